Source: an optimization exercise on an open RTL-to-GDS flow (aim: small area, a short achievable clock period and few clock cycles per item). Production flows keep margins and buffers that such runs may drop. Where RTL was checked, it was by simulation tests only, not by an equivalence proof against the original. Runs are listed by start time; runs that overlapped did not see each other's results, and the first one shown may already differ from the original design. The series may have gaps, and a smaller design here may also do less where the tests do not look. No functional check of the RTL was part of runs 1, 2 and 6.

## design.v

```verilog
module wsr_clz #(parameter W = 28, parameter OW = 6) (
    input  wire [W-1:0]  x,
    output reg  [OW-1:0] n
);
    integer k;
    always @* begin
        n = W[OW-1:0];
        for (k = 0; k < W; k = k + 1)
            if (x[k]) n = (W - 1 - k);
    end
endmodule
module wsr_ramp_acc (
    input  wire        clk,
    input  wire        load,       
    input  wire        d_sign,
    input  wire [7:0]  d_exp,
    input  wire [23:0] d_sig,
    input  wire        d_nan,
    input  wire        d_inf,
    input  wire        step,       
    output reg  [31:0] prod
);
    reg  [39:0] acc, add;
    reg  [8:0]  e;
    reg         first, sg, fnan, finf;
    wire [40:0] s = {1'b0, acc} + {1'b0, add};
    always @(posedge clk) begin
        if (load) begin
            acc   <= {d_sig, 16'd0};
            add   <= {d_sig, 16'd0};
            e     <= (d_exp == 8'd0) ? 9'd1 : {1'b0, d_exp};
            first <= 1'b1;
            sg    <= d_sign;
            fnan  <= d_nan;
            finf  <= d_inf;
        end else if (step) begin
            first <= 1'b0;
            if (!first) begin
                if (s[40]) begin
                    acc <= s[40:1];
                    add <= {1'b0, add[39:1]};
                    e   <= e + 9'd1;
                end else begin
                    acc <= s[39:0];
                end
            end
        end
    end
    wire        inc = acc[15] & (acc[16] | (|acc[14:0]));
    wire [31:0] pk  = {e - 9'd1, 23'd0} + {8'd0, acc[39:16]} + {31'd0, inc};
    wire        ovf = (pk[31:23] >= 9'd255);
    always @* begin
        if (fnan || (first && finf))
            prod = 32'h7FC00000;
        else if (finf)
            prod = {sg, 8'hFF, 23'd0};
        else if (first)
            prod = {sg, 31'd0};
        else if (ovf)
            prod = {sg, 8'hFF, 23'd0};
        else
            prod = {sg, pk[30:0]};
    end
endmodule
module wsr_fp_add_s1 (
    input  wire [31:0] a,
    input  wire [31:0] b,
    output wire [27:0] sum,
    output wire [7:0]  e_big,
    output wire        sign,
    output wire        zsign,
    output wire        nan,
    output wire        inf
);
    wire        a_nan = (a[30:23] == 8'hFF) && (a[22:0] != 0);
    wire        b_nan = (b[30:23] == 8'hFF) && (b[22:0] != 0);
    wire        a_inf = (a[30:23] == 8'hFF) && (a[22:0] == 0);
    wire        b_inf = (b[30:23] == 8'hFF) && (b[22:0] == 0);
    wire        swap    = (a[30:0] < b[30:0]);
    wire [31:0] larger  = swap ? b : a;
    wire [31:0] lesser  = swap ? a : b;
    wire [7:0]  e_small = (lesser[30:23] == 0) ? 8'd1 : lesser[30:23];
    wire [23:0] s_big   = {larger[30:23] != 0, larger[22:0]};
    wire [23:0] s_small = {lesser[30:23] != 0, lesser[22:0]};
    wire        sub     = larger[31] ^ lesser[31];
    assign e_big = (larger[30:23] == 0) ? 8'd1 : larger[30:23];
    wire [7:0]  d    = e_big - e_small;
    wire [4:0]  dsh  = (d > 8'd27) ? 5'd27 : d[4:0];
    wire [50:0] al   = {s_small, 27'd0} >> dsh;
    wire [26:0] s_al = {al[50:25], |al[24:0]};
    wire [26:0] s_bg = {s_big, 3'b000};
    assign sum   = sub ? ({1'b0, s_bg} - {1'b0, s_al})
                       : ({1'b0, s_bg} + {1'b0, s_al});
    assign sign  = larger[31];
    assign zsign = larger[31] & ~sub;
    assign nan   = a_nan || b_nan || (a_inf && b_inf && (a[31] != b[31]));
    assign inf   = a_inf || b_inf;
endmodule
module wsr_fp_add_s2 (
    input  wire [27:0]       sum,
    input  wire [7:0]        e_big,
    input  wire              sign,
    input  wire              zsign,
    input  wire              nan,
    input  wire              inf,
    output wire              y_sign,
    output wire signed [9:0] y_exp,
    output wire [23:0]       y_sig,
    output wire              y_nan,
    output wire              y_inf,
    output wire              y_zero
);
    wire [4:0]  lz;
    wsr_clz #(.W(28), .OW(5)) u_clz (.x(sum), .n(lz));
    wire [27:0] sn  = sum << lz;
    wire signed [9:0] ex = $signed({2'b0, e_big}) + 10'sd1 - $signed({5'b0, lz});
    wire        inc = sn[3] & ((|sn[2:0]) | sn[4]);
    wire [24:0] m25 = {1'b0, sn[27:4]} + {24'd0, inc};
    wire signed [9:0] ex_r = m25[24] ? ex + 10'sd1 : ex;
    wire        ovf = (ex_r > 10'sd254);
    wire        zero = (sum == 28'd0);
    assign y_nan  = nan;
    assign y_inf  = !nan && (inf || (!zero && ovf));
    assign y_zero = !nan && !inf && zero;
    assign y_sign = zero ? zsign : sign;
    assign y_exp  = ex_r;
    assign y_sig  = m25[24] ? 24'h800000 : m25[23:0];
endmodule
module wsr_fp_mul_s1 (
    input  wire [31:0]        x,
    input  wire               g_sign,
    input  wire signed [9:0]  g_exp,
    input  wire [23:0]        g_sig,
    input  wire               g_nan,
    input  wire               g_inf,
    input  wire               g_zero,
    output wire [47:0]        prod,
    output wire signed [10:0] e47,
    output wire               sign,
    output wire [1:0]         kind      
);
    wire        x_nan  = (x[30:23] == 8'hFF) && (x[22:0] != 0);
    wire        x_inf  = (x[30:23] == 8'hFF) && (x[22:0] == 0);
    wire        x_zero = (x[30:0] == 0);
    wire [23:0] sx = {x[30:23] != 0, x[22:0]};
    wire [4:0]  lz;
    wsr_clz #(.W(24), .OW(5)) u_clz (.x(sx), .n(lz));
    wire [23:0] nx = sx << lz;
    wire signed [10:0] ex = ((x[30:23] == 0) ? 11'sd1 : $signed({3'b0, x[30:23]}))
                          - $signed({6'b0, lz});
    assign prod = nx * g_sig;
    assign e47  = ex + $signed({g_exp[9], g_exp}) - 11'sd126;
    assign sign = x[31] ^ g_sign;
    wire nan = x_nan || g_nan || (x_inf && g_zero) || (g_inf && x_zero);
    wire inf = x_inf || g_inf;
    wire zer = x_zero || g_zero;
    assign kind = nan ? 2'd3 : inf ? 2'd2 : zer ? 2'd1 : 2'd0;
endmodule
module wsr_fp_mul_s2 (
    input  wire [47:0]        prod,
    input  wire signed [10:0] e47,
    input  wire               sign,
    input  wire [1:0]         kind,
    output reg  [31:0]        y
);
    wire [47:0] top = prod[47] ? prod : {prod[46:0], 1'b0};
    wire signed [10:0] e = prod[47] ? e47 : e47 - 11'sd1;
    wire [25:0] xm   = {top[47:23], |top[22:0]};    
    wire        subn = (e < 11'sd1);
    wire signed [11:0] rs = 12'sd1 - $signed({e[10], e});
    wire [4:0]  r    = !subn ? 5'd0 : (rs > 12'sd26) ? 5'd26 : rs[4:0];
    wire [51:0] sh   = {xm, 26'd0} >> r;
    wire [23:0] m    = sh[51:28];
    wire        g    = sh[27];
    wire        st   = |sh[26:0];
    wire        inc  = g & (st | m[0]);
    wire [8:0]  ef   = subn ? 9'd0 : e[8:0] - 9'd1;
    wire [31:0] pk   = {ef, 23'd0} + {8'd0, m} + {31'd0, inc};
    wire        ovf  = (!subn && (e > 11'sd254)) || (pk[31:23] >= 9'd255);
    always @* begin
        case (kind)
            2'd3:    y = 32'h7FC00000;
            2'd2:    y = {sign, 8'hFF, 23'd0};
            2'd1:    y = {sign, 31'd0};
            default: y = ovf ? {sign, 8'hFF, 23'd0} : {sign, pk[30:0]};
        endcase
    end
endmodule
module wsr_fp_div (
    input  wire              clk,
    input  wire              rst,
    input  wire              load_n,     
    input  wire [15:0]       n,
    input  wire              start,      
    input  wire              a_sign,
    input  wire signed [9:0] a_exp,
    input  wire [23:0]       a_sig,
    input  wire              a_nan,
    input  wire              a_inf,
    input  wire              a_zero,
    output wire              ready,
    output wire              d_sign,
    output wire [7:0]        d_exp,
    output wire [23:0]       d_sig,
    output wire              d_nan,
    output wire              d_inf
);
    localparam S_IDLE = 2'd0, S_DIV = 2'd1, S_DEN = 2'd2, S_DONE = 2'd3;
    reg  [1:0]  state;
    reg  [15:0] mb;
    reg  [3:0]  sn;
    reg  [24:0] rem;
    reg  [25:0] q;
    reg  [4:0]  cnt;
    reg signed [10:0] ex;
    reg         sg, fnan, finf, fzero;
    wire [16:0] dif = rem[24:8] - {1'b0, mb};
    wire        qb  = !dif[16];
    always @(posedge clk) begin
        if (rst) begin
            state <= S_IDLE;
        end else begin
            if (load_n) begin
                mb <= n;
                sn <= 4'd0;
            end else if (!mb[15]) begin
                mb <= {mb[14:0], 1'b0};
                sn <= sn + 4'd1;
            end
            case (state)
                S_IDLE: if (start) begin
                    rem   <= {1'b0, a_sig};
                    q     <= 26'd0;
                    cnt   <= 5'd0;
                    ex    <= $signed({a_exp[9], a_exp}) - 11'sd15;
                    sg    <= a_sign;
                    fnan  <= a_nan;
                    finf  <= a_inf;
                    fzero <= a_zero;
                    state <= (a_nan || a_inf || a_zero) ? S_DONE : S_DIV;
                end
                S_DIV: if (mb[15]) begin
                    rem <= {(qb ? dif[15:0] : rem[23:8]), rem[7:0], 1'b0};
                    q   <= {q[24:0], qb};
                    cnt <= cnt + 5'd1;
                    if (cnt >= 5'd25 && (cnt == 5'd26 || q[24])) begin
                        ex    <= ex + $signed({7'b0, sn}) - ((cnt == 5'd26) ? 11'sd1 : 11'sd0);
                        state <= S_DEN;
                    end
                end
                S_DEN: begin
                    if (ex < 11'sd1) begin
                        q   <= {1'b0, q[25:2], q[1] | q[0] | (rem != 0)};
                        rem <= 25'd0;
                        ex  <= ex + 11'sd1;
                    end else begin
                        q[0]  <= q[0] | (rem != 0);
                        rem   <= 25'd0;
                        state <= S_DONE;
                    end
                end
                default: if (load_n) state <= S_IDLE;
            endcase
        end
    end
    wire        inc = q[1] & (q[0] | q[2]);
    wire [30:0] pk  = {ex[7:0] - 8'd1, 23'd0} + {7'd0, q[25:2]} + {30'd0, inc};
    assign ready  = (state == S_DONE);
    assign d_sign = sg;
    assign d_nan  = fnan;
    assign d_inf  = finf;
    assign d_exp  = fzero ? 8'd0 : pk[30:23];
    assign d_sig  = fzero ? 24'd0 : {pk[30:23] != 0, pk[22:0]};
endmodule
module wsr_ramp_scaler (
    input  wire        clk,
    input  wire        rst,
    input  wire        cmd_valid,
    output wire        cmd_ready,
    input  wire [31:0] cmd_gs,
    input  wire [31:0] cmd_ge,
    input  wire [15:0] cmd_n,
    input  wire [7:0]  cmd_c,
    input  wire        in_valid,
    output wire        in_ready,
    input  wire [31:0] in_data,
    output reg         out_valid,
    input  wire        out_ready,
    output reg  [31:0] out_data,
    output reg         out_last
);
    reg         p_valid, p_subbed, p_loaded;
    reg  [31:0] p_gs, p_ge;
    reg  [15:0] p_n;
    reg  [7:0]  p_c;
    assign cmd_ready = !p_valid;
    reg         a1_valid, a1_sub, a1_first, a1_lastf;
    reg  [27:0] a1_sum;
    reg  [7:0]  a1_ebig;
    reg         a1_sign, a1_zsign, a1_nan, a1_inf;
    reg         g_valid, g_first, g_lastf;
    reg         g_sign, g_nan, g_inf, g_zero;
    reg  signed [9:0] g_exp;
    reg  [23:0] g_sig;
    reg         r_active, r_first;
    reg  [15:0] r_cnt;           
    reg  [31:0] gs_cur;
    reg         s0_valid;
    reg  [31:0] s0_data;
    reg  [7:0]  chan, cm1;
    reg         s1_valid, s1_last, s1_sign;
    reg  [47:0] s1_prod;
    reg  signed [10:0] s1_e47;
    reg  [1:0]  s1_kind;
    reg         ob_valid, ob_last;
    reg  [31:0] ob_data;
    wire        go = !ob_valid;
    wire        s0_dep    = s0_valid && go && g_valid;
    wire        last_chan = (chan == cm1);
    wire        consume   = s0_dep && last_chan;
    assign in_ready = !s0_valid || (go && g_valid);
    wire        g_free    = !g_valid || consume;
    wire        a1_move   = a1_valid && (a1_sub || g_free);
    wire        a1_accept = !a1_valid || a1_move;
    wire        inject    = p_valid && !p_subbed && a1_accept;
    wire        r_issue   = r_active && a1_accept && !inject;
    wire        r_last    = (r_cnt == 16'd0);
    wire        div_ready, d_sign, d_nan, d_inf;
    wire [7:0]  d_exp;
    wire [23:0] d_sig;
    wire        y_sign, y_nan, y_inf, y_zero;
    wire signed [9:0] y_exp;
    wire [23:0] y_sig;
    wsr_fp_div u_div (
        .clk(clk), .rst(rst), .load_n(!p_valid), .n(cmd_n),
        .start(a1_valid && a1_sub),
        .a_sign(y_sign), .a_exp(y_exp), .a_sig(y_sig),
        .a_nan(y_nan), .a_inf(y_inf), .a_zero(y_zero),
        .ready(div_ready), .d_sign(d_sign), .d_exp(d_exp), .d_sig(d_sig),
        .d_nan(d_nan), .d_inf(d_inf));
    wire        r_load = p_valid && div_ready && !p_loaded && (!r_active || (r_issue && r_last));
    wire [31:0] r_prod;
    wsr_ramp_acc u_acc (
        .clk(clk), .load(r_load),
        .d_sign(d_sign), .d_exp(d_exp), .d_sig(d_sig), .d_nan(d_nan), .d_inf(d_inf),
        .step(r_issue), .prod(r_prod));
    wire [31:0] add_a = inject ? p_ge : gs_cur;
    wire [31:0] add_b = inject ? {~p_gs[31], p_gs[30:0]} : r_prod;
    wire [27:0] h_sum;
    wire [7:0]  h_ebig;
    wire        h_sign, h_zsign, h_nan, h_inf;
    wsr_fp_add_s1 u_add1 (.a(add_a), .b(add_b), .sum(h_sum), .e_big(h_ebig),
                          .sign(h_sign), .zsign(h_zsign), .nan(h_nan), .inf(h_inf));
    wsr_fp_add_s2 u_add2 (.sum(a1_sum), .e_big(a1_ebig), .sign(a1_sign), .zsign(a1_zsign),
                          .nan(a1_nan), .inf(a1_inf),
                          .y_sign(y_sign), .y_exp(y_exp), .y_sig(y_sig),
                          .y_nan(y_nan), .y_inf(y_inf), .y_zero(y_zero));
    wire [47:0] m_prod;
    wire signed [10:0] m_e47;
    wire        m_sign;
    wire [1:0]  m_kind;
    wsr_fp_mul_s1 u_mul1 (.x(s0_data), .g_sign(g_sign), .g_exp(g_exp), .g_sig(g_sig),
                          .g_nan(g_nan), .g_inf(g_inf), .g_zero(g_zero),
                          .prod(m_prod), .e47(m_e47), .sign(m_sign), .kind(m_kind));
    wire [31:0] m_y;
    wsr_fp_mul_s2 u_mul2 (.prod(s1_prod), .e47(s1_e47), .sign(s1_sign), .kind(s1_kind), .y(m_y));
    wire        s1_out = go && s1_valid;
    wire        out_free = !out_valid || out_ready;
    always @(posedge clk) begin
        if (!p_valid) begin
            p_gs <= cmd_gs;
            p_ge <= cmd_ge;
            p_n  <= cmd_n;
            p_c  <= cmd_c;
        end
        if (a1_accept) begin
            a1_sub   <= inject;
            a1_first <= r_first;
            a1_lastf <= r_last;
            a1_sum   <= h_sum;
            a1_ebig  <= h_ebig;
            a1_sign  <= h_sign;
            a1_zsign <= h_zsign;
            a1_nan   <= h_nan;
            a1_inf   <= h_inf;
        end
        if (a1_valid && !a1_sub && g_free) begin
            g_first <= a1_first;
            g_lastf <= a1_lastf;
            g_sign  <= y_sign;
            g_exp   <= y_exp;
            g_sig   <= y_sig;
            g_nan   <= y_nan;
            g_inf   <= y_inf;
            g_zero  <= y_zero;
            if (a1_first)
                cm1 <= p_c - 8'd1;
        end
        if (r_load) begin
            gs_cur <= p_gs;
            r_cnt  <= p_n - 16'd1;
        end else if (r_issue) begin
            r_cnt  <= r_cnt - 16'd1;
        end
        if (in_ready)
            s0_data <= in_data;
        if (go) begin
            s1_prod <= m_prod;
            s1_e47  <= m_e47;
            s1_sign <= m_sign;
            s1_kind <= m_kind;
            s1_last <= last_chan && g_lastf;
        end
        if (!ob_valid) begin
            ob_data <= m_y;
            ob_last <= s1_last;
        end
        if (out_free) begin
            out_data <= ob_valid ? ob_data : m_y;
            out_last <= ob_valid ? ob_last : s1_last;
        end
        if (rst) begin
            p_valid   <= 1'b0;
            p_subbed  <= 1'b0;
            p_loaded  <= 1'b0;
            a1_valid  <= 1'b0;
            g_valid   <= 1'b0;
            r_active  <= 1'b0;
            r_first   <= 1'b0;
            s0_valid  <= 1'b0;
            s1_valid  <= 1'b0;
            ob_valid  <= 1'b0;
            out_valid <= 1'b0;
            chan      <= 8'd0;
        end else begin
            if (!p_valid) begin
                p_valid  <= cmd_valid && (cmd_n != 16'd0);
                p_subbed <= 1'b0;
                p_loaded <= 1'b0;
            end else begin
                if (inject)
                    p_subbed <= 1'b1;
                if (r_load)
                    p_loaded <= 1'b1;
                if (a1_valid && !a1_sub && g_free && a1_first)
                    p_valid <= 1'b0;
            end
            if (r_load) begin
                r_active <= 1'b1;
                r_first  <= 1'b1;
            end else if (r_issue) begin
                r_first <= 1'b0;
                if (r_last)
                    r_active <= 1'b0;
            end
            if (a1_accept)
                a1_valid <= inject || r_issue;
            if (a1_valid && !a1_sub && g_free)
                g_valid <= 1'b1;
            else if (consume)
                g_valid <= 1'b0;
            if (in_ready)
                s0_valid <= in_valid;
            else if (s0_dep)
                s0_valid <= 1'b0;
            if (s0_dep)
                chan <= last_chan ? 8'd0 : chan + 8'd1;
            if (go)
                s1_valid <= s0_dep;
            if (ob_valid) begin
                if (out_free) begin
                    ob_valid  <= 1'b0;
                    out_valid <= 1'b1;
                end
            end else if (s1_out) begin
                if (out_free)
                    out_valid <= 1'b1;
                else
                    ob_valid  <= 1'b1;
            end else if (out_ready) begin
                out_valid <= 1'b0;
            end
        end
    end
endmodule
```

## run.sh

```bash
#!/bin/bash
# synth_recipe.tcl (not shown) runs the flow's synth.tcl, then flattens the netlist and writes it again
# the make line also repeats each setting of config.mk as NAME=value (left out here)
make -C /OpenROAD-flow-scripts/flow DESIGN_CONFIG=/design/flow/config.mk WORK_HOME=/design/flow/orfs CLKGATE_MAP_FILE= SYNTH_SCRIPT=/design/flow/synth_recipe.tcl finish
```

## config.mk

```make
export PLATFORM = sky130hd
export DESIGN_NAME = wsr_ramp_scaler
export DESIGN_NICKNAME = wsr_ramp_scaler
export VERILOG_FILES = /design/flow/design.v
export SDC_FILE = /design/flow/constraint.sdc
export NUM_CORES = 4
export LEC_CHECK = 0
export CAP_MARGIN = 20
export CORE_MARGIN = 2
export CORE_UTILIZATION = 40
export SLEW_MARGIN = 20
```

## constraint.sdc

```tcl
create_clock -name core_clock -period 36.0 [get_ports {clk}]
set_input_delay 7.2000 -clock core_clock [delete_from_list [all_inputs] [get_ports {clk}]]
set_output_delay 7.2000 -clock core_clock [all_outputs]
set_load 0.01 [all_outputs]
```

==> results of run 1 <==
-- synthesized netlist by cell type (32+ instances only) --
| master | n | share of area |
|---|---|---|
| inv_1 | 749 | 0.046 |
| nand4_1 | 61 | 0.0062 |
| buf_2 | 32 | 0.0026 |
| o211ai_1 | 83 | 0.010 |
| a21oi_1 | 339 | 0.028 |
| a21o_1 | 79 | 0.0097 |
| nor3_1 | 112 | 0.0091 |
| nand3_1 | 181 | 0.015 |
| edfxtp_1 | 505 | 0.25 |
| nor2_1 | 428 | 0.026 |
| a211oi_1 | 41 | 0.0050 |
| o22ai_1 | 73 | 0.0074 |
| and3_1 | 87 | 0.0089 |
| nor4_1 | 61 | 0.0062 |
| xor2_1 | 139 | 0.020 |
| fa_1 | 494 | 0.16 |
| a22o_1 | 65 | 0.0093 |
| or3_1 | 41 | 0.0042 |
| ha_1 | 394 | 0.080 |
| o21bai_1 | 58 | 0.0071 |
| mux2i_1 | 221 | 0.036 |
| clkbuf_1 | 269 | 0.016 |
| a31oi_1 | 55 | 0.0056 |
| xnor2_1 | 213 | 0.030 |
| dfxtp_1 | 87 | 0.028 |
| nand2_1 | 800 | 0.049 |
| o21ai_0 | 211 | 0.017 |
| nand2b_1 | 45 | 0.0046 |
| and2_1 | 219 | 0.022 |
-- kinds of logic after synthesis --
| family | Yosys count | share of synthesized area |
|---|---|---|
| adders and majority gates | 889 | 0.241 |
| AOI/OAI and AO/OA | 1361 | 0.150 |
| xor gates and xnor gates | 353 | 0.0504 |
| DFF | 592 | 0.275 |
| and+or+nand+nor | 2175 | 0.170 |
| buffers and inverters | 1086 | 0.0678 |
| muxes | 262 | 0.0455 |
-- critical path, delay by kind of cell (launching register included) --
| family | cells | cell delay (ns) |
|---|---|---|
| and+or+nand+nor | 15 | 4.56 |
| adders and majority gates | 6 | 2.02 |
| muxes | 1 | 0.13 |
| DFF | 1 | 0.47 |
| buffers and inverters | 5 | 1.34 |
| AOI/OAI and AO/OA | 36 | 8.01 |
-- state kept, by name, summed over array words and instances, names as in the netlist, 24 cells and up --
register and cells:
u_div.q 26, gs_cur 32, s0_data 32, p_ge 32, out_data 32, a1_sum 28, g_sig 24, u_div.rem 25
u_acc.add 40, u_acc.acc 40, s1_prod 48, ob_data 32, p_gs 32
-- per-layer routing --
layer,vias to the layer above,part of all wire
li1,23400,-
met1,24900,0.43
met2,1879,0.47
met3,432,0.062
met4,4,0.043
met5,-,0.00013
-- area by class of cell --
cell class	instances	share of cell area
flip-flops and latches	592	0.249
well taps	2030	0.0375
inverters	759	0.0421
diodes	1	0.0000369
clock buffers	83	0.0273
clock inverters	47	0.00659
repair buffers	294	0.0386
multi-input cells	5040	0.598
-- stage by stage --
step,utilization,worst slack [ns],cell area [sq um],hold slack [ns],cells
after global routing,0.445,17.98,67800,0.422,8845
after CTS,0.445,19.49,67800,0.415,8845
after floorplan,-,19.64,61400,0.400,6718
after global placement,0.430,19.66,65500,0.404,8714
final,0.445,19.16,67800,0.416,8846
after detailed placement,0.430,19.59,65500,0.407,8715
-- final timing paths --
kind | to | slack [ns] | cells past startpoint | startpoint
worst min register to register | u_acc.finf | 0.42 | 0 | u_div.finf
worst min-delay path | u_acc.finf | 0.42 | 0 | u_div.finf
worst max register to register | a1_sum[27] | 19.16 | 63 | u_acc.e[0]
worst max-delay path | a1_sum[27] | 19.16 | 63 | u_acc.e[0]
==> impl_metrics.py, run 1 <==
metrics = {
    "critical_path": {
        "critPathMaxStageDelay_ns": 0.91,
        "crit_path_frequent_cell": "a21oi_1",
        "required_ns": 36.40,
        "worst-setup-path-type": "flip-flop to flip-flop",
        "arrival_ns": 17.24,
        "cp-start-kind": "flip-flop",
        "crit_path_max_fanout": 66,
        "slowest_stage": "nor3_4",
        "cp-end-kind": "flip-flop",
    },
    "global_routing": {
        "grt_pass1_wl_mm": 306,
        "met3_usage": 0.0368,
        "grt_overflow_total": 0,
        "antenna_found_initial": 4,
        "use_met2": 0.418,
        "grt_max_degree": 71,
        "use_met1": 0.329,
        "grt_pass1_vias": 50100,
        "grt-busiest-layer": "met2",
        "grt_usage": 0.251,
    },
    "detailed_routing": {
        "remaining_drc_errors": 0,
        "first_pass_iters": 6,
        "via_count": 50700,
        "wl_mm": 200,
        "ant_nets": 0,
        "dr.first_iter.drc_count": 3693,
        "wire_per_inst_microns": 22.6,
        "via_per_inst": 5.73,
    },
    "clock_tree": {
        "clk_latency_ns": 0.69,
        "ctsHtreeMaxLevel": 3,
        "cts_made_buffers": 70,
        "cts.clk_slew.worst_paths_ns": 0.06,
        "cts_num_sinks": 592,
        "root_buffer": "clkbuf_16",
        "cts_tree": "done",
        "cts_setup_buffers": 0,
        "cts-resized-gates": 0,
        "clockBufferDepth": 3,
        "hold_buffers": 0,
    },
    "timing": {
        "max_freq_ghz": 0.0594,
        "fin_setup_tns_ns": 0,
        "rsz0062_at_grt": "no",
        "relSlewSlack": 0.220,
        "slew_viol_final": 0,
        "finalSetupViolCount": 0,
        "finClkSkew_ns": 0.0496,
        "hold_violations": 0,
        "min_period_ns": 16.84,
        "worst_pin_slew_ns": 1.17,
        "finalCritPeriodShare": 0.468,
    },
    "synth": {
        "seq_area_frac_synth": 0.275,
        "synthArstFlopShare": 0,
        "synthCells": 6718,
        "synth_edf_count": 505,
        "synth_seq_cells": 592,
        "synth_cell_types": 117,
        "syn_area_sq_um": 61400,
        "yosys_warnings": 6,
        "syn_avg_cell_area_sq_um": 9.14,
        "yosys_most_used_dff": "edfxtp_1",
    },
    "floorplan": {
        "ios": 161,
        "die_h_microns": 396,
        "core.rowCount": 143,
        "start_util": 0.403,
        "die_w_microns": 396,
        "core_area_sq_um": 152000,
        "fp.dieArea_sq_um": 157000,
    },
    "cells_and_area": {
        "fin_nets": 7770,
        "area_growth_pct": 10.3,
        "final_common_cell": "nand2_1",
        "nFillCells": 14600,
        "drive_above_1_share": 0.0597,
        "register_area_sq_um": 16900,
        "mostFrequentLayoutCells": "nand2_1, inv_1, edfxtp_1",
        "multi_input_area_sq_um": 40600,
    },
    "placed_design": {
        "post-dp-hpwl_mm": 151,
        "globalplace.congestion": 0.964,
        "port_buffers": 160,
    },
    "min_path": {
        "hold_class": "flip-flop to flip-flop",
    },
    "flow_run": {
        "max_cap_viol_count": 0,
    },
    "outcome": {
        "status": "timing/DRC/antenna clean",
    },
}
Power of run 1 is left out: the tool's default activity adds up to more than one toggle a clock period on the data nets, which glitch-free logic cannot reach.
==> run 2: changes to the inputs <==
==> design.v (replaced) <==
module wsr_clz #(parameter W = 28, parameter OW = 6) (
    input  wire [W-1:0]  x,
    output reg  [OW-1:0] n
);
    integer k;
    always @* begin
        n = W[OW-1:0];
        for (k = 0; k < W; k = k + 1)
            if (x[k]) n = (W - 1 - k);
    end
endmodule
module wsr_ramp_acc (
    input  wire        clk,
    input  wire        load,       
    input  wire        d_sign,
    input  wire [7:0]  d_exp,
    input  wire [23:0] d_sig,
    input  wire        d_nan,
    input  wire        d_inf,
    input  wire        step,       
    output reg  [31:0] prod
);
    reg  [39:0] acc, add;
    reg  [8:0]  e;
    reg         first, sg, fnan, finf;
    wire [40:0] s = {1'b0, acc} + {1'b0, add};
    always @(posedge clk) begin
        if (load) begin
            acc   <= {d_sig, 16'd0};
            add   <= {d_sig, 16'd0};
            e     <= (d_exp == 8'd0) ? 9'd1 : {1'b0, d_exp};
            first <= 1'b1;
            sg    <= d_sign;
            fnan  <= d_nan;
            finf  <= d_inf;
        end else if (step) begin
            first <= 1'b0;
            if (!first) begin
                if (s[40]) begin
                    acc <= s[40:1];
                    add <= {1'b0, add[39:1]};
                    e   <= e + 9'd1;
                end else begin
                    acc <= s[39:0];
                end
            end
        end
    end
    wire        inc = acc[15] & (acc[16] | (|acc[14:0]));
    wire [31:0] pk  = {acc[39] ? e : 9'd0, acc[38:16]} + {31'd0, inc};
    wire        ovf = (pk[31:23] >= 9'd255);
    always @* begin
        if (fnan || (first && finf))
            prod = 32'h7FC00000;
        else if (finf)
            prod = {sg, 8'hFF, 23'd0};
        else if (first)
            prod = {sg, 31'd0};
        else if (ovf)
            prod = {sg, 8'hFF, 23'd0};
        else
            prod = {sg, pk[30:0]};
    end
endmodule
module wsr_fp_add_s0 (
    input  wire [31:0] a,
    input  wire [31:0] b,
    output wire [23:0] m_big,
    output wire [23:0] m_small,
    output wire [4:0]  dsh,        
    output wire [7:0]  e_big,
    output wire        sub,
    output wire        sign,
    output wire        zsign,
    output wire        nan,
    output wire        inf
);
    wire        a_ez  = (a[30:23] == 8'h00);
    wire        b_ez  = (b[30:23] == 8'h00);
    wire        a_ef  = (a[30:23] == 8'hFF);
    wire        b_ef  = (b[30:23] == 8'hFF);
    wire        a_mz  = (a[22:0] == 23'd0);
    wire        b_mz  = (b[22:0] == 23'd0);
    wire [7:0]  ea    = a_ez ? 8'd1 : a[30:23];
    wire [7:0]  eb    = b_ez ? 8'd1 : b[30:23];
    wire        swap  = (a[30:0] < b[30:0]);
    wire [7:0]  d_ab  = ea - eb;
    wire [7:0]  d_ba  = eb - ea;
    wire [7:0]  d     = swap ? d_ba : d_ab;
    assign dsh     = (d > 8'd27) ? 5'd27 : d[4:0];
    assign m_big   = swap ? {!b_ez, b[22:0]} : {!a_ez, a[22:0]};
    assign m_small = swap ? {!a_ez, a[22:0]} : {!b_ez, b[22:0]};
    assign e_big   = swap ? eb : ea;
    assign sub     = a[31] ^ b[31];
    assign sign    = swap ? b[31] : a[31];
    assign zsign   = a[31] & b[31];
    assign nan     = (a_ef && !a_mz) || (b_ef && !b_mz) || (a_ef && b_ef && (a[31] != b[31]));
    assign inf     = a_ef || b_ef;
endmodule
module wsr_fp_add_s1 (
    input  wire [23:0] m_big,
    input  wire [23:0] m_small,
    input  wire [4:0]  dsh,
    input  wire        sub,
    output wire [27:0] sum
);
    wire [50:0] al   = {m_small, 27'd0} >> dsh;
    wire [26:0] s_al = {al[50:25], |al[24:0]};
    wire [26:0] s_bg = {m_big, 3'b000};
    assign sum = sub ? ({1'b0, s_bg} - {1'b0, s_al})
                     : ({1'b0, s_bg} + {1'b0, s_al});
endmodule
module wsr_fp_add_s2 (
    input  wire [27:0]       sum,
    input  wire [7:0]        e_big,
    input  wire              sign,
    input  wire              zsign,
    input  wire              nan,
    input  wire              inf,
    output wire              y_sign,
    output wire signed [9:0] y_exp,
    output wire [23:0]       y_sig,
    output wire              y_nan,
    output wire              y_inf,
    output wire              y_zero
);
    wire [4:0]  lz;
    wsr_clz #(.W(28), .OW(5)) u_clz (.x(sum), .n(lz));
    wire [27:0] sn  = sum << lz;
    wire signed [9:0] ex = $signed({2'b0, e_big}) + 10'sd1 - $signed({5'b0, lz});
    wire        inc = sn[3] & ((|sn[2:0]) | sn[4]);
    wire [24:0] m25 = {1'b0, sn[27:4]} + {24'd0, inc};
    wire signed [9:0] ex_r = m25[24] ? ex + 10'sd1 : ex;
    wire        ovf = (ex_r > 10'sd254);
    wire        zero = (sum == 28'd0);
    assign y_nan  = nan;
    assign y_inf  = !nan && (inf || (!zero && ovf));
    assign y_zero = !nan && !inf && zero;
    assign y_sign = zero ? zsign : sign;
    assign y_exp  = ex_r;
    assign y_sig  = m25[24] ? 24'h800000 : m25[23:0];
endmodule
module wsr_fp_mul_s1 (
    input  wire               x_sign,
    input  wire [7:0]         x_expf,    
    input  wire [22:0]        x_man,     
    input  wire [4:0]         x_k,       
    input  wire               g_sign,
    input  wire signed [9:0]  g_exp,
    input  wire [22:0]        g_man,
    input  wire               g_nan,
    input  wire               g_inf,
    input  wire               g_zero,
    output wire [25:0]        p_hi,      
    output wire               p_st,      
    output wire signed [10:0] e47,       
    output wire               sign,
    output wire [1:0]         kind       
);
    wire        x_nan  = (x_expf == 8'hFF) && (x_man != 0);
    wire        x_inf  = (x_expf == 8'hFF) && (x_man == 0);
    wire        x_zero = (x_expf == 8'h00) && (x_k == 5'd0);
    wire [47:0] prod = {1'b1, x_man} * {1'b1, g_man};
    assign p_hi = prod[47:22];
    assign p_st = |prod[21:0];
    wire signed [10:0] ex = (x_expf == 8'd0) ? (11'sd1 - $signed({6'b0, x_k}))
                                             : $signed({3'b0, x_expf});
    assign e47  = ex + $signed({g_exp[9], g_exp}) - 11'sd126;
    assign sign = x_sign ^ g_sign;
    wire nan = x_nan || g_nan || (x_inf && g_zero) || (g_inf && x_zero);
    wire inf = x_inf || g_inf;
    wire zer = x_zero || g_zero;
    assign kind = nan ? 2'd3 : inf ? 2'd2 : zer ? 2'd1 : 2'd0;
endmodule
module wsr_fp_mul_s2 (
    input  wire [25:0]        p_hi,
    input  wire               p_st,
    input  wire signed [10:0] e47,
    input  wire               sign,
    input  wire [1:0]         kind,
    output reg  [31:0]        y
);
    wire        n47  = p_hi[25];
    wire [23:0] mant = n47 ? p_hi[25:2] : p_hi[24:1];
    wire        g    = n47 ? p_hi[1] : p_hi[0];
    wire        st   = p_st | (n47 & p_hi[0]);
    wire signed [10:0] e = n47 ? e47 : e47 - 11'sd1;
    wire        inc  = g & (st | mant[0]);
    wire [30:0] pk   = {mant[23] ? e[7:0] : 8'd0, mant[22:0]} + {30'd0, inc};
    wire        ovf  = (e > 11'sd254) || (pk[30:23] == 8'hFF);
    always @* begin
        case (kind)
            2'd3:    y = 32'h7FC00000;
            2'd2:    y = {sign, 8'hFF, 23'd0};
            2'd1:    y = {sign, 31'd0};
            default: y = ovf ? {sign, 8'hFF, 23'd0} : {sign, pk};
        endcase
    end
endmodule
module wsr_fp_div (
    input  wire              clk,
    input  wire              rst,
    input  wire              load_n,     
    input  wire [15:0]       n,
    input  wire              start,      
    input  wire              a_sign,
    input  wire signed [9:0] a_exp,
    input  wire [23:0]       a_sig,
    input  wire              a_nan,
    input  wire              a_inf,
    input  wire              a_zero,
    output wire              ready,
    output wire              d_sign,
    output wire [7:0]        d_exp,
    output wire [23:0]       d_sig,
    output wire              d_nan,
    output wire              d_inf
);
    localparam S_IDLE = 2'd0, S_DIV = 2'd1, S_DEN = 2'd2, S_DONE = 2'd3;
    reg  [1:0]  state;
    reg  [15:0] mb;
    reg  [3:0]  sn;
    reg  [24:0] rem;
    reg  [25:0] q;
    reg  [4:0]  cnt;
    reg signed [10:0] ex;
    reg         sg, fnan, finf, fzero;
    wire [16:0] dif = rem[24:8] - {1'b0, mb};
    wire        qb  = !dif[16];
    wire        fin = (cnt >= 5'd25) && (cnt == 5'd26 || q[24]);
    always @(posedge clk) begin
        if (rst) begin
            state <= S_IDLE;
        end else begin
            case (state)
                S_IDLE:  if (start)
                             state <= (a_nan || a_inf || a_zero) ? S_DONE : S_DIV;
                S_DIV:   if (mb[15] && fin)
                             state <= S_DEN;
                S_DEN:   if (!(ex < 11'sd1))
                             state <= S_DONE;
                default: if (load_n)
                             state <= S_IDLE;
            endcase
        end
    end
    always @(posedge clk) begin
        if (load_n) begin
            mb <= n;
            sn <= 4'd0;
        end else if (!mb[15]) begin
            mb <= {mb[14:0], 1'b0};
            sn <= sn + 4'd1;
        end
        case (state)
            S_IDLE: begin
                rem   <= {1'b0, a_sig};
                q     <= 26'd0;
                cnt   <= 5'd0;
                ex    <= $signed({a_exp[9], a_exp}) - 11'sd15;
                sg    <= a_sign;
                fnan  <= a_nan;
                finf  <= a_inf;
                fzero <= a_zero;
            end
            S_DIV: if (mb[15]) begin
                rem <= {(qb ? dif[15:0] : rem[23:8]), rem[7:0], 1'b0};
                q   <= {q[24:0], qb};
                cnt <= cnt + 5'd1;
                if (fin)
                    ex <= ex + $signed({7'b0, sn}) - ((cnt == 5'd26) ? 11'sd1 : 11'sd0);
            end
            S_DEN: begin
                if (ex < 11'sd1) begin
                    q  <= {1'b0, q[25:2], q[1] | q[0] | (rem != 0)};
                    ex <= ex + 11'sd1;
                end else begin
                    q[0] <= q[0] | (rem != 0);
                end
                rem <= 25'd0;
            end
            default: ;
        endcase
    end
    wire        inc = q[1] & (q[0] | q[2]);
    wire [30:0] pk  = {ex[7:0] - 8'd1, 23'd0} + {7'd0, q[25:2]} + {30'd0, inc};
    assign ready  = (state == S_DONE);
    assign d_sign = sg;
    assign d_nan  = fnan;
    assign d_inf  = finf;
    assign d_exp  = fzero ? 8'd0 : pk[30:23];
    assign d_sig  = fzero ? 24'd0 : {pk[30:23] != 0, pk[22:0]};
endmodule
module wsr_ramp_scaler (
    input  wire        clk,
    input  wire        rst,
    input  wire        cmd_valid,
    output wire        cmd_ready,
    input  wire [31:0] cmd_gs,
    input  wire [31:0] cmd_ge,
    input  wire [15:0] cmd_n,
    input  wire [7:0]  cmd_c,
    input  wire        in_valid,
    output wire        in_ready,
    input  wire [31:0] in_data,
    output reg         out_valid,
    input  wire        out_ready,
    output reg  [31:0] out_data,
    output reg         out_last
);
    reg         cmd_rdy, in_rdy;
    assign cmd_ready = cmd_rdy;
    assign in_ready  = in_rdy;
    reg         p_valid, p_subbed, p_loaded;
    reg  [31:0] p_gs, p_ge;
    reg  [15:0] p_n;
    reg  [7:0]  p_c;
    reg         r_active, r_first;
    reg  [15:0] r_cnt;           
    reg  [31:0] gs_cur;
    reg         q_valid, q_sub, q_first, q_lastf;
    reg  [23:0] x_mbig, x_msmall;
    reg  [4:0]  x_dsh;
    reg  [7:0]  x_ebig;
    reg         x_addsub, x_sign, x_zsign, x_nan, x_inf;
    reg         a1_valid, a1_sub, a1_first, a1_lastf;
    reg  [27:0] a1_sum;
    reg  [7:0]  a1_ebig;
    reg         a1_sign, a1_zsign, a1_nan, a1_inf;
    reg         g_valid, g_lastf;
    reg         g_sign, g_nan, g_inf, g_zero;
    reg  signed [9:0] g_exp;
    reg  [22:0] g_man;
    reg         s0_valid, s0_nrm, s0_sign, s0_hid;
    reg  [7:0]  s0_expf;
    reg  [22:0] s0_man;
    reg  [4:0]  s0_k;
    reg  [7:0]  chan, cm1;
    reg         s1_valid, s1_dn, s1_last, s1_sign, s1_st;
    reg  [25:0] s1_p;
    reg  signed [10:0] s1_e;
    reg  [1:0]  s1_kind;
    reg         ob_valid, ob_last;
    reg  [31:0] ob_data;
    wire        go        = !ob_valid;
    wire        s1_stall  = s1_valid && s1_dn;
    wire        s1_adv    = go && !s1_stall;
    wire        s0_dep    = s0_valid && !s0_nrm && s1_adv && g_valid;
    wire        last_chan = (chan == cm1);
    wire        consume   = s0_dep && last_chan;
    wire        in_fire   = in_valid && in_rdy;
    wire        g_load    = a1_valid && !a1_sub && (!g_valid || consume);
    wire        a1_move   = a1_valid && (a1_sub || !g_valid || consume);
    wire        a1_accept = !a1_valid || a1_move;
    wire        q_accept  = !q_valid || a1_accept;
    wire        sub_pend  = p_valid && !p_subbed;
    wire        inject    = sub_pend && q_accept;
    wire        r_issue   = r_active && q_accept && !sub_pend;
    wire        r_last    = (r_cnt == 16'd0);
    wire        div_ready, d_sign, d_nan, d_inf;
    wire [7:0]  d_exp;
    wire [23:0] d_sig;
    wire        y_sign, y_nan, y_inf, y_zero;
    wire signed [9:0] y_exp;
    wire [23:0] y_sig;
    wsr_fp_div u_div (
        .clk(clk), .rst(rst), .load_n(!p_valid), .n(cmd_n),
        .start(a1_valid && a1_sub),
        .a_sign(y_sign), .a_exp(y_exp), .a_sig(y_sig),
        .a_nan(y_nan), .a_inf(y_inf), .a_zero(y_zero),
        .ready(div_ready), .d_sign(d_sign), .d_exp(d_exp), .d_sig(d_sig),
        .d_nan(d_nan), .d_inf(d_inf));
    wire        r_load = p_valid && div_ready && !p_loaded && (!r_active || (r_issue && r_last));
    wire [31:0] r_prod;
    wsr_ramp_acc u_acc (
        .clk(clk), .load(r_load),
        .d_sign(d_sign), .d_exp(d_exp), .d_sig(d_sig), .d_nan(d_nan), .d_inf(d_inf),
        .step(r_issue), .prod(r_prod));
    wire [31:0] add_a = sub_pend ? p_ge : gs_cur;
    wire [31:0] add_b = sub_pend ? {~p_gs[31], p_gs[30:0]} : r_prod;
    wire [23:0] h_mbig, h_msmall;
    wire [4:0]  h_dsh;
    wire [7:0]  h_ebig;
    wire        h_addsub, h_sign, h_zsign, h_nan, h_inf;
    wsr_fp_add_s0 u_add0 (.a(add_a), .b(add_b), .m_big(h_mbig), .m_small(h_msmall),
                          .dsh(h_dsh), .e_big(h_ebig), .sub(h_addsub), .sign(h_sign),
                          .zsign(h_zsign), .nan(h_nan), .inf(h_inf));
    wire [27:0] h_sum;
    wsr_fp_add_s1 u_add1 (.m_big(x_mbig), .m_small(x_msmall), .dsh(x_dsh), .sub(x_addsub),
                          .sum(h_sum));
    wsr_fp_add_s2 u_add2 (.sum(a1_sum), .e_big(a1_ebig), .sign(a1_sign), .zsign(a1_zsign),
                          .nan(a1_nan), .inf(a1_inf),
                          .y_sign(y_sign), .y_exp(y_exp), .y_sig(y_sig),
                          .y_nan(y_nan), .y_inf(y_inf), .y_zero(y_zero));
    wire [25:0] m_phi;
    wire        m_pst, m_sign;
    wire signed [10:0] m_e47;
    wire [1:0]  m_kind;
    wsr_fp_mul_s1 u_mul1 (.x_sign(s0_sign), .x_expf(s0_expf), .x_man(s0_man), .x_k(s0_k),
                          .g_sign(g_sign), .g_exp(g_exp), .g_man(g_man),
                          .g_nan(g_nan), .g_inf(g_inf), .g_zero(g_zero),
                          .p_hi(m_phi), .p_st(m_pst), .e47(m_e47), .sign(m_sign), .kind(m_kind));
    wire [31:0] m_y;
    wsr_fp_mul_s2 u_mul2 (.p_hi(s1_p), .p_st(s1_st), .e47(s1_e), .sign(s1_sign),
                          .kind(s1_kind), .y(m_y));
    wire        s1_out   = go && s1_valid && !s1_dn;
    wire        out_free = !out_valid || out_ready;
    wire        p_valid_n  = !p_valid ? (cmd_valid && (cmd_n != 16'd0))
                                      : !(g_load && a1_first);
    wire        g_valid_n  = g_load || (g_valid && !consume);
    wire        in_nrm     = (in_data[30:23] == 8'd0) && (in_data[22:0] != 23'd0);
    wire        s0_valid_n = in_fire || (s0_valid && !s0_dep);
    wire        s0_nrm_n   = in_fire ? in_nrm : (s0_nrm && !s0_man[22]);
    wire        s1_valid_n = s1_adv ? s0_dep : s1_valid;
    wire        s1_dn_n    = s1_adv ? ((m_e47 < 11'sd2) && (m_kind == 2'd0))
                                    : (s1_dn && (s1_e < 11'sd1));
    wire        ob_valid_n = ob_valid ? !out_free : (s1_out && !out_free);
    wire        s0_dep_n   = s0_valid_n && !s0_nrm_n && !ob_valid_n
                             && !(s1_valid_n && s1_dn_n) && g_valid_n;
    always @(posedge clk) begin
        if (!p_valid) begin
            p_gs <= cmd_gs;
            p_ge <= cmd_ge;
            p_n  <= cmd_n;
            p_c  <= cmd_c;
        end
        if (r_load)
            r_cnt <= p_n - 16'd1;
        else if (r_issue)
            r_cnt <= r_cnt - 16'd1;
        if (q_accept) begin
            q_sub   <= inject;
            q_first <= r_first;
            q_lastf <= r_last;
            x_mbig   <= h_mbig;
            x_msmall <= h_msmall;
            x_dsh    <= h_dsh;
            x_ebig   <= h_ebig;
            x_addsub <= h_addsub;
            x_sign   <= h_sign;
            x_zsign  <= h_zsign;
            x_nan    <= h_nan;
            x_inf    <= h_inf;
        end
        if (r_load)
            gs_cur <= p_gs;
        if (a1_accept) begin
            a1_sub   <= q_sub;
            a1_first <= q_first;
            a1_lastf <= q_lastf;
            a1_sum   <= h_sum;
            a1_ebig  <= x_ebig;
            a1_sign  <= x_sign;
            a1_zsign <= x_zsign;
            a1_nan   <= x_nan;
            a1_inf   <= x_inf;
        end
        if (g_load) begin
            g_lastf <= a1_lastf;
            g_sign  <= y_sign;
            g_exp   <= y_exp;
            g_man   <= y_sig[22:0];
            g_nan   <= y_nan;
            g_inf   <= y_inf;
            g_zero  <= y_zero;
            if (a1_first)
                cm1 <= p_c - 8'd1;
        end
        if (in_rdy) begin
            s0_sign <= in_data[31];
            s0_expf <= in_data[30:23];
            s0_man  <= in_data[22:0];
            s0_k    <= 5'd0;
        end else if (s0_nrm) begin
            s0_man  <= {s0_man[21:0], 1'b0};
            s0_k    <= s0_k + 5'd1;
        end
        if (s1_adv) begin
            s1_p    <= m_phi;
            s1_st   <= m_pst;
            s1_e    <= m_e47;
            s1_sign <= m_sign;
            s1_kind <= m_kind;
            s1_last <= last_chan && g_lastf;
        end else if (s1_stall) begin
            s1_p    <= {1'b0, s1_p[25:1]};
            s1_st   <= s1_st | s1_p[0];
            s1_e    <= s1_e + 11'sd1;
        end
        if (!ob_valid) begin
            ob_data <= m_y;
            ob_last <= s1_last;
        end
        if (out_free) begin
            out_data <= ob_valid ? ob_data : m_y;
            out_last <= ob_valid ? ob_last : s1_last;
        end
        if (rst) begin
            cmd_rdy   <= 1'b0;
            in_rdy    <= 1'b0;
            p_valid   <= 1'b0;
            p_subbed  <= 1'b0;
            p_loaded  <= 1'b0;
            r_active  <= 1'b0;
            r_first   <= 1'b0;
            q_valid   <= 1'b0;
            a1_valid  <= 1'b0;
            g_valid   <= 1'b0;
            s0_valid  <= 1'b0;
            s0_nrm    <= 1'b0;
            s1_valid  <= 1'b0;
            s1_dn     <= 1'b0;
            ob_valid  <= 1'b0;
            out_valid <= 1'b0;
            chan      <= 8'd0;
        end else begin
            cmd_rdy <= !p_valid_n;
            in_rdy  <= !s0_valid_n || s0_dep_n;
            p_valid <= p_valid_n;
            if (!p_valid) begin
                p_subbed <= 1'b0;
                p_loaded <= 1'b0;
            end else begin
                if (inject)
                    p_subbed <= 1'b1;
                if (r_load)
                    p_loaded <= 1'b1;
            end
            if (r_load) begin
                r_active <= 1'b1;
                r_first  <= 1'b1;
            end else if (r_issue) begin
                r_first <= 1'b0;
                if (r_last)
                    r_active <= 1'b0;
            end
            if (q_accept)
                q_valid <= inject || r_issue;
            if (a1_accept)
                a1_valid <= q_valid;
            g_valid <= g_valid_n;
            s0_valid <= s0_valid_n;
            s0_nrm   <= s0_nrm_n;
            if (s0_dep)
                chan <= last_chan ? 8'd0 : chan + 8'd1;
            s1_valid <= s1_valid_n;
            s1_dn    <= s1_dn_n;
            ob_valid <= ob_valid_n;
            if (ob_valid)
                out_valid <= out_valid || out_free;
            else if (s1_out)
                out_valid <= 1'b1;
            else if (out_ready)
                out_valid <= 1'b0;
        end
    end
endmodule
==> run 2 against run 1 <==
  * Area after synthesis down 3.4%
  * Utilization up 0.22 points
  * Via count down 11%
  * Synthesized cell count shrank 9.2%
  * Flip-flop and latch count rose by 57
  * First-iteration DRC count down 13%
  * Maximum frequency grew 81%
  * Routed wire length decreased by 16%
  * Highest routed layer unchanged
==> impl_metrics.py, run 2 <==
metrics = {
    "outcome": {
        "status": "timing/DRC/antenna clean",
    },
    "timing": {
        "finalSetupViolCount": 0,
        "fin_setup_tns_ns": 0,
        "hold_violations": 0,
        "relSlewSlack": 0.250,
        "rsz0062_at_grt": "no",
        "finClkSkew_ns": 0.0931,
        "whs_ns": 0.414,
        "slew_viol_final": 0,
        "max_freq_ghz": 0.107,
        "worst_pin_slew_ns": 1.13,
        "finalCritPeriodShare": 0.259,
        "min_period_ns": 9.31,
    },
    "cells_and_area": {
        "mostFrequentLayoutCells": "nand2_1, inv_1, edfxtp_1",
        "final_cells": 8152,
        "area_growth_pct": 11.2,
        "reg_top3": "u_acc.acc (40), u_acc.add (40)",
        "fin_nets": 7172,
        "nFillCells": 14100,
        "final_common_cell": "nand2_1",
        "final_cell_area_sq_um": 66000,
        "drive_above_1_share": 0.0593,
    },
    "flow_run": {
        "max_cap_viol_count": 0,
    },
    "floorplan": {
        "start_util": 0.402,
        "ios": 161,
        "fp.dieArea_sq_um": 151000,
        "die_h_microns": 389,
        "core_area_sq_um": 147000,
        "core.rowCount": 141,
        "die_w_microns": 389,
    },
    "clock_tree": {
        "root_buffer": "clkbuf_16",
        "clk_latency_ns": 0.75,
        "clockBufferDepth": 3,
        "cts_tree": "done",
        "cts.clk_slew.worst_paths_ns": 0.06,
        "cts_num_sinks": 649,
        "hold_buffers": 0,
        "cts_made_buffers": 82,
        "cts_setup_buffers": 0,
        "ctsHtreeMaxLevel": 3,
        "cts-resized-gates": 0,
    },
    "global_routing": {
        "grt_pass1_wl_mm": 263,
        "use_met1": 0.295,
        "grt-busiest-layer": "met2",
        "grt_overflow_total": 0,
        "antenna_found_initial": 7,
        "grt_usage": 0.221,
        "grt_pass1_vias": 45600,
        "grt_max_degree": 82,
        "met3_usage": 0.0388,
        "use_met2": 0.367,
    },
    "detailed_routing": {
        "wire_per_inst_microns": 20.5,
        "via_count": 45100,
        "ant_nets": 0,
        "first_pass_iters": 6,
        "remaining_drc_errors": 0,
        "via_per_inst": 5.53,
        "dr.first_iter.drc_count": 3227,
        "wl_mm": 167,
    },
    "critical_path": {
        "crit_family": "buffers and inverters",
        "path_buf_inv": 2,
        "startpoint": "in_rdy",
        "r2r_start": "s0_man[3]",
        "critPathMaxStageDelay_ns": 0.65,
        "worst-setup-path-type": "flip-flop to primary output",
        "arrival_ns": 2.11,
        "required_ns": 28.80,
        "cp-start-kind": "flip-flop",
        "cp.depth": 2,
        "cp-end-kind": "primary output",
        "reg2regPathDepth": 26,
        "r2r_slack_ns": 27.05,
        "slowest_stage": "clkdlybuf4s50_1",
        "crit_path_max_fanout": 40,
        "r2r_end": "s1_p[24]",
        "path_cells": "buf_4 -> clkdlybuf4s50_1",
    },
    "synth": {
        "synth_seq_cells": 649,
        "synth.most_common_cell": "nand2_1",
        "synthArstFlopShare": 0,
        "ys_top_cells_by_area": "edfxtp_1, fa_1, ha_1, nand2_1, inv_1",
        "yosys_warnings": 5,
        "synthCells": 6103,
        "syn_area_sq_um": 59300,
        "synth_top_area_share": 0.277,
        "yosys_most_used_dff": "edfxtp_1",
        "seq_area_frac_synth": 0.311,
        "synth_cell_types": 102,
        "synth_edf_count": 547,
        "yosys.area.top_type": "edfxtp_1",
        "syn_avg_cell_area_sq_um": 9.72,
        "synth_common_cells": "nand2_1, inv_1, edfxtp_1",
    },
    "min_path": {
        "hp-start": "x_ebig[3]",
        "hold_class": "flip-flop to flip-flop",
        "hold_depth": 0,
        "hold_end": "a1_ebig[3]",
    },
    "placed_design": {
        "dpl-instance-area_sq_um": 63000,
        "post-dp-hpwl_mm": 126,
        "place_inst": 7997,
        "port_buffers": 160,
        "globalplace.congestion": 0.935,
    },
}
-- run 2: changes by cell type after synthesis, sizes merged, moves of 63 or more --
cell | previous run | this run
a21oi | 343 | 276
inv | 752 | 687
mux2i | 221 | 146
nand2 | 803 | 704
nor2 | 429 | 341
o211ai | 84 | 21
-- run 2: worst max path at each step --
| stage | endpoint | slack (ns) |
|---|---|---|
| finish | in_ready | 26.69 |
| global route | s1_p[24] | 26.43 |
| CTS | in_ready | 26.62 |
| detailed placement | cmd_rdy | 26.57 |
| global placement | in_rdy | 26.21 |
| floorplan | in_rdy | 27.28 |
-- run 2: metrics by stage --
stage,worst slack (ns),util
after floorplan,27.28,-
after detailed placement,26.57,0.427
final,26.69,0.447
after global routing,26.43,0.447
after global placement,26.21,0.427
after CTS,26.62,0.447
-- run 2: worst reg2reg max path, delay by kind of cell, from the launching register on --
| family | cells | cell delay (ns) |
|---|---|---|
| xor gates and xnor gates | 1 | 0.16 |
| AOI/OAI and AO/OA | 10 | 3.06 |
| adders and majority gates | 8 | 3.44 |
| buffers and inverters | 4 | 0.49 |
| DFF | 1 | 0.88 |
| and+or+nand+nor | 3 | 0.64 |
-- run 2: cells by family (layout without fill, tap and decap cells) --
| logic type | Yosys count | count (layout) | synth area share |
|---|---|---|---|
| flops | 649 | 649 | 0.311 |
| compound gates | 1092 | 1092 | 0.125 |
| simple gates | 1919 | 1919 | 0.156 |
| buf+inv | 981 | 1099 | 0.0625 |
| other cells | 0 | 1 | 0 |
| xor+xnor | 353 | 353 | 0.0522 |
| fa+ha+maj | 894 | 894 | 0.251 |
| mux | 215 | 215 | 0.0423 |
-- run 2: final cells by class --
type                       instances  area (sq um)  share of cell area
antenna                            1          2.50           0.0000379
tap                             1930          2410              0.0366
timing repair buffer             254          2320              0.0352
multi-input combinational       4473         37300               0.565
clock inverter                    58           766              0.0116
clock buffer                      94          2130              0.0322
sequential                       649         18500               0.280
inverter                         693          2610              0.0396
-- run 2: routing by layer --
metal | routed length (microns) | vias to the layer above
met3 | 9860 | 248
met5 | 51 | -
met2 | 79800 | 1317
met4 | 4680 | 8
met1 | 72900 | 22400
li1 | - | 21100
Power of run 2 is left out for the same reason.
==> run 3: changes to the inputs <==
--- a/design.v
+++ b/design.v
@@ -10,4 +10,15 @@
     end
 endmodule
+module wsr_ctz24 (
+    input  wire [23:0] x,
+    output reg  [4:0]  n
+);
+    integer k;
+    always @* begin
+        n = 5'd24;
+        for (k = 23; k >= 0; k = k - 1)
+            if (x[k]) n = k;
+    end
+endmodule
 module wsr_ramp_acc (
     input  wire        clk,
@@ -105,6 +116,9 @@
     output wire [27:0] sum
 );
-    wire [50:0] al   = {m_small, 27'd0} >> dsh;
-    wire [26:0] s_al = {al[50:25], |al[24:0]};
+    wire [49:0] al   = {m_small, 26'd0} >> dsh;
+    wire [4:0]  tz;
+    wsr_ctz24 u_tz (.x(m_small), .n(tz));
+    wire        st   = (m_small != 24'd0) && ({1'b0, tz} + 6'd2 < {1'b0, dsh});
+    wire [26:0] s_al = {al[49:24], st};
     wire [26:0] s_bg = {m_big, 3'b000};
     assign sum = sub ? ({1'b0, s_bg} - {1'b0, s_al})
@@ -284,5 +298,5 @@
     end
     wire        inc = q[1] & (q[0] | q[2]);
-    wire [30:0] pk  = {ex[7:0] - 8'd1, 23'd0} + {7'd0, q[25:2]} + {30'd0, inc};
+    wire [30:0] pk  = {q[25] ? ex[7:0] : 8'd0, q[24:2]} + {30'd0, inc};
     assign ready  = (state == S_DONE);
     assign d_sign = sg;
@@ -309,8 +323,8 @@
     output reg         out_last
 );
-    reg         cmd_rdy, in_rdy;
+    reg         cmd_rdy, in_rdy, in_rdy_o;
     assign cmd_ready = cmd_rdy;
-    assign in_ready  = in_rdy;
-    reg         p_valid, p_subbed, p_loaded;
+    assign in_ready  = in_rdy_o;     
+    reg         p_valid, p_subbed, p_loaded, p_nz;
     reg  [31:0] p_gs, p_ge;
     reg  [15:0] p_n;
@@ -354,5 +368,5 @@
     wire        a1_accept = !a1_valid || a1_move;
     wire        q_accept  = !q_valid || a1_accept;
-    wire        sub_pend  = p_valid && !p_subbed;
+    wire        sub_pend  = p_valid && p_nz && !p_subbed;
     wire        inject    = sub_pend && q_accept;
     wire        r_issue   = r_active && q_accept && !sub_pend;
@@ -406,6 +420,6 @@
     wire        s1_out   = go && s1_valid && !s1_dn;
     wire        out_free = !out_valid || out_ready;
-    wire        p_valid_n  = !p_valid ? (cmd_valid && (cmd_n != 16'd0))
-                                      : !(g_load && a1_first);
+    wire        p_valid_n  = !p_valid ? cmd_valid
+                                      : (p_nz && !(g_load && a1_first));
     wire        g_valid_n  = g_load || (g_valid && !consume);
     wire        in_nrm     = (in_data[30:23] == 8'd0) && (in_data[22:0] != 23'd0);
@@ -424,4 +438,5 @@
             p_n  <= cmd_n;
             p_c  <= cmd_c;
+            p_nz <= (cmd_n != 16'd0);
         end
         if (r_load)
@@ -499,4 +514,5 @@
             cmd_rdy   <= 1'b0;
             in_rdy    <= 1'b0;
+            in_rdy_o  <= 1'b0;
             p_valid   <= 1'b0;
             p_subbed  <= 1'b0;
@@ -516,5 +532,6 @@
         end else begin
             cmd_rdy <= !p_valid_n;
-            in_rdy  <= !s0_valid_n || s0_dep_n;
+            in_rdy   <= !s0_valid_n || s0_dep_n;
+            in_rdy_o <= !s0_valid_n || s0_dep_n;
             p_valid <= p_valid_n;
             if (!p_valid) begin
==> run 3 against run 2 <==
  * Synthesized cell count up 1.6%
  * Global-route usage down 0.46 points
  * Non-clock buffer count down 10
==> impl_metrics.py, run 3 <==
metrics = {
    "placed_design": {
        "globalplace.congestion": 0.911,
        "port_buffers": 160,
        "place_inst": 8085,
        "post-dp-hpwl_mm": 122,
    },
    "synth": {
        "syn_avg_cell_area_sq_um": 9.60,
        "synth_cell_types": 98,
        "synth_common_cells": "inv_1, nand2_1, edfxtp_1",
        "synth_seq_cells": 650,
        "seq_area_frac_synth": 0.311,
        "synth.most_common_cell": "inv_1",
        "synth_edf_count": 548,
        "yosys_warnings": 6,
        "synthCells": 6200,
        "ys_top_cells_by_area": "edfxtp_1, fa_1, ha_1, inv_1, nand2_1",
        "yosys_most_used_dff": "edfxtp_1",
        "syn_area_sq_um": 59500,
        "synthArstFlopShare": 0,
        "yosys.area.top_type": "edfxtp_1",
        "synth_top_area_share": 0.277,
    },
    "floorplan": {
        "core_area_sq_um": 148000,
        "fp.dieArea_sq_um": 152000,
        "core.rowCount": 141,
        "die_h_microns": 390,
        "die_w_microns": 390,
        "ios": 161,
        "start_util": 0.403,
    },
    "global_routing": {
        "grt_pass1_vias": 45300,
        "grt_usage": 0.216,
        "antenna_found_initial": 4,
        "grt_pass1_wl_mm": 260,
        "grt_overflow_total": 0,
        "grt_max_degree": 73,
    },
    "flow_run": {
        "max_cap_viol_count": 0,
    },
    "timing": {
        "fin_setup_tns_ns": 0,
        "relSlewSlack": 0.266,
        "worst_pin_slew_ns": 1.09,
        "finClkSkew_ns": 0.0420,
        "finalCritPeriodShare": 0.266,
        "min_period_ns": 9.56,
        "hold_violations": 0,
        "slew_viol_final": 0,
        "rsz0062_at_grt": "no",
        "max_freq_ghz": 0.105,
        "finalSetupViolCount": 0,
    },
    "clock_tree": {
        "cts.clk_slew.worst_paths_ns": 0.06,
        "cts-resized-gates": 0,
        "clockBufferDepth": 3,
        "hold_buffers": 0,
        "root_buffer": "clkbuf_16",
        "clk_latency_ns": 0.69,
        "cts_setup_buffers": 0,
        "cts_num_sinks": 650,
        "cts_made_buffers": 76,
        "cts_tree": "done",
        "ctsHtreeMaxLevel": 3,
    },
    "critical_path": {
        "cp-end-kind": "flip-flop",
        "reg2regPathDepth": 27,
        "arrival_ns": 10.15,
        "path_cells": "clkdlybuf4s50_1 -> nor4_2 -> and4_1 -> a311oi_1 -> a31oi_1 -> o2111ai_1 -> o21ai_0",
        "crit_family": "simple AND/OR/NAND/NOR gates",
        "crit_path_max_fanout": 2,
        "cp.depth": 7,
        "slowest_stage": "nor4_2",
        "cp-start-kind": "input port",
        "required_ns": 36.59,
        "worst-setup-path-type": "input port to flip-flop",
        "critPathMaxStageDelay_ns": 0.83,
        "path_buf_inv": 1,
    },
    "cells_and_area": {
        "final_common_cell": "inv_1",
        "reg_top3": "u_acc.acc (40), u_acc.add (40)",
        "fin_nets": 7256,
        "mostFrequentLayoutCells": "inv_1, nand2_1, edfxtp_1",
        "drive_above_1_share": 0.0508,
        "area_growth_pct": 10.5,
        "nFillCells": 14200,
        "final_cells": 8229,
    },
    "min_path": {
        "hold_class": "flip-flop to flip-flop",
        "hold_depth": 0,
    },
    "detailed_routing": {
        "remaining_drc_errors": 0,
        "wire_per_inst_microns": 20.0,
        "via_count": 45500,
        "ant_nets": 0,
        "wl_mm": 164,
        "dr.first_iter.drc_count": 3294,
        "first_pass_iters": 5,
        "via_per_inst": 5.53,
    },
    "outcome": {
        "status": "timing/DRC/antenna clean",
    },
}
-- run 3: cell types whose count changed after synthesis, sizes merged, moves of 18 or more --
cell and change:
inv +49, a21oi +41, mux2i +40, o21ai +31, xor2 -22, a21o -21
nor4 +19, nand4 +18
-- run 3: stage by stage --
step	setup slack [ns]	utilization	cell area (sq um)	hold WS, ns
final	26.44	0.445	65700	0.409
after global routing	26.24	0.445	65700	0.425
after CTS	26.40	0.445	65700	0.407
after detailed placement	25.64	0.427	63100	0.405
after global placement	25.66	0.427	63100	0.401
after floorplan	27.27	-	59500	0.400
-- run 3: area by class of cell --
class | count | area [sq um] | share of cell area
clock inverters | 41 | 499 | 0.00760
multi-input cells | 4523 | 37200 | 0.566
repair buffers | 244 | 2270 | 0.0346
well taps | 1930 | 2410 | 0.0367
inverters | 739 | 2780 | 0.0423
clock buffers | 101 | 2080 | 0.0316
diodes | 1 | 2.50 | 0.0000381
flip-flops and latches | 650 | 18500 | 0.281
-- run 3: per-layer routing --
layer | vias to the layer above | part of all wire | GRT usage
li1 | 21400 | - | -
met1 | 22400 | 0.43 | 0.289
met2 | 1386 | 0.48 | 0.362
met3 | 280 | 0.061 | 0.0318
met4 | 2 | 0.031 | 0.0665
met5 | - | 0.000079 | 0
-- run 3: cells by family after synthesis --
kind of cell	after synthesis	synth area share
and+or+nand+nor	1943	0.157
AOI/OAI and AO/OA	1086	0.118
buffers and inverters	1027	0.0656
adders and majority gates	897	0.250
DFF	650	0.311
xor gates and xnor gates	341	0.0502
muxes	256	0.0476
-- run 3: path summary, 6_finish.rpt --
path         slack, ns    endpoint   startpoint
max              26.44    in_rdy_o  in_data[20]
min               0.41  a1_ebig[7]    x_ebig[7]
min reg2reg       0.41  a1_ebig[7]    x_ebig[7]
max reg2reg      26.75    s1_p[22]    s0_man[4]
-- run 3: worst reg2reg max path: stages (launching register included) --
cell	delay, ns
edfxtp_1	0.70
buf_4	0.34
nand2_1	0.11
fa_1	0.52
fa_1	0.55
inv_1	0.05
fa_1	0.44
ha_1	0.23
fa_1	0.54
inv_1	0.05
fa_1	0.47
fa_1	0.55
inv_1	0.04
ha_1	0.21
nor3_1	0.38
o21ai_0	0.23
a211oi_1	0.38
o21ai_0	0.27
a41oi_1	0.51
o21ai_0	0.33
a221oi_1	0.89
o31a_1	0.28
a21oi_1	0.10
a21oi_1	0.27
o21bai_1	0.10
a21oi_1	0.18
xor2_1	0.15
o21ai_0	0.08
Testbench counts for the RTL of run 3, summed over its fixed seeds: cycles 52,356, samples 52,064.
Power of run 3 is left out for the same reason.
==> run 4: changes to the inputs <==
==> flow/run.sh (new file) <==
#!/bin/bash
# Own layout flow: the standard flow (standard.sh, unchanged synthesis),
# with the resizer's setup repair asked to keep a margin below the clock
# period, so that it sizes the cells on the longest paths instead of leaving
# the minimum-size cells that synthesis gave. The constraints (SDC) are
# the standard flow's own and unchanged. Each step's full output goes to a log here.
set -euo pipefail
export SETUP_SLACK_MARGIN=27.2
bash standard.sh synth > synth.log 2>&1
bash standard.sh finish > layout.log 2>&1
==> standard.sh (new file) <==
#!/bin/bash
# synth_recipe.tcl (not shown) runs the flow's synth.tcl, then flattens the netlist and writes it again
# the make line also repeats each setting of config.mk as NAME=value (left out here)
make -C /OpenROAD-flow-scripts/flow DESIGN_CONFIG=/design/flow/config.mk WORK_HOME=/design/flow/orfs CLKGATE_MAP_FILE= SYNTH_SCRIPT=/design/flow/synth_recipe.tcl "${@:-finish}"
removed: run.sh
==> run 4 against run 3 <==
  * Area after synthesis unchanged
  * Setup slack better by 0.78 ns
  * Clock skew increased by 0.00085 ns
  * Sequential share of layout area barely moved
  * Die area unchanged
  * Critical endpoint is now s0_nrm
  * Utilization up 0.083 points
  * Hold slack lost 0.00066 ns
  * Maximum frequency up 8.8%
  * Flip-flop and latch count did not move
  * Register-to-register slack gained 0.94 ns
  * Highest routed layer unchanged
  * Synthesized cell count unchanged
  * Critical path depth is the same
==> impl_metrics.py, run 4 <==
metrics = {
    "outcome": {
        "status": "timing/DRC/antenna clean",
    },
    "detailed_routing": {
        "dr.first_iter.drc_count": 3401,
        "ant_nets": 0,
        "wire_per_inst_microns": 20.0,
        "wl_mm": 165,
        "via_count": 45500,
        "via_per_inst": 5.53,
        "first_pass_iters": 7,
        "remaining_drc_errors": 0,
    },
    "global_routing": {
        "grt_max_degree": 73,
        "antenna_found_initial": 4,
        "grt_usage": 0.217,
        "grt_overflow_total": 0,
        "grt_pass1_vias": 45300,
        "grt_pass1_wl_mm": 260,
    },
    "clock_tree": {
        "ctsHtreeMaxLevel": 3,
        "clockBufferDepth": 3,
        "cts_tree": "done",
        "hold_buffers": 0,
        "clk_latency_ns": 0.69,
        "cts.clk_slew.worst_paths_ns": 0.06,
        "root_buffer": "clkbuf_16",
        "cts_num_sinks": 650,
        "cts_made_buffers": 76,
    },
    "critical_path": {
        "r2r_slack_ns": 27.69,
        "worst-setup-path-type": "input port to flip-flop",
        "r2r_end": "s1_p[22]",
        "crit_family": "simple AND/OR/NAND/NOR gates",
        "path_buf_inv": 2,
        "slowest_stage": "nor4_1",
        "arrival_ns": 9.33,
        "cp-end-kind": "flip-flop",
        "required_ns": 36.54,
        "reg2regPathDepth": 28,
        "cp-start-kind": "input port",
        "crit_path_max_fanout": 2,
        "critPathMaxStageDelay_ns": 0.63,
        "path_cells": "clkdlybuf4s50_1 -> nor4_1 -> and4_4 -> a311oi_2 -> a31oi_2 -> buf_4 -> nor2_1",
        "r2r_start": "g_man[5]",
    },
    "synth": {
        "muxShareOfSynthArea": 0.0476,
        "synth_top_area_share": 0.277,
        "syn_avg_cell_area_sq_um": 9.60,
        "yosys.area.top_type": "edfxtp_1",
        "yosys_most_used_dff": "edfxtp_1",
        "syn_area_sq_um": 59500,
        "yosys_warnings": 6,
        "synthCells": 6200,
        "synth_common_cells": "inv_1, nand2_1, edfxtp_1",
        "yosys.area_share.simple": 0.157,
        "synth_compound_area_frac": 0.118,
        "synth_cell_types": 98,
        "synthArstFlopShare": 0,
        "yosys.area_share.adder": 0.250,
        "seq_area_frac_synth": 0.311,
        "ys_top_cells_by_area": "edfxtp_1, fa_1, ha_1, inv_1, nand2_1",
        "synth_seq_cells": 650,
        "synthXorXnorAreaFrac": 0.0502,
        "synth_comb_area_leader": "adder cells",
        "synth_edf_count": 548,
        "synth.most_common_cell": "inv_1",
    },
    "min_path": {
        "hold_class": "flip-flop to flip-flop",
        "hp-start": "x_ebig[7]",
        "hold_depth": 0,
        "hold_end": "a1_ebig[7]",
    },
    "cells_and_area": {
        "final_common_cell": "inv_1",
        "mostFrequentLayoutCells": "inv_1, nand2_1, edfxtp_1",
        "fin_nets": 7267,
        "nFillCells": 14200,
        "drive_above_1_share": 0.0536,
        "area_growth_pct": 10.7,
        "reg_top3": "u_acc.acc (40), u_acc.add (40)",
        "final_cells": 8241,
        "final_cell_area_sq_um": 65800,
        "multi_input_area_sq_um": 37200,
        "register_area_sq_um": 18500,
    },
    "timing": {
        "fin_setup_tns_ns": 0,
        "slew_viol_final": 0,
        "finalCritPeriodShare": 0.244,
        "finClkSkew_ns": 0.0429,
        "hold_violations": 0,
        "relSlewSlack": 0.254,
        "min_period_ns": 8.79,
        "worst_pin_slew_ns": 1.10,
        "finalSetupViolCount": 0,
        "rsz0062_at_grt": "no",
        "max_freq_ghz": 0.114,
    },
    "flow_run": {
        "max_cap_viol_count": 0,
    },
    "floorplan": {
        "die_h_microns": 390,
        "ios": 161,
        "fp.dieArea_sq_um": 152000,
        "die_w_microns": 390,
        "start_util": 0.403,
        "core.rowCount": 141,
        "core_area_sq_um": 148000,
    },
    "placed_design": {
        "post-dp-hpwl_mm": 122,
        "dpl-instance-area_sq_um": 63100,
        "port_buffers": 160,
        "place_inst": 8085,
        "globalplace.congestion": 0.911,
    },
}
-- run 4: final cells by class --
class                           instances  area share
Inverter                              739      0.0422
Multi-Input combinational cell       4523       0.565
Clock inverter                         41     0.00758
Tap cell                             1930      0.0367
Antenna cell                            2   0.0000760
Clock buffer                          101      0.0316
Sequential cell                       650       0.281
Timing Repair Buffer                  255      0.0355
-- run 4: repair_timing --
item / in CTS / in global routing
resized for setup: 16 / 8
hold endpoints to repair: 0 / 0
setup buffers: 3 / 9
setup endpoints to repair: 20 / 11
gates cloned: 0 / 0
pin swaps: 2 / 4
-- run 4: worst max-delay path by stage --
stage	startpoint	endpoint	slack, ns	depth (start not counted)
3_3_place_gp	in_data[20]	in_rdy_o	25.66	7
4_1_cts	in_data[21]	in_rdy_o	27.16	7
2_1_floorplan	out_ready	in_rdy_o	27.27	4
6_report	in_data[4]	s0_nrm	27.21	7
3_5_place_dp	in_data[20]	in_rdy_o	25.64	7
5_1_grt	in_data[4]	in_rdy_o	27.20	7
-- run 4: routing by layer --
metal / vias to the layer above / GRT usage / routed length, microns
li1: 21400 / - / -
met1: 22500 / 0.289 / 71200
met2: 1413 / 0.364 / 78500
met3: 259 / 0.0331 / 10100
met4: 4 / 0.0661 / 5070
met5: - / 0 / 21
-- run 4: stage by stage --
stage | utilization | setup slack, ns | hold WS [ns]
after floorplan | - | 27.27 | 0.400
after CTS | 0.445 | 27.16 | 0.407
after global placement | 0.427 | 25.66 | 0.401
after detailed placement | 0.427 | 25.64 | 0.405
after global routing | 0.446 | 27.20 | 0.425
final | 0.446 | 27.21 | 0.409
-- run 4: logic make-up (layout without fill, tap and decap cells) --
kind of cell / count (synthesis) / in the layout
AOI/OAI and AO/OA: 1086 / 1086
xor gates and xnor gates: 341 / 341
adders and majority gates: 897 / 897
buffers and inverters: 1027 / 1136
DFF: 650 / 650
muxes: 256 / 256
other: 0 / 2
and+or+nand+nor: 1943 / 1943
-- run 4: worst reg2reg max path, delay by kind of cell (launching register included) --
family | cells | cell delay [ns]
compound gates | 12 | 2.78
xor+xnor | 1 | 0.15
flops | 1 | 0.32
simple gates | 2 | 0.53
buf+inv | 5 | 0.72
fa+ha+maj | 8 | 3.52
Power of run 4 is left out for the same reason.
==> run 5: changes to the inputs <==
==> flow/run.sh (replaced) <==
#!/bin/bash
# Own layout flow: the standard flow (standard.sh, unchanged synthesis),
# with two changes to how the layout is made:
#  - the port buffers are sky130_fd_sc_hd__buf_2 cells instead of the delay
#    buffers buffer_ports picks by default;
#  - the resizer's setup repair is asked to keep a margin below the clock
#    period, so that it sizes the cells on the longest paths instead of
#    leaving the minimum-size cells that synthesis gave.
# The constraints (SDC) are the standard flow's own and unchanged. Each step's full
# output goes to a log file here.
set -euo pipefail
export SETUP_SLACK_MARGIN=27.4
export BUFFER_PORTS_ARGS="-buffer_cell sky130_fd_sc_hd__buf_2"
bash standard.sh synth > synth.log 2>&1
bash standard.sh finish > layout.log 2>&1
--- a/config.mk
+++ b/config.mk
@@ -8,4 +8,5 @@
 export CAP_MARGIN = 20
 export CORE_MARGIN = 2
-export CORE_UTILIZATION = 40
+export CORE_UTILIZATION = 55
+export CTS_BUF_LIST = sky130_fd_sc_hd__clkbuf_8
 export SLEW_MARGIN = 20
==> run 5 against run 4 <==
  * Utilization increased by 15 points
  * Highest routed layer is now met4
  * Sequential share of layout area increased by 0.76 points
  * Critical path depth decreased by 6
  * Synthesized cell count unchanged
  * Area after synthesis unchanged
  * Non-clock buffer count decreased by 8
  * Die area decreased by 27%
  * Count of clock-buffer cells in the layout increased by 22
  * Register-to-register slack improved by 0.14 ns
  * Global-route usage increased by 7.6 points
==> impl_metrics.py, run 5 <==
metrics = {
    "timing": {
        "max_freq_ghz": 0.117,
        "fin_setup_tns_ns": 0,
        "worst_pin_slew_ns": 1.07,
        "hold_violations": 0,
        "finalSetupViolCount": 0,
        "finalCritPeriodShare": 0.238,
        "relSlewSlack": 0.290,
        "min_period_ns": 8.56,
        "finClkSkew_ns": 0.0863,
        "fin_ws_ns": 27.44,
        "slew_viol_final": 0,
        "rsz0062_at_grt": "yes",
    },
    "critical_path": {
        "path_cells": "buf_2",
        "slowest_stage": "edfxtp_1",
        "critPathMaxStageDelay_ns": 0.41,
        "arrival_ns": 1.36,
        "crit_path_max_fanout": 1,
        "required_ns": 28.80,
        "worst-setup-path-type": "flip-flop to primary output",
        "r2r_end": "s1_p[25]",
        "r2r_start": "s0_man[6]",
        "cp-start-kind": "flip-flop",
        "reg2regPathDepth": 26,
        "crit_family": "flip-flops",
        "path_buf_inv": 1,
        "r2r_slack_ns": 27.83,
        "cp-end-kind": "primary output",
    },
    "clock_tree": {
        "cts.clk_slew.worst_paths_ns": 0.06,
        "cts_tree": "done",
        "hold_buffers": 0,
        "root_buffer": "clkbuf_8",
        "clk_latency_ns": 0.82,
        "cts_num_sinks": 650,
        "clockBufferDepth": 3,
        "ctsHtreeMaxLevel": 3,
        "cts_made_buffers": 111,
    },
    "floorplan": {
        "die_w_microns": 333,
        "fp.dieArea_sq_um": 111000,
        "core_area_sq_um": 107000,
        "start_util": 0.555,
        "die_h_microns": 333,
        "core.rowCount": 120,
        "ios": 161,
    },
    "detailed_routing": {
        "ant_nets": 0,
        "wl_mm": 162,
        "dr.first_iter.drc_count": 3131,
        "remaining_drc_errors": 0,
        "via_per_inst": 5.84,
        "wire_per_inst_microns": 20.8,
        "via_count": 45400,
        "first_pass_iters": 5,
    },
    "synth": {
        "synth_compound_area_frac": 0.118,
        "yosys_warnings": 6,
        "yosys_most_used_dff": "edfxtp_1",
        "muxShareOfSynthArea": 0.0476,
        "yosys.area.top_type": "edfxtp_1",
        "ys_top_cells_by_area": "edfxtp_1, fa_1, ha_1, inv_1, nand2_1",
        "synth_edf_count": 548,
        "synth_comb_area_leader": "adder cells",
        "synth_top_area_share": 0.277,
        "synthXorXnorAreaFrac": 0.0502,
        "syn_avg_cell_area_sq_um": 9.60,
        "synth_cell_types": 98,
        "syn_area_sq_um": 59500,
        "synthArstFlopShare": 0,
        "synthCells": 6200,
        "yosys.area_share.adder": 0.250,
        "seq_area_frac_synth": 0.311,
        "yosys.area_share.simple": 0.157,
        "synth_common_cells": "inv_1, nand2_1, edfxtp_1",
        "synth.most_common_cell": "inv_1",
        "synth_seq_cells": 650,
    },
    "global_routing": {
        "grt_pass1_wl_mm": 257,
        "grt_usage": 0.293,
        "grt_pass1_vias": 45300,
        "grt_overflow_total": 0,
        "antenna_found_initial": 5,
        "grt_max_degree": 77,
    },
    "placed_design": {
        "place_ws_ns": 26.77,
        "post-dp-hpwl_mm": 120,
        "port_buffers": 160,
        "globalplace.congestion": 0.914,
    },
    "cells_and_area": {
        "final_common_cell": "inv_1",
        "area_growth_pct": 7.73,
        "reg_top3": "u_acc.acc (40), u_acc.add (40)",
        "register_area_sq_um": 18500,
        "mostFrequentLayoutCells": "inv_1, nand2_1, edfxtp_1",
        "nFillCells": 9483,
        "drive_above_1_share": 0.0842,
        "fin_nets": 7294,
        "multi_input_area_sq_um": 37200,
    },
    "min_path": {
        "hold_class": "flip-flop to flip-flop",
        "hold_end": "a1_ebig[3]",
        "hold_depth": 0,
        "hp-start": "x_ebig[3]",
    },
    "flow_run": {
        "max_cap_viol_count": 0,
    },
    "outcome": {
        "status": "timing/DRC/antenna clean",
    },
}
## run 5: cell counts after synthesis
No cell type changed its count.
## run 5: layout make-up
type	count	area share
Clock inverter	83	0.0107
Antenna cell	4	0.000156
Multi-Input combinational cell	4523	0.581
Inverter	739	0.0434
Tap cell	1403	0.0274
Sequential cell	650	0.289
Clock buffer	123	0.0264
Timing Repair Buffer	247	0.0228
## run 5: logic make-up after synthesis
kind of cell / after synthesis
xor+xnor: 341
flops: 650
compound gates: 1086
simple gates: 1943
fa+ha+maj: 897
mux: 256
buf+inv: 1027
## run 5: routing by layer
layer  up-vias  track usage  wire (microns)
li1      21500            -               -
met1     22200        0.396           70500
met2      1407        0.486           76900
met3       280       0.0380            8560
met4         0        0.102            5590
met5         -            0               0
## run 5: how the worst max path moves through the flow
stage / cells past startpoint / end / startpoint
2_1_floorplan: 4 / in_rdy_o / out_ready
3_3_place_gp: 6 / in_rdy_o / in_data[16]
3_5_place_dp: 27 / s1_p[22] / s0_man[5]
4_1_cts: 1 / out_data[1] / out_data[1]
5_1_grt: 1 / out_data[1] / out_data[1]
6_report: 1 / out_data[1] / out_data[1]
## run 5: timing repair
action | CTS | global route
setup endpoints to repair | 9 | 12
setup buffers | 3 | 4
pin swaps | 1 | 0
gates resized for setup | 1 | 7
## run 5: per-stage QoR
| stage | cells | hold slack [ns] | instance area, sq um | util |
|---|---|---|---|---|
| 4_1_cts | 7764 | 0.393 | 64000 | 0.597 |
| 3_5_place_dp | 7555 | 0.405 | 61600 | 0.575 |
| 6_report | 7772 | 0.395 | 64100 | 0.598 |
| 2_1_floorplan | 6200 | 0.400 | 59500 | - |
| 5_1_grt | 7770 | 0.411 | 64100 | 0.598 |
| 3_3_place_gp | 7555 | 0.403 | 61600 | 0.575 |
Power of run 5 is left out for the same reason.
==> run 6: changes to the inputs <==
--- a/design.v
+++ b/design.v
@@ -175,5 +175,24 @@
     wire        x_inf  = (x_expf == 8'hFF) && (x_man == 0);
     wire        x_zero = (x_expf == 8'h00) && (x_k == 5'd0);
-    wire [47:0] prod = {1'b1, x_man} * {1'b1, g_man};
+    wire [23:0] xs = {1'b1, x_man};
+    wire [26:0] yy = {2'b00, 1'b1, g_man, 1'b0};
+    reg  [47:0] prod;
+    integer j;
+    always @* begin : booth
+        reg [2:0]  t;
+        reg        neg, one, two;
+        reg [24:0] m;
+        prod = 48'd0;
+        for (j = 0; j < 13; j = j + 1) begin
+            t    = yy[2*j +: 3];
+            neg  = t[2] & ~(t[1] & t[0]);
+            one  = t[1] ^ t[0];
+            two  = (t == 3'b011) || (t == 3'b100);
+            m    = one ? {1'b0, xs} : two ? {xs, 1'b0} : 25'd0;
+            m    = neg ? ~m : m;
+            prod = prod + ({22'd0, ~neg, m} << (2*j)) + ({47'd0, neg} << (2*j));
+        end
+        prod = prod + 48'h555556000000;    
+    end
     assign p_hi = prod[47:22];
     assign p_st = |prod[21:0];
==> run 6 against run 5 <==
  * Still clean
  * Flip-flop and latch count stayed put
  * First-iteration DRC count is 26% higher
  * Via count is 2.6% higher
  * Die area is 2.5% lower
  * Hold slack worse by 0.037 ns
  * Clock skew is 0.0091 ns higher
  * Area after synthesis is 2.6% lower
  * Global-route usage is 1.8 points higher
  * Utilization is 0.52 points higher
  * Final cell count is 1.5% lower
  * Critical path type is now input port to flip-flop
  * Highest routed layer is now met5
==> impl_metrics.py, run 6 <==
metrics = {
    "floorplan": {
        "start_util": 0.552,
        "core.rowCount": 119,
        "die_w_microns": 329,
        "die_h_microns": 329,
        "core_area_sq_um": 105000,
        "ios": 161,
        "fp.dieArea_sq_um": 108000,
    },
    "synth": {
        "synth_compound_area_frac": 0.167,
        "synth_common_cells": "edfxtp_1, nand2_1, inv_1",
        "synthArstFlopShare": 0,
        "syn_avg_cell_area_sq_um": 9.51,
        "synth_comb_area_leader": "adder cells",
        "yosys_most_used_dff": "edfxtp_1",
        "synth_cell_types": 110,
        "ys_top_cells_by_area": "edfxtp_1, ha_1, fa_1, xnor2_1, xor2_1",
        "yosys.area_share.adder": 0.181,
        "synthXorXnorAreaFrac": 0.0991,
        "synth_edf_count": 548,
        "synth.most_common_cell": "edfxtp_1",
        "seq_area_frac_synth": 0.319,
        "synth_seq_cells": 650,
        "yosys_warnings": 7,
        "synthCells": 6097,
        "muxShareOfSynthArea": 0.0450,
        "yosys.area_share.simple": 0.134,
        "syn_area_sq_um": 58000,
        "yosys.area.top_type": "edfxtp_1",
        "synth_top_area_share": 0.284,
    },
    "global_routing": {
        "grt_pass1_vias": 44900,
        "grt_pass1_wl_mm": 262,
        "grt_usage": 0.311,
        "grt_overflow_total": 0,
        "antenna_found_initial": 3,
        "grt_max_degree": 73,
    },
    "flow_run": {
        "max_cap_viol_count": 0,
    },
    "clock_tree": {
        "hold_buffers": 0,
        "root_buffer": "clkbuf_8",
        "cts_num_sinks": 650,
        "clk_latency_ns": 0.84,
        "cts.clk_slew.worst_paths_ns": 0.06,
        "ctsHtreeMaxLevel": 3,
        "cts_made_buffers": 113,
        "clockBufferDepth": 3,
        "cts_tree": "done",
    },
    "placed_design": {
        "place_ws_ns": 26.04,
        "port_buffers": 160,
        "globalplace.congestion": 0.927,
        "post-dp-hpwl_mm": 125,
    },
    "detailed_routing": {
        "wl_met1_mm": 71.2,
        "wire_per_inst_microns": 22.4,
        "dr_wl_met3_mm": 10.8,
        "dr.max_layer_used": "met5",
        "via_per_inst": 6.08,
        "ant_nets": 0,
        "dr.first_iter.drc_count": 3938,
        "route.met2.wl_mm": 81.4,
        "wl_mm": 171,
        "remaining_drc_errors": 0,
        "via_count": 46600,
        "first_pass_iters": 6,
    },
    "timing": {
        "relSlewSlack": 0.249,
        "finalCritPeriodShare": 0.240,
        "slew_viol_final": 0,
        "fin_ws_ns": 27.37,
        "finClkSkew_ns": 0.0953,
        "worst_pin_slew_ns": 1.12,
        "fin_setup_tns_ns": 0,
        "whs_ns": 0.358,
        "finalSetupViolCount": 0,
        "rsz0062_at_grt": "yes",
        "max_freq_ghz": 0.116,
        "min_period_ns": 8.63,
        "hold_violations": 0,
    },
    "critical_path": {
        "arrival_ns": 9.33,
        "worst-setup-path-type": "input port to flip-flop",
        "required_ns": 36.70,
        "cp-start-kind": "input port",
        "cp-end-kind": "flip-flop",
        "crit_path_max_fanout": 2,
    },
    "cells_and_area": {
        "reg_top3": "u_acc.acc (40), u_acc.add (40)",
        "fin_nets": 6975,
        "mostFrequentLayoutCells": "edfxtp_1, nand2_1, inv_1",
        "drive_above_1_share": 0.111,
        "final_common_cell": "edfxtp_1",
        "area_growth_pct": 9.20,
    },
    "min_path": {
        "hold_class": "flip-flop to flip-flop",
    },
    "outcome": {
        "status": "timing/DRC/antenna clean",
    },
}
run 6: cell count changes after synthesis, sizes merged, moves of 121 or more:
cell | before | now
nand2 | 720 | 503
xor2 | 125 | 246
a22oi | 24 | 244
fa | 490 | 259
and2 | 252 | 34
xnor2 | 216 | 410
inv | 736 | 463
run 6: final cells by class:
cell class              instances  area, sq um
clock inverters                91          541
clock buffers                 121         1670
diodes                          3         7.51
inverters                     466         1760
well taps                    1391         1740
multi-input cells            4613        36900
repair buffers                324         2210
flip-flops and latches        650        18500
fillers                      9188        41700
run 6: timing repair:
item | in CTS | in global routing
setup buffers | 38 | 18
gates resized for setup | 87 | 35
hold endpoints to repair | 0 | 0
pin swaps | 38 | 29
cloned | 3 | 2
setup endpoints to repair | 43 | 17
run 6: logic make-up after synthesis:
| kind of cell | after synthesis |
|---|---|
| xor+xnor | 656 |
| fa+ha+maj | 682 |
| flops | 650 |
| other cells | 1 |
| compound gates | 1413 |
| mux | 247 |
| simple gates | 1613 |
| buf+inv | 835 |
run 6: metrics by stage:
stage               cells  instance area, sq um   util
floorplan            6097                 58100      -
global placement     7381                 60000  0.571
detailed placement   7382                 60000  0.572
CTS                  7635                 63000  0.600
global route         7657                 63300  0.603
finish               7659                 63300  0.603
run 6: worst paths after layout:
kind,endpoint,slack [ns],cells past startpoint,startpoint
setup reg to reg,s1_p[24],27.52,34,g_man[0]
hold reg to reg,a1_ebig[0],0.36,0,x_ebig[0]
hold / removal,a1_ebig[0],0.36,0,x_ebig[0]
setup / recovery,in_rdy_o,27.37,7,in_data[4]
run 6: worst max-delay path, stage by stage:
cell and delay, ns:
buf_2 0.10, nor4_1 0.94, and4_1 0.40, a311oi_1 0.11
a31oi_1 0.26, o2111ai_1 0.14, a21oi_1 0.18
run 6: layer usage:
metal,track usage,vias to the layer above
met5,0,-
met4,0.137,4
met3,0.0417,372
met2,0.516,1682
met1,0.407,22500
li1,-,22000
Power of run 6 is left out for the same reason.
==> run 7: changes to the inputs <==
--- a/design.v
+++ b/design.v
@@ -175,24 +175,5 @@
     wire        x_inf  = (x_expf == 8'hFF) && (x_man == 0);
     wire        x_zero = (x_expf == 8'h00) && (x_k == 5'd0);
-    wire [23:0] xs = {1'b1, x_man};
-    wire [26:0] yy = {2'b00, 1'b1, g_man, 1'b0};
-    reg  [47:0] prod;
-    integer j;
-    always @* begin : booth
-        reg [2:0]  t;
-        reg        neg, one, two;
-        reg [24:0] m;
-        prod = 48'd0;
-        for (j = 0; j < 13; j = j + 1) begin
-            t    = yy[2*j +: 3];
-            neg  = t[2] & ~(t[1] & t[0]);
-            one  = t[1] ^ t[0];
-            two  = (t == 3'b011) || (t == 3'b100);
-            m    = one ? {1'b0, xs} : two ? {xs, 1'b0} : 25'd0;
-            m    = neg ? ~m : m;
-            prod = prod + ({22'd0, ~neg, m} << (2*j)) + ({47'd0, neg} << (2*j));
-        end
-        prod = prod + 48'h555556000000;    
-    end
+    wire [47:0] prod = {1'b1, x_man} * {1'b1, g_man};
     assign p_hi = prod[47:22];
     assign p_st = |prod[21:0];
@@ -236,4 +217,6 @@
     input  wire              load_n,     
     input  wire [15:0]       n,
+    input  wire [31:0]       ge,         
+    output wire [31:0]       ge_q,
     input  wire              start,      
     input  wire              a_sign,
@@ -286,8 +269,12 @@
             sn <= sn + 4'd1;
         end
+        if (load_n)
+            {rem[5:0], q} <= ge;
+        else if (state == S_IDLE && start) begin
+            rem   <= {1'b0, a_sig};
+            q     <= 26'd0;
+        end
         case (state)
             S_IDLE: begin
-                rem   <= {1'b0, a_sig};
-                q     <= 26'd0;
                 cnt   <= 5'd0;
                 ex    <= $signed({a_exp[9], a_exp}) - 11'sd15;
@@ -319,4 +306,5 @@
     wire [30:0] pk  = {q[25] ? ex[7:0] : 8'd0, q[24:2]} + {30'd0, inc};
     assign ready  = (state == S_DONE);
+    assign ge_q   = {rem[5:0], q};
     assign d_sign = sg;
     assign d_nan  = fnan;
@@ -346,5 +334,5 @@
     assign in_ready  = in_rdy_o;     
     reg         p_valid, p_subbed, p_loaded, p_nz;
-    reg  [31:0] p_gs, p_ge;
+    reg  [31:0] p_gs;
     reg  [15:0] p_n;
     reg  [7:0]  p_c;
@@ -392,4 +380,5 @@
     wire        r_last    = (r_cnt == 16'd0);
     wire        div_ready, d_sign, d_nan, d_inf;
+    wire [31:0] p_ge;            
     wire [7:0]  d_exp;
     wire [23:0] d_sig;
@@ -398,5 +387,5 @@
     wire [23:0] y_sig;
     wsr_fp_div u_div (
-        .clk(clk), .rst(rst), .load_n(!p_valid), .n(cmd_n),
+        .clk(clk), .rst(rst), .load_n(!p_valid), .n(cmd_n), .ge(cmd_ge), .ge_q(p_ge),
         .start(a1_valid && a1_sub),
         .a_sign(y_sign), .a_exp(y_exp), .a_sig(y_sig),
@@ -442,7 +431,8 @@
                                       : (p_nz && !(g_load && a1_first));
     wire        g_valid_n  = g_load || (g_valid && !consume);
-    wire        in_nrm     = (in_data[30:23] == 8'd0) && (in_data[22:0] != 23'd0);
+    wire        in_nrm     = (in_data[30:23] == 8'd0);
+    wire        s0_mz      = (s0_man == 23'd0);
     wire        s0_valid_n = in_fire || (s0_valid && !s0_dep);
-    wire        s0_nrm_n   = in_fire ? in_nrm : (s0_nrm && !s0_man[22]);
+    wire        s0_nrm_n   = in_fire ? in_nrm : (s0_nrm && !s0_man[22] && !s0_mz);
     wire        s1_valid_n = s1_adv ? s0_dep : s1_valid;
     wire        s1_dn_n    = s1_adv ? ((m_e47 < 11'sd2) && (m_kind == 2'd0))
@@ -454,5 +444,4 @@
         if (!p_valid) begin
             p_gs <= cmd_gs;
-            p_ge <= cmd_ge;
             p_n  <= cmd_n;
             p_c  <= cmd_c;
@@ -506,5 +495,5 @@
             s0_man  <= in_data[22:0];
             s0_k    <= 5'd0;
-        end else if (s0_nrm) begin
+        end else if (s0_nrm && !s0_mz) begin
             s0_man  <= {s0_man[21:0], 1'b0};
             s0_k    <= s0_k + 5'd1;
==> run 7 against run 6 <==
  * Utilization decreased by 0.29 points
  * Critical path type is now flip-flop to primary output
  * Clock skew is 0.017 ns lower
  * Via count is 1.9% lower
  * Largest cell class unchanged
  * Setup slack better by 0.091 ns
==> impl_metrics.py, run 7 <==
metrics = {
    "cells_and_area": {
        "drive_above_1_share": 0.0922,
        "mostFrequentLayoutCells": "inv_1, nand2_1, fa_1",
        "reg_top3": "u_acc.acc (40), u_acc.add (40)",
        "final_cells": 7786,
        "nFillCells": 9455,
        "final_common_cell": "inv_1",
        "fin_nets": 7317,
        "area_growth_pct": 8.12,
        "utilization": 0.600,
        "final_cell_area_sq_um": 63300,
    },
    "detailed_routing": {
        "wire_per_inst_microns": 21.4,
        "dr.first_iter.drc_count": 3468,
        "first_pass_iters": 24,
        "via_per_inst": 5.87,
        "wl_mm": 167,
        "via_count": 45700,
        "remaining_drc_errors": 0,
        "ant_nets": 0,
    },
    "synth": {
        "yosys.area.top_type": "edfxtp_1",
        "synth_top_area_share": 0.239,
        "syn_area_sq_um": 58500,
        "ys_top_cells_by_area": "edfxtp_1, fa_1, ha_1, dfxtp_1, nand2_1",
        "yosys_most_used_dff": "edfxtp_1",
        "synth_cell_types": 107,
        "synth_edf_count": 465,
        "synthCells": 6205,
        "yosys_warnings": 6,
        "seq_area_frac_synth": 0.291,
        "synth.most_common_cell": "nand2_1",
        "synth_seq_cells": 618,
        "syn_avg_cell_area_sq_um": 9.43,
        "synth_common_cells": "nand2_1, inv_1, fa_1",
        "synthArstFlopShare": 0,
    },
    "floorplan": {
        "fp.dieArea_sq_um": 109000,
        "ios": 161,
        "die_w_microns": 330,
        "die_h_microns": 330,
        "start_util": 0.555,
        "core_area_sq_um": 105000,
        "core.rowCount": 119,
    },
    "min_path": {
        "hold_depth": 0,
        "hold_end": "a1_ebig[7]",
        "hp-start": "x_ebig[7]",
        "hold_class": "flip-flop to flip-flop",
    },
    "critical_path": {
        "arrival_ns": 1.34,
        "r2r_end": "s1_p[24]",
        "crit_family": "flip-flops",
        "reg2regPathDepth": 25,
        "path_cells": "buf_12 -> buf_6",
        "cp-start-kind": "flip-flop",
        "cp-end-kind": "primary output",
        "r2r_slack_ns": 27.78,
        "critPathMaxStageDelay_ns": 0.35,
        "slowest_stage": "dfxtp_4",
        "worst-setup-path-type": "flip-flop to primary output",
        "required_ns": 28.80,
        "r2r_start": "g_man[9]",
        "crit_path_max_fanout": 2,
        "path_buf_inv": 2,
    },
    "flow_run": {
        "max_cap_viol_count": 0,
    },
    "clock_tree": {
        "hold_buffers": 0,
        "cts_tree": "done",
        "cts.clk_slew.worst_paths_ns": 0.06,
        "root_buffer": "clkbuf_8",
        "ctsHtreeMaxLevel": 3,
        "cts_num_sinks": 618,
        "clockBufferDepth": 3,
        "cts_made_buffers": 108,
        "clk_latency_ns": 0.82,
    },
    "timing": {
        "slew_viol_final": 0,
        "max_freq_ghz": 0.117,
        "relSlewSlack": 0.263,
        "worst_pin_slew_ns": 1.11,
        "min_period_ns": 8.54,
        "finClkSkew_ns": 0.0788,
        "finalSetupViolCount": 0,
        "rsz0062_at_grt": "yes",
        "hold_violations": 0,
        "finalCritPeriodShare": 0.237,
        "fin_setup_tns_ns": 0,
    },
    "global_routing": {
        "grt_pass1_vias": 44900,
        "antenna_found_initial": 9,
        "grt_max_degree": 87,
        "grt_pass1_wl_mm": 260,
        "grt_overflow_total": 0,
        "grt_usage": 0.308,
    },
    "placed_design": {
        "port_buffers": 160,
        "dpl-instance-area_sq_um": 60400,
        "globalplace.congestion": 0.918,
        "post-dp-hpwl_mm": 123,
        "place_inst": 7520,
    },
    "outcome": {
        "status": "timing/DRC/antenna clean",
    },
}
run 7: changes by cell type after synthesis, moves of 49 or more:
cell	change
xor2_1	-105
fa_1	+231
xnor2_1	-196
inv_1	+245
nor2_1	-49
dfxtp_1	+51
a22oi_1	-191
and2_1	+214
nand2_1	+211
edfxtp_1	-83
a21oi_1	+50
run 7: routing by layer:
| layer | GRT usage | up-vias | wire length [microns] | part of all wire |
|---|---|---|---|---|
| li1 | - | 21500 | - | - |
| met1 | 0.404 | 22500 | 69800 | 0.42 |
| met2 | 0.513 | 1477 | 79700 | 0.48 |
| met3 | 0.0463 | 297 | 10400 | 0.063 |
| met4 | 0.120 | 8 | 7040 | 0.042 |
| met5 | 0 | - | 48 | 0.00029 |
run 7: metrics by stage:
step                hold WS, ns  setup slack (ns)
global route              0.414             27.35
detailed placement        0.405             26.98
global placement          0.400             27.08
floorplan                 0.400             27.72
finish                    0.411             27.46
CTS                       0.410             27.38
run 7: how the worst max path moves through the flow:
stage | startpoint | end | slack [ns] | cells after the start
after floorplan | out_ready | in_rdy_o | 27.72 | 5
after global placement | g_man[5] | s1_p[24] | 27.08 | 26
after detailed placement | g_man[5] | s1_p[24] | 26.98 | 26
after CTS | in_rdy_o | in_ready | 27.38 | 2
after global routing | s0_man[10] | s1_p[24] | 27.35 | 27
final | in_rdy_o | in_ready | 27.46 | 2
run 7: layout make-up:
type	count	area [sq um]	area share
Clock buffer	118	1620	0.0257
Tap cell	1391	1740	0.0275
Inverter	711	2690	0.0425
Multi-Input combinational cell	4572	37700	0.596
Clock inverter	86	591	0.00933
Sequential cell	618	17000	0.269
Timing Repair Buffer	283	1890	0.0299
Antenna cell	7	17.5	0.000277
run 7: cell families after synthesis:
kind of cell,Yosys count,share of synthesized area
compound gates,1105,0.121
xor+xnor,357,0.0537
fa+ha+maj,898,0.255
buf+inv,1015,0.0668
flops,618,0.291
mux,271,0.0509
simple gates,1941,0.161
run 7: what timing repair did:
action / in CTS / in global routing
gates cloned: 2 / 0
endpoints found under the hold margin: 0 / 0
setup endpoints to repair: 8 / 14
setup buffers: 38 / 15
gates resized for setup: 5 / 14
Testbench counts for the RTL of run 7, summed over its fixed seeds: cycles 52,356, samples 52,064.
Power of run 7 is left out for the same reason.
==> run 8: changes to the inputs <==
--- a/config.mk
+++ b/config.mk
@@ -8,5 +8,7 @@
 export CAP_MARGIN = 20
 export CORE_MARGIN = 2
-export CORE_UTILIZATION = 55
+export CORE_UTILIZATION = 60
 export CTS_BUF_LIST = sky130_fd_sc_hd__clkbuf_8
+export CTS_CLUSTER_DIAMETER = 60
+export CTS_CLUSTER_SIZE = 14
 export SLEW_MARGIN = 20
==> run 8 against run 7 <==
  * Still clean
  * Area after synthesis unchanged
  * Flip-flop and latch count unchanged
  * Design area decreased by 1.2%
  * First-iteration DRC count increased by 11%
  * Count of clock-buffer cells in the layout decreased by 44
  * Utilization increased by 4.6 points
  * Synthesized cell count unchanged
  * Register-to-register slack about the same
  * Critical path depth unchanged
  * Final cell count decreased by 2.3%
  * Hold slack improved by 0.013 ns
  * Die area decreased by 8.2%
  * Critical path type unchanged
  * Largest cell class unchanged
  * Highest routed layer unchanged
==> impl_metrics.py, run 8 <==
metrics = {
    "detailed_routing": {
        "wire_per_inst_microns": 21.6,
        "dr.first_iter.drc_count": 3856,
        "via_per_inst": 6.02,
        "ant_nets": 0,
        "wl_mm": 164,
        "first_pass_iters": 7,
        "via_count": 45800,
        "remaining_drc_errors": 0,
    },
    "cells_and_area": {
        "final_common_cell": "inv_1",
        "nFillCells": 8165,
        "final_cells": 7607,
        "mostFrequentLayoutCells": "inv_1, nand2_1, fa_1",
        "area_growth_pct": 6.78,
        "utilization": 0.646,
        "final_cell_area_sq_um": 62500,
        "drive_above_1_share": 0.0882,
        "fin_nets": 7293,
        "reg_top3": "u_acc.acc (40), u_acc.add (40)",
    },
    "critical_path": {
        "cp-start-kind": "flip-flop",
        "cp-end-kind": "primary output",
        "arrival_ns": 1.33,
        "required_ns": 28.80,
        "worst-setup-path-type": "flip-flop to primary output",
        "crit_path_max_fanout": 2,
    },
    "floorplan": {
        "ios": 161,
        "die_w_microns": 316,
        "start_util": 0.605,
        "core_area_sq_um": 96700,
        "fp.dieArea_sq_um": 100000,
        "core.rowCount": 114,
        "die_h_microns": 316,
    },
    "global_routing": {
        "grt_pass1_vias": 44600,
        "grt_usage": 0.327,
        "antenna_found_initial": 9,
        "grt_overflow_total": 0,
        "grt_pass1_wl_mm": 254,
        "grt_max_degree": 99,
    },
    "synth": {
        "synthArstFlopShare": 0,
        "synth_common_cells": "nand2_1, inv_1, fa_1",
        "seq_area_frac_synth": 0.291,
        "yosys_most_used_dff": "edfxtp_1",
        "yosys.area.top_type": "edfxtp_1",
        "synthCells": 6205,
        "ys_top_cells_by_area": "edfxtp_1, fa_1, ha_1, dfxtp_1, nand2_1",
        "yosys_warnings": 6,
        "synth_seq_cells": 618,
        "syn_area_sq_um": 58500,
        "synth_cell_types": 107,
        "synth_top_area_share": 0.239,
        "synth_edf_count": 465,
        "synth.most_common_cell": "nand2_1",
        "syn_avg_cell_area_sq_um": 9.43,
    },
    "placed_design": {
        "dpl-instance-area_sq_um": 60300,
        "post-dp-hpwl_mm": 121,
        "port_buffers": 160,
        "globalplace.congestion": 0.946,
        "place_inst": 7405,
    },
    "timing": {
        "worst_pin_slew_ns": 1.12,
        "finalSetupViolCount": 0,
        "slew_viol_final": 0,
        "fin_setup_tns_ns": 0,
        "max_freq_ghz": 0.117,
        "rsz0062_at_grt": "yes",
        "finClkSkew_ns": 0.0524,
        "finalCritPeriodShare": 0.237,
        "min_period_ns": 8.53,
        "relSlewSlack": 0.254,
        "hold_violations": 0,
    },
    "clock_tree": {
        "root_buffer": "clkbuf_8",
        "hold_buffers": 0,
        "ctsHtreeMaxLevel": 3,
        "cts_tree": "done",
        "clockBufferDepth": 3,
        "cts.clk_slew.worst_paths_ns": 0.09,
        "cts_num_sinks": 618,
        "clk_latency_ns": 0.75,
        "cts_made_buffers": 71,
    },
    "flow_run": {
        "max_cap_viol_count": 0,
    },
    "min_path": {
        "hold_class": "flip-flop to flip-flop",
    },
    "outcome": {
        "status": "timing/DRC/antenna clean",
    },
}
## run 8: cell counts after synthesis
No cell type changed its count.
## run 8: cells by family (layout without fill, tap and decap cells)
kind of cell               after synthesis  in the layout  synth area share
buffers and inverters                 1015           1138            0.0668
DFF                                    618            618             0.291
muxes                                  271            271            0.0509
and+or+nand+nor                       1941           1941             0.161
xor gates and xnor gates               357            357            0.0537
other                                    0              2                 0
adders and majority gates              898            898             0.255
AOI/OAI and AO/OA                     1105           1106             0.121
## run 8: timing repair
action                                  4_1_cts  5_1_grt
gates cloned                                  2        1
endpoints found under the setup margin        6       14
setup buffers                                16       49
pin swaps                                     0        0
gates resized for setup                       4        7
## run 8: critical path, stage by stage (launching register included)
cell	delay, ns
dfxtp_4	0.36
buf_12	0.11
buf_2	0.13
## run 8: worst paths after layout
| check | start | end | slack [ns] | depth (start not counted) |
|---|---|---|---|---|
| worst min-delay path | q_first | a1_first | 0.42 | 0 |
| worst max register to register | g_man[10] | s1_p[24] | 27.79 | 25 |
| worst max-delay path | in_rdy_o | in_ready | 27.47 | 2 |
| worst min register to register | q_first | a1_first | 0.42 | 0 |
## run 8: cell type report
cell class                 count  area (sq um)  area share
antenna                        2          5.00   0.0000801
clock buffer                  74          1020      0.0163
clock inverter                58           503     0.00805
inverter                     711          2680      0.0429
multi-input combinational   4573         37700       0.603
sequential                   618         17000       0.273
tap                         1276          1600      0.0255
timing repair buffer         295          1980      0.0317
## run 8: per-layer routing
metal	part of all wire	global-route usage	vias up	wire length [microns]
met4	0.046	0.142	10	7580
met3	0.068	0.0445	372	11200
met5	0.00037	0	-	60
li1	-	-	21400	-
met1	0.41	0.432	22300	66800
met2	0.48	0.543	1744	78400
## run 8: stage by stage
stage	setup WS (ns)	hold slack, ns
after floorplan	27.72	0.400
after global placement	27.37	0.403
after detailed placement	27.22	0.405
after CTS	27.40	0.424
after global routing	27.34	0.430
final	27.47	0.423
Power of run 8 is left out for the same reason.
==> run 9: changes to the inputs <==
--- a/config.mk
+++ b/config.mk
@@ -6,9 +6,9 @@
 export NUM_CORES = 4
 export LEC_CHECK = 0
-export CAP_MARGIN = 20
+export CAP_MARGIN = 5
 export CORE_MARGIN = 2
-export CORE_UTILIZATION = 60
+export CORE_UTILIZATION = 70
 export CTS_BUF_LIST = sky130_fd_sc_hd__clkbuf_8
 export CTS_CLUSTER_DIAMETER = 60
-export CTS_CLUSTER_SIZE = 14
-export SLEW_MARGIN = 20
+export CTS_CLUSTER_SIZE = 16
+export SLEW_MARGIN = 5
==> run 9 against run 8 <==
  * First-iteration DRC count grew 11%
  * Clock skew is 0.030 ns higher
  * Hold slack better by 0.0051 ns
  * Design area down 0.98%
  * Via count rose by 1.4%
  * Critical endpoint unchanged
  * Highest routed layer unchanged
==> impl_metrics.py, run 9 <==
metrics = {
    "timing": {
        "finClkSkew_ns": 0.0821,
        "whs_ns": 0.428,
        "rsz0062_at_grt": "yes",
        "relSlewSlack": 0.156,
        "slew_viol_final": 0,
        "finalSetupViolCount": 0,
        "worst_pin_slew_ns": 1.26,
        "finalCritPeriodShare": 0.237,
        "hold_violations": 0,
        "max_freq_ghz": 0.117,
        "fin_setup_tns_ns": 0,
        "min_period_ns": 8.54,
    },
    "cells_and_area": {
        "fin_nets": 7262,
        "area_growth_pct": 5.73,
        "reg_top3": "u_acc.acc (40), u_acc.add (40)",
        "final_common_cell": "inv_1",
        "drive_above_1_share": 0.0827,
        "mostFrequentLayoutCells": "inv_1, nand2_1, fa_1",
        "utilization": 0.744,
        "final_cell_area_sq_um": 61900,
    },
    "flow_run": {
        "max_cap_viol_count": 0,
    },
    "global_routing": {
        "grt_pass1_wl_mm": 248,
        "grt_max_degree": 99,
        "grt_usage": 0.367,
        "antenna_found_initial": 9,
        "grt_overflow_total": 0,
        "grt_pass1_vias": 45100,
    },
    "clock_tree": {
        "cts.clk_slew.worst_paths_ns": 0.11,
        "clk_latency_ns": 0.76,
        "hold_buffers": 0,
        "cts_num_sinks": 618,
        "cts_made_buffers": 57,
        "root_buffer": "clkbuf_8",
        "clockBufferDepth": 3,
        "ctsHtreeMaxLevel": 2,
        "cts_tree": "done",
    },
    "synth": {
        "seq_area_frac_synth": 0.291,
        "synth_common_cells": "nand2_1, inv_1, fa_1",
        "syn_area_sq_um": 58500,
        "synth_seq_cells": 618,
        "synthCells": 6205,
        "yosys.area.top_type": "edfxtp_1",
        "yosys_most_used_dff": "edfxtp_1",
        "synth_edf_count": 465,
        "syn_avg_cell_area_sq_um": 9.43,
        "synth_cell_types": 107,
        "yosys_warnings": 6,
        "synthArstFlopShare": 0,
        "synth_top_area_share": 0.239,
        "ys_top_cells_by_area": "edfxtp_1, fa_1, ha_1, dfxtp_1, nand2_1",
        "synth.most_common_cell": "nand2_1",
    },
    "floorplan": {
        "ios": 161,
        "fp.dieArea_sq_um": 85900,
        "core_area_sq_um": 83200,
        "start_util": 0.704,
        "die_w_microns": 293,
        "die_h_microns": 293,
        "core.rowCount": 106,
    },
    "outcome": {
        "status": "timing/DRC/antenna clean",
    },
    "detailed_routing": {
        "dr.first_iter.drc_count": 4291,
        "wl_mm": 160,
        "wire_per_inst_microns": 21.7,
        "via_per_inst": 6.30,
        "remaining_drc_errors": 0,
        "via_count": 46400,
        "ant_nets": 0,
        "first_pass_iters": 6,
    },
    "placed_design": {
        "port_buffers": 160,
        "post-dp-hpwl_mm": 119,
        "dpl-instance-area_sq_um": 60000,
        "globalplace.congestion": 0.965,
    },
    "critical_path": {
        "cp-end-kind": "primary output",
        "required_ns": 28.80,
        "arrival_ns": 1.34,
        "crit_path_max_fanout": 2,
        "worst-setup-path-type": "flip-flop to primary output",
        "cp-start-kind": "flip-flop",
    },
    "min_path": {
        "hold_class": "flip-flop to flip-flop",
    },
}
==> run 9: critical path, cell delays in order, from the launching register on <==
cell	delay (ns)
dfxtp_4	0.37
buf_12	0.12
buf_6	0.11
==> run 9: final timing paths <==
path | startpoint | to | slack (ns) | cells after the start
setup / recovery | in_rdy_o | in_ready | 27.46 | 2
hold / removal | x_ebig[2] | a1_ebig[2] | 0.43 | 0
setup reg to reg | s0_man[8] | s1_p[22] | 27.77 | 30
hold reg to reg | x_ebig[2] | a1_ebig[2] | 0.43 | 0
==> run 9: per-stage QoR <==
step / worst slack, ns / std cells
2_1_floorplan: 27.72 / 6205
3_3_place_gp: 27.40 / 7209
3_5_place_dp: 27.25 / 7209
4_1_cts: 27.40 / 7324
5_1_grt: 27.41 / 7367
6_report: 27.46 / 7368
==> run 9: kinds of logic (layout without fill, tap and decap cells) <==
logic type	Yosys count	after routing	share of synthesized area
buffers and inverters	1015	1094	0.0668
AOI/OAI and AO/OA	1105	1106	0.121
and+or+nand+nor	1941	1941	0.161
xor gates and xnor gates	357	357	0.0537
muxes	271	271	0.0509
DFF	618	618	0.291
other	0	3	0
adders and majority gates	898	898	0.255
==> run 9: layout make-up <==
| type | instances | area (sq um) |
|---|---|---|
| multi-input cells | 4573 | 37700 |
| repair buffers | 278 | 1820 |
| inverters | 711 | 2690 |
| well taps | 1080 | 1350 |
| flip-flops and latches | 618 | 17000 |
| clock buffers | 62 | 853 |
| diodes | 3 | 7.51 |
| clock inverters | 43 | 429 |
| fillers | 6160 | 21300 |
==> run 9: routing by layer <==
metal / part of all wire / up-vias / track usage
met1: 0.39 / 22500 / 0.473
met2: 0.47 / 2096 / 0.607
met3: 0.084 / 455 / 0.0613
met5: 0.00058 / - / 0
li1: - / 21300 / -
met4: 0.056 / 14 / 0.177
==> run 9: timing repair <==
action,CTS,global route
resized for setup,4,8
pin swaps,0,0
setup buffers,8,40
cloned,2,1
setup endpoints to repair,3,14
hold endpoints to repair,0,0
Power of run 9 is left out for the same reason.
==> run 10: changes to the inputs <==
--- a/design.v
+++ b/design.v
@@ -175,5 +175,24 @@
     wire        x_inf  = (x_expf == 8'hFF) && (x_man == 0);
     wire        x_zero = (x_expf == 8'h00) && (x_k == 5'd0);
-    wire [47:0] prod = {1'b1, x_man} * {1'b1, g_man};
+    wire [23:0] xs = {1'b1, x_man};
+    wire [26:0] yy = {2'b00, 1'b1, g_man, 1'b0};
+    reg  [47:0] prod;
+    integer j;
+    always @* begin : booth
+        reg [2:0]  t;
+        reg        neg, one, two;
+        reg [24:0] m;
+        prod = 48'd0;
+        for (j = 0; j < 13; j = j + 1) begin
+            t    = yy[2*j +: 3];
+            neg  = t[2] & ~(t[1] & t[0]);
+            one  = t[1] ^ t[0];
+            two  = (t == 3'b011) || (t == 3'b100);
+            m    = one ? {1'b0, xs} : two ? {xs, 1'b0} : 25'd0;
+            m    = neg ? ~m : m;
+            prod = prod + ({22'd0, ~neg, m} << (2*j)) + ({47'd0, neg} << (2*j));
+        end
+        prod = prod + 48'h555556000000;    
+    end
     assign p_hi = prod[47:22];
     assign p_st = |prod[21:0];
==> run 10 against run 9 <==
  * Maximum frequency about the same
  * Routed wire length up 1.3%
  * Die area decreased by 1.9%
  * Setup slack got worse by 0.0065 ns
  * Critical endpoint unchanged
==> impl_metrics.py, run 10 <==
metrics = {
    "outcome": {
        "status": "timing/DRC/antenna clean",
    },
    "min_path": {
        "hold_class": "flip-flop to flip-flop",
    },
    "synth": {
        "yosys.area_share.adder": 0.183,
        "synth_compound_area_frac": 0.173,
        "synth_seq_cells": 618,
        "synth_comb_area_leader": "adder cells",
        "synth_common_cells": "nand2_1, inv_1, edfxtp_1",
        "synth_top_area_share": 0.243,
        "synthArstFlopShare": 0,
        "synth_cell_types": 114,
        "synth_edf_count": 465,
        "yosys.area_share.simple": 0.134,
        "yosys.area.top_type": "edfxtp_1",
        "synthXorXnorAreaFrac": 0.0988,
        "yosys_most_used_dff": "edfxtp_1",
        "ys_top_cells_by_area": "edfxtp_1, ha_1, fa_1, xnor2_1, dfxtp_1",
        "muxShareOfSynthArea": 0.0554,
        "synthCells": 6228,
        "syn_avg_cell_area_sq_um": 9.21,
        "syn_area_sq_um": 57400,
        "synth.most_common_cell": "nand2_1",
        "seq_area_frac_synth": 0.297,
        "yosys_warnings": 7,
    },
    "floorplan": {
        "core_area_sq_um": 80800,
        "start_util": 0.710,
        "die_h_microns": 290,
        "ios": 161,
        "fp.dieArea_sq_um": 84300,
        "core.rowCount": 104,
        "die_w_microns": 290,
    },
    "clock_tree": {
        "ctsHtreeMaxLevel": 2,
        "cts_tree": "done",
        "root_buffer": "clkbuf_8",
        "clockBufferDepth": 3,
        "cts_num_sinks": 618,
        "hold_buffers": 0,
        "clk_latency_ns": 0.77,
        "cts.clk_slew.worst_paths_ns": 0.11,
        "cts_made_buffers": 58,
    },
    "global_routing": {
        "grt_pass1_wl_mm": 254,
        "grt_overflow_total": 0,
        "grt_max_degree": 76,
        "grt_pass1_vias": 45900,
        "grt_usage": 0.375,
        "antenna_found_initial": 6,
    },
    "critical_path": {
        "path_buf_inv": 2,
        "critPathMaxStageDelay_ns": 0.37,
        "reg2regPathDepth": 33,
        "startpoint": "in_rdy_o",
        "cp-start-kind": "flip-flop",
        "worst-setup-path-type": "flip-flop to primary output",
        "crit_path_max_fanout": 2,
        "path_cells": "buf_12 -> buf_6",
        "cp.depth": 2,
        "r2r_slack_ns": 27.55,
        "required_ns": 28.80,
        "cp-end-kind": "primary output",
        "slowest_stage": "dfxtp_4",
        "arrival_ns": 1.35,
        "r2r_end": "s1_p[20]",
        "crit_family": "flip-flops",
        "worstSetupEndpoint": "in_ready",
        "r2r_start": "g_man[1]",
    },
    "flow_run": {
        "max_cap_viol_count": 0,
    },
    "timing": {
        "finalSetupViolCount": 0,
        "hold_violations": 0,
        "max_freq_ghz": 0.117,
        "rsz0062_at_grt": "yes",
        "slew_viol_final": 0,
        "finClkSkew_ns": 0.0611,
        "min_period_ns": 8.55,
        "relSlewSlack": 0.0878,
        "finalCritPeriodShare": 0.237,
        "worst_pin_slew_ns": 1.36,
        "fin_setup_tns_ns": 0,
    },
    "detailed_routing": {
        "remaining_drc_errors": 0,
        "via_per_inst": 6.58,
        "via_count": 48200,
        "dr.first_iter.drc_count": 5342,
        "first_pass_iters": 7,
        "ant_nets": 0,
        "wire_per_inst_microns": 22.2,
        "wl_mm": 162,
    },
    "cells_and_area": {
        "drive_above_1_share": 0.0955,
        "mostFrequentLayoutCells": "nand2_1, inv_1, edfxtp_1",
        "final_cell_area_sq_um": 61000,
        "area_growth_pct": 6.38,
        "final_common_cell": "nand2_1",
        "reg_top3": "u_acc.acc (40), u_acc.add (40)",
        "nFillCells": 5881,
        "fin_nets": 7007,
    },
    "placed_design": {
        "post-dp-hpwl_mm": 120,
        "globalplace.congestion": 0.972,
        "port_buffers": 160,
        "dpl-instance-area_sq_um": 58900,
    },
}
==> run 10: worst min-delay path by stage <==
stage	startpoint	end	slack (ns)	depth (start not counted)
2_1_floorplan	x_ebig[0]	a1_ebig[0]	0.40	0
3_3_place_gp	x_ebig[3]	a1_ebig[3]	0.40	0
3_5_place_dp	x_sign	a1_sign	0.40	0
4_1_cts	q_sub	a1_sub	0.40	0
5_1_grt	q_sub	a1_sub	0.39	0
6_report	q_sub	a1_sub	0.41	0
==> run 10: layout make-up <==
class                   count  area, sq um  area share
repair buffers            296         2010      0.0330
diodes                      5         12.5    0.000205
inverters                 492         1860      0.0305
well taps                1060         1330      0.0217
multi-input cells        4733        37500       0.615
clock inverters            49          430     0.00705
clock buffers              61          840      0.0138
flip-flops and latches    618        17000       0.279
==> run 10: cells by family (layout without fill, tap and decap cells) <==
group | Yosys count | count (layout)
AND/OR/NAND/NOR | 1611 | 1611
adder cells (fa/ha/maj) | 683 | 683
flip-flops | 618 | 618
other | 1 | 6
multiplexers | 292 | 292
AO/OA/AOI/OAI | 1499 | 1499
XOR/XNOR | 647 | 647
buffers and inverters | 877 | 898
==> run 10: what timing repair did <==
item | CTS | global route
endpoints found under the setup margin | 18 | 14
gates cloned | 4 | 1
pin swaps | 14 | 42
setup buffers | 22 | 17
gates resized for setup | 39 | 56
==> run 10: routing by layer <==
layer | up-vias | part of all wire | track usage | routed length, microns
met1 | 22900 | 0.38 | 0.482 | 62400
li1 | 22200 | - | - | -
met5 | - | 0.00022 | 0 | 36
met3 | 550 | 0.095 | 0.0732 | 15400
met4 | 6 | 0.056 | 0.186 | 9140
met2 | 2538 | 0.46 | 0.608 | 75100
==> run 10: stage by stage <==
step	setup slack (ns)	util	hold slack, ns	cells
detailed placement	26.33	0.728	0.405	7155
global route	27.26	0.755	0.394	7311
CTS	27.40	0.750	0.400	7291
global placement	26.46	0.728	0.401	7155
finish	27.45	0.755	0.410	7314
floorplan	27.38	-	0.400	6228
Testbench counts for the RTL of run 10, summed over its fixed seeds: cycles 52,356, samples 52,064.
Power of run 10 is left out for the same reason.

-- separate check: timing with driven ports --
The results above use ideal ports. As a check the final layouts listed here were re-extracted and re-timed, cells and wires unchanged.
Step 1 sets driving cells, clkbuf_16 on the clock port and buf_2 on the other inputs (assumed; they add their load-dependent delay and slew).
Step 2 also shifts input and output timing later by t, the mid clock arrival at the registers, as if the neighbouring blocks saw the same clock.
Three values: ideal ports, drivers, drivers and shift; two values: the first two.
run | t (ns) | setup WS [ns] | hold WS [ns] | clock arrival spread, ns | worst slew at a driven data input, ns
run 1 | 0.742 | 19.156 / 19.156 / 19.156 | 0.416 / 0.416 / 0.416 | 0.049 / 0.049 | 0.12
run 2 | 0.765 | 26.686 / 26.619 / 26.597 | 0.414 / 0.414 / 0.414 | 0.098 / 0.097 | 0.14
run 3 | 0.739 | 26.438 / 26.486 / 25.747 | 0.409 / 0.409 / 0.409 | 0.043 / 0.042 | 0.12
run 4 | 0.740 | 27.213 / 27.205 / 26.522 | 0.409 / 0.409 / 0.409 | 0.044 / 0.043 | 0.12
run 5 | 0.843 | 27.435 / 27.365 / 27.195 | 0.395 / 0.395 / 0.395 | 0.086 / 0.086 | 0.04
run 6 | 0.867 | 27.371 / 27.392 / 26.553 | 0.358 / 0.358 / 0.358 | 0.096 / 0.095 | 0.11
run 7 | 0.852 | 27.462 / 27.391 / 27.332 | 0.411 / 0.411 / 0.411 | 0.081 / 0.081 | 0.13
run 8 | 0.801 | 27.467 / 27.395 / 27.404 | 0.423 / 0.423 / 0.423 | 0.071 / 0.071 | 0.13
run 9 | 0.787 | 27.458 / 27.387 / 27.391 | 0.428 / 0.428 / 0.428 | 0.083 / 0.084 | 0.13
run 10 | 0.806 | 27.452 / 27.380 / 27.398 | 0.410 / 0.410 / 0.410 | 0.062 / 0.061 | 0.12
After both steps every run listed still meets setup and hold. For run 6, which loses most, drivers alone change the setup slack by +0.021 ns; drivers and shift together by -0.818 ns.
